Source: an optimization exercise on an open RTL-to-GDS flow (aim: small area and few clock cycles). Production flows keep margins and buffers that such runs may drop. Only simulation tests tie the RTL to the original design; equivalence was not proved. The runs stand in the order in which they began. Some may have run side by side, so a run need not build on the results above it, and the first need not be the original design. Some runs may be left out. An edit can pass the tests and still lose a function that they never use. No activity file was given, so power comes from the tool's default toggle rates.

<file path="design/flow/config.mk">
export PLATFORM = sky130hd
export DESIGN_NAME = arq_engine
export DESIGN_NICKNAME = arq_engine
export VERILOG_FILES = /design/flow/design.v
export SDC_FILE = /design/flow/constraint.sdc
export NUM_CORES = 4
export LEC_CHECK = 0
export CAP_MARGIN = 20
export CORE_MARGIN = 2
export CORE_UTILIZATION = 40
export PLACE_DENSITY = 0.6
export SLEW_MARGIN = 20
export SYNTH_MEMORY_MAX_BITS = 16384
</file>
<file path="design/flow/constraint.sdc">
create_clock -name core_clock -period 10.0 [get_ports {clk}]
set_input_delay 2.0000 -clock core_clock [delete_from_list [all_inputs] [get_ports {clk}]]
set_output_delay 2.0000 -clock core_clock [all_outputs]
set_load 0.01 [all_outputs]
</file>
<file path="design/flow/design.v">
module arq_sender #(
    parameter MAX_CHUNK     = 512,
    parameter TIMEOUT_TICKS = 15,
    parameter CNT_W         = 32,
    parameter NI            = 16,
    parameter NT            = 8,
    parameter [NT*9-1:0] TAPS = 0
) (
    input  wire             clk,
    input  wire             rst,
    input  wire             src_valid,
    output wire             src_ready,
    input  wire [7:0]       src_data,
    input  wire             src_last,
    input  wire             src_empty,
    output wire             txd_valid,
    output wire [7:0]       txd_data,
    output wire             txd_last,
    input  wire             rxa_valid,
    output wire             rxa_ready,
    input  wire [7:0]       rxa_data,
    input  wire             rxa_last,
    input  wire             rxa_empty,
    input  wire             tick,
    output wire [1:0]       s_state,
    output wire             s_seq,
    output wire             s_done,
    output wire             s_aborted,
    output wire [CNT_W-1:0] s_total_sent
);
    localparam SW = $clog2(NI);
    localparam SB = 9 - SW;              
    localparam [2:0] P_READ = 3'd0;    
    localparam [2:0] P_TX   = 3'd1;    
    localparam [2:0] P_WAIT = 3'd2;    
    localparam [2:0] P_ACK  = 3'd3;    
    localparam [2:0] P_DONE = 3'd4;
    reg [2:0]       phase;
    reg             seq;
    reg [9:0]       len;           
    reg [1:0]       hdr;           
    reg [7:0]       sum;           
    reg [8:0]       p0;            
    reg [2:0]       tsel;          
    reg [CNT_W-1:0] cnt;
    reg [3:0]       timer;
    reg             ack_match;
    wire [8:0] wpos   = p0 - len[8:0] + 9'd1;
    wire       wok    = (len == 10'd0) || (wpos[SB-1:0] == {SB{1'b0}});
    wire       src_fire = src_valid && src_ready;
    wire       rxa_fire = rxa_valid && rxa_ready;
    wire       we     = src_fire && !src_empty;
    wire [8:0] p2 = p0 + 9'd2;
    reg        hit;
    reg  [2:0] hidx;
    integer k;
    always @* begin
        hit  = 1'b0;
        hidx = 3'd0;
        for (k = 0; k < NT; k = k + 1)
            if (p2 == TAPS[9*k +: 9]) begin
                hit  = 1'b1;
                hidx = k;
            end
    end
    wire       eof_frame = (len == 10'd0);
    wire       tx_go     = (phase == P_TX) && (hdr != 2'd0 || hit || eof_frame);
    wire       tx_end    = (phase == P_TX) && (eof_frame ? hdr == 2'd1 : hdr == 2'd2 && wpos == TAPS[9*tsel +: 9]);
    wire       cnt_max   = &cnt;
    wire       rxa_match = !rxa_empty && (rxa_data == {7'd0, seq});
    wire [7:0] ring_q;
    arq_ring #(.N(MAX_CHUNK), .NI(NI), .NT(NT), .SW(SW), .TW(3), .TAPS(TAPS)) u_ring (
        .clk  (clk),
        .din  (src_data),
        .we   (we),
        .wsel (len == 10'd0 ? {SW{1'b0}} : wpos[8:SB]),
        .tsel (tsel),
        .dout (ring_q)
    );
    assign src_ready = (phase == P_READ) && wok;
    assign rxa_ready = (phase == P_WAIT) || (phase == P_ACK);
    assign txd_valid = tx_go;
    assign txd_data  = (hdr == 2'd0) ? {7'd0, seq} : (hdr == 2'd1) ? sum : ring_q;
    assign txd_last  = tx_end;
    assign s_state      = (phase == P_DONE) ? 2'd2 : (phase == P_READ) ? 2'd0 : 2'd1;
    assign s_seq        = seq;
    assign s_done       = (phase == P_DONE);
    assign s_aborted    = 1'b0;
    assign s_total_sent = cnt;
    always @(posedge clk) begin
        if (rst) begin
            phase     <= P_READ;
            seq       <= 1'b0;
            len       <= 10'd0;
            hdr       <= 2'd0;
            sum       <= 8'd0;
            p0        <= 9'd0;
            tsel      <= 3'd0;
            cnt       <= {CNT_W{1'b0}};
            timer     <= 4'd0;
            ack_match <= 1'b0;
        end else begin
            p0 <= (we && len == 10'd0) ? 9'd0 : p0 + 9'd1;
            case (phase)
            P_READ: if (src_fire) begin
                if (!src_empty) begin
                    len <= len + 10'd1;
                    sum <= sum + src_data;
                end
                if (src_last)
                    phase <= P_TX;
            end
            P_TX: if (tx_go) begin
                if (hdr == 2'd0)
                    tsel <= hidx;
                if (tx_end) begin
                    hdr   <= 2'd0;
                    timer <= TIMEOUT_TICKS;
                    if (!cnt_max)
                        cnt <= cnt + 1'b1;
                    phase <= P_WAIT;
                end else if (hdr != 2'd2) begin
                    hdr <= hdr + 2'd1;
                end
            end
            P_WAIT: begin
                if (rxa_fire) begin
                    if (rxa_last) begin
                        if (rxa_match) begin
                            seq   <= ~seq;
                            len   <= 10'd0;
                            sum   <= 8'd0;
                            phase <= eof_frame ? P_DONE : P_READ;
                        end else begin
                            phase <= P_TX;           
                        end
                    end else begin
                        ack_match <= rxa_match;
                        phase     <= P_ACK;
                    end
                end else if (timer == 4'd0) begin
                    phase <= P_TX;                   
                end else if (tick) begin
                    timer <= timer - 4'd1;
                end
            end
            P_ACK: if (rxa_fire && rxa_last) begin
                if (ack_match) begin
                    seq   <= ~seq;
                    len   <= 10'd0;
                    sum   <= 8'd0;
                    phase <= eof_frame ? P_DONE : P_READ;
                end else begin
                    phase <= P_TX;
                end
            end
            default: ;                               
            endcase
        end
    end
endmodule
module arq_receiver #(
    parameter MAX_CHUNK = 512,
    parameter NI        = 4,
    parameter NT        = 8,
    parameter [NT*9-1:0] TAPS = 0
) (
    input  wire       clk,
    input  wire       rst,
    input  wire       rxd_valid,
    output wire       rxd_ready,
    input  wire [7:0] rxd_data,
    input  wire       rxd_last,
    input  wire       rxd_empty,
    output wire       txa_valid,
    output wire [7:0] txa_data,
    output wire       snk_valid,
    output wire [7:0] snk_data,
    output wire       snk_last,
    output wire       snk_close,
    output wire       r_state,
    output wire       r_expected,
    output wire       r_closed
);
    localparam SW = $clog2(NI);
    localparam SB = 9 - SW;              
    localparam [1:0] P_RX     = 2'd0;    
    localparam [1:0] P_OUT    = 2'd1;    
    localparam [1:0] P_CLOSED = 2'd2;
    reg [1:0]  phase;
    reg        exp;
    reg [9:0]  len;            
    reg [7:0]  diff;           
    reg        seq_ok;         
    reg [8:0]  p0;             
    reg        strm;           
    reg [2:0]  tsel_q;
    wire       rxd_fire = rxd_valid && rxd_ready;
    wire [9:0] plen     = len - 10'd2;    
    wire [8:0] wpos = p0 - plen[8:0] + 9'd1;
    wire       wok  = (len <= 10'd2) || (wpos[SB-1:0] == {SB{1'b0}}) || (len >= MAX_CHUNK + 2);
    wire       we   = rxd_fire && !rxd_empty && (len >= 10'd2) && (len < MAX_CHUNK + 2);
    reg        hit;
    reg  [2:0] hidx;
    integer k;
    always @* begin
        hit  = 1'b0;
        hidx = 3'd0;
        for (k = 0; k < NT; k = k + 1)
            if (p0 == TAPS[9*k +: 9]) begin
                hit  = 1'b1;
                hidx = k;
            end
    end
    wire corrupt = (len < 10'd2) || (diff != 8'd0);
    wire good    = !corrupt && seq_ok;
    wire is_eof  = good && (len == 10'd2);
    wire out     = (phase == P_OUT);
    wire [2:0] tsel = strm ? tsel_q : hidx;
    wire sv      = out && good && !is_eof && (strm || hit);
    wire s_last  = sv && (wpos == TAPS[9*tsel +: 9]);
    wire ack     = out && (!good || is_eof || s_last);
    wire [7:0] ring_q;
    arq_ring #(.N(MAX_CHUNK), .NI(NI), .NT(NT), .SW(SW), .TW(3), .TAPS(TAPS)) u_ring (
        .clk  (clk),
        .din  (rxd_data),
        .we   (we),
        .wsel (len == 10'd2 ? {SW{1'b0}} : wpos[8:SB]),
        .tsel (tsel),
        .dout (ring_q)
    );
    assign rxd_ready  = (phase == P_RX) && wok;
    assign txa_valid  = ack;
    assign txa_data   = {7'd0, good ? exp : ~exp};
    assign snk_valid  = sv;
    assign snk_data   = ring_q;
    assign snk_last   = s_last;
    assign snk_close  = out && is_eof;
    assign r_state    = (phase == P_CLOSED);
    assign r_expected = exp;
    assign r_closed   = (phase == P_CLOSED);
    always @(posedge clk) begin
        if (rst) begin
            phase  <= P_RX;
            exp    <= 1'b0;
            len    <= 10'd0;
            diff   <= 8'd0;
            seq_ok <= 1'b0;
            p0     <= 9'd0;
            strm   <= 1'b0;
            tsel_q <= 3'd0;
        end else begin
            p0 <= (we && len == 10'd2) ? 9'd0 : p0 + 9'd1;
            case (phase)
            P_RX: if (rxd_fire) begin
                if (!rxd_empty) begin
                    len <= len + 10'd1;
                    if (len == 10'd0)
                        seq_ok <= (rxd_data == {7'd0, exp});
                    else if (len == 10'd1)
                        diff <= rxd_data;
                    else
                        diff <= diff - rxd_data;
                end
                if (rxd_last)
                    phase <= P_OUT;
            end
            P_OUT: begin
                if (sv) begin
                    strm <= 1'b1;
                    if (!strm)
                        tsel_q <= hidx;
                end
                if (ack) begin
                    len    <= 10'd0;
                    diff   <= 8'd0;
                    strm   <= 1'b0;
                    if (good && !is_eof)
                        exp <= ~exp;
                    phase  <= is_eof ? P_CLOSED : P_RX;
                end
            end
            default: ;                               
            endcase
        end
    end
endmodule
module arq_engine (
    input  wire        clk,
    input  wire        rst,
    input  wire        src_valid,
    output wire        src_ready,
    input  wire [7:0]  src_data,
    input  wire        src_last,
    input  wire        src_empty,
    output wire        txd_valid,
    output wire [7:0]  txd_data,
    output wire        txd_last,
    input  wire        rxa_valid,
    output wire        rxa_ready,
    input  wire [7:0]  rxa_data,
    input  wire        rxa_last,
    input  wire        rxa_empty,
    input  wire        tick,
    output wire [1:0]  s_state,
    output wire        s_seq,
    output wire        s_done,
    output wire        s_aborted,
    output wire [31:0] s_total_sent,
    input  wire        rxd_valid,
    output wire        rxd_ready,
    input  wire [7:0]  rxd_data,
    input  wire        rxd_last,
    input  wire        rxd_empty,
    output wire        txa_valid,
    output wire [7:0]  txa_data,
    output wire        snk_valid,
    output wire [7:0]  snk_data,
    output wire        snk_last,
    output wire        snk_close,
    output wire        r_state,
    output wire        r_expected,
    output wire        r_closed
);
    localparam MAX_CHUNK     = 512;
    localparam TIMEOUT_TICKS = 15;
    localparam [8*9-1:0] S_TAPS = {9'd426, 9'd341, 9'd256, 9'd171, 9'd86, 9'd21, 9'd10, 9'd1};
    localparam [6*9-1:0] R_TAPS = {9'd425, 9'd340, 9'd255, 9'd170, 9'd85, 9'd511};
    arq_sender #(
        .MAX_CHUNK     (MAX_CHUNK),
        .TIMEOUT_TICKS (TIMEOUT_TICKS),
        .CNT_W         (32),
        .NT            (8),
        .TAPS          (S_TAPS)
    ) u_sender (
        .clk          (clk),
        .rst          (rst),
        .src_valid    (src_valid),
        .src_ready    (src_ready),
        .src_data     (src_data),
        .src_last     (src_last),
        .src_empty    (src_empty),
        .txd_valid    (txd_valid),
        .txd_data     (txd_data),
        .txd_last     (txd_last),
        .rxa_valid    (rxa_valid),
        .rxa_ready    (rxa_ready),
        .rxa_data     (rxa_data),
        .rxa_last     (rxa_last),
        .rxa_empty    (rxa_empty),
        .tick         (tick),
        .s_state      (s_state),
        .s_seq        (s_seq),
        .s_done       (s_done),
        .s_aborted    (s_aborted),
        .s_total_sent (s_total_sent)
    );
    arq_receiver #(
        .MAX_CHUNK (MAX_CHUNK),
        .NT        (6),
        .TAPS      (R_TAPS)
    ) u_receiver (
        .clk        (clk),
        .rst        (rst),
        .rxd_valid  (rxd_valid),
        .rxd_ready  (rxd_ready),
        .rxd_data   (rxd_data),
        .rxd_last   (rxd_last),
        .rxd_empty  (rxd_empty),
        .txa_valid  (txa_valid),
        .txa_data   (txa_data),
        .snk_valid  (snk_valid),
        .snk_data   (snk_data),
        .snk_last   (snk_last),
        .snk_close  (snk_close),
        .r_state    (r_state),
        .r_expected (r_expected),
        .r_closed   (r_closed)
    );
endmodule
module arq_ring #(
    parameter N    = 512,
    parameter NI   = 4,
    parameter NT   = 8,
    parameter SW   = 2,                  
    parameter TW   = 3,                  
    parameter [NT*9-1:0] TAPS = 0        
) (
    input  wire          clk,
    input  wire [7:0]    din,
    input  wire          we,
    input  wire [SW-1:0] wsel,
    input  wire [TW-1:0] tsel,
    output wire [7:0]    dout
);
    localparam SP = N / NI;
    reg  [8*N-1:0] r;
    wire [8*N-1:0] rot = {r[8*N-9:0], r[8*N-1:8*N-8]};
    wire [8*N-1:0] nxt;
    genvar k;
    generate
        for (k = 0; k < N; k = k + 1) begin : g_byte
            if (k % SP == 0) begin : g_ins
                assign nxt[8*k+7:8*k] = (we && wsel == k / SP) ? din : rot[8*k+7:8*k];
            end else begin : g_sh
                assign nxt[8*k+7:8*k] = rot[8*k+7:8*k];
            end
        end
    endgenerate
    always @(posedge clk)
        r <= nxt;
    wire [7:0] tap [0:NT-1];
    generate
        for (k = 0; k < NT; k = k + 1) begin : g_tap
            assign tap[k] = r[8*TAPS[9*k+8:9*k]+7 -: 8];
        end
    endgenerate
    assign dout = tap[tsel];
endmodule
</file>
<file path="design/flow/run.sh">
#!/bin/bash
# synth_recipe.tcl (not shown) runs the flow's synth.tcl, then flattens the netlist and writes it again
# the make line also repeats each setting of config.mk as NAME=value (left out here)
make -C /OpenROAD-flow-scripts/flow DESIGN_CONFIG=/design/flow/config.mk WORK_HOME=/design/flow/orfs CLKGATE_MAP_FILE= SYNTH_SCRIPT=/design/flow/synth_recipe.tcl finish
</file>
==> flow_metrics.tcl, run 1 <==
set metrics [dict create \
    cp.arrival_ps 6760 \
    vias 64000 \
    critical-path-max-stage-delay_ps 690 \
    die_h_um 665 \
    cts-buffers-inserted 720 \
    pre_cts_slack_ps 2150 \
    ys_async_sr_fraction_pct 0 \
    setup_viol 0 \
    power_leakage_uw 0.0829 \
    powerDensity_nw_per_um2 298 \
    fin_worst_skew_ps 90.7 \
    dieArea_um2 443000 \
    rsz0062_at_grt "no" \
    synth_cell_type_count 87 \
    ys_ff_latch 8300 \
    drive_gt1_share_pct 12.9 \
    synth_area_um2 175000 \
    grt_pass1_vias 66300 \
    ir_drop_mv 0.204 \
    wire_per_inst_um 14.5 \
    clkSinkCount 8300 \
    end_kind "primary output" \
    drt_iter0_drc 2857 \
    core_area_um2 435000 \
    cp_max_fo 9 \
    htreeDepth 6 \
    fin_nets 10500 \
    clk_pin_slew_ps 70 \
    fp-row-count 242 \
    seq_area_frac_synth_pct 94.9 \
    worstSetupPathType "flip-flop to primary output" \
    wl_um 242000 \
    final.setup.worst_slack_ps 1240 \
    dp.final_hpwl_um 140000 \
    grt_usage_pct 10.8 \
    gp_congestion 0.810 \
    start_util_pct 40.2 \
    postRouteAntennaNets 0 \
    tns_ps 0 \
    syn_to_final_growth_pct 18.9 \
    post-route-drc-count 0 \
    vias_per_cell 3.84 \
    yosys_warnings 4 \
    multiInputGateArea_um2 8280 \
    syn_avg_cell_area_um2 18.3 \
    grt_max_degree 49 \
    slew_violations 0 \
    grt_pass1_wl_um 377000 \
    worstPathRequired_ps 8000 \
    nFillCells 35400 \
    ys.flop_type "dfxtp_1" \
    synth-edff-count 0 \
    fin_crit_ps 8760 \
    clock_path_buffers 4 \
    die_x_um 665 \
    r2r_slack_ps 4590 \
    syn_inst 9560 \
    hold_violations 0 \
    tightest_slew_ps 1110 \
    finalCritPeriodShare_pct 87.6 \
    grt.overflow.total 0 \
    worstPathCellList "inv_1, ha_1, ha_1, fa_1, a211o_1, a2111oi_0, nand3b_1, nand2_1, o221a_2, a2111oi_0, nand3_1, a21oi_2, clkdlybuf4s50_1" \
    io_pins 109 \
    slowest_stage "clkdlybuf4s50_1" \
    cts_resized 0 \
    worstHoldPathType "flip-flop to flip-flop" \
    maxCapViolCount 0 \
    clock_latency_ps 1050 \
    cts_tree "done" \
    numPortBuffers 100 \
    slew_headroom_pct 25.1 \
    cts_hold_buffers 0 \
    dr.pass1.iters 6 \
    cts_setup_buffers 0 \
    cts_root_buf "clkbuf_16" \
    outcome "complete, no violations" \
    fmax_ghz 0.114 \
    seq_area_um2 166000 \
    worstSetupStartpointType "flip-flop" \
    antenna_found_initial 39 \
]
power by group:
group	switching [uW]	internal, uW	total (uW)
clock network	11700	16200	27900
logic	446	233	679
registers	113	33300	33400
total	12200	49800	62000
placed cells by master, fill, tap and decap left out, types with 27 or more instances in the layout:
master	synthesis	routed
nand2_1	90	90
bufinv_16	0	58
inv_1	73	73
clkinv_2	0	112
nand3_1	47	47
xnor2_1	43	43
a21oi_1	58	58
nor3_1	32	32
ha_1	70	70
buf_4	12	33
nor2_1	149	144
a221oi_1	27	27
clkdlybuf4s50_1	0	99
dfxtp_1	8300	8300
mux2_2	179	179
o21ai_0	41	41
clkbuf_16	0	724
clkbuf_8	0	159
clkinv_16	0	36
clkbuf_1	58	151
stage by stage:
stage / total power, uW / cell area (um2) / hold WS [ps] / std cells / utilization, %
after floorplan: 34500 / 175000 / 310 / 9567 / -
after global routing: 64200 / 208000 / 261 / 16700 / 47.8
after detailed placement: 34900 / 183000 / 312 / 15400 / 42.1
after global placement: 34900 / 183000 / 310 / 15400 / 42.1
final: 62000 / 208000 / 255 / 16700 / 47.8
after CTS: 62800 / 208000 / 252 / 16700 / 47.8
cells by family after synthesis:
group           share of synthesized area, %
xor+xnor                               0.358
fa+ha+maj                              0.546
other cells                          0.00214
mux                                     1.21
simple gates                            1.45
buf+inv                                0.368
flops                                   94.9
compound gates                          1.13
worst paths after layout:
kind	startpoint	to	cells after the start
worst max-delay path	u_receiver.len[1]	txa_valid	13
worst min-delay path	u_receiver.u_ring.r[2452]	u_receiver.u_ring.r[2460]	0
worst min register to register	u_receiver.u_ring.r[2452]	u_receiver.u_ring.r[2460]	0
worst max register to register	u_receiver.len[1]	u_receiver.strm	13
registers in the layout (all words and copies together) (netlist names), 2 cells and up:
name,cells
u_receiver.u_ring.r,4096
u_sender.u_ring.r,4096
u_sender.cnt,32
u_receiver.len,10
u_sender.len,10
u_receiver.p0,9
u_sender.p0,9
u_receiver.diff,8
u_sender.sum,8
u_sender.timer,4
u_receiver.tsel_q,3
u_sender.phase,3
u_sender.tsel,3
u_receiver.phase,2
u_sender.hdr,2
synth_stat cells, types with 12 or more instances:
cell type  instances  area, um2
a211oi_1          14        105
a21oi_1           58        290
a221oi_1          27        236
a22oi_1           24        180
and2_1            15       93.8
and3_1            14       87.6
buf_4             12       90.1
clkbuf_1          58        218
dfxtp_1         8300     166000
ha_1              70        876
inv_1             73        274
mux2_2           179       2020
nand2_1           90        338
nand2b_1          15       93.8
nand3_1           47        235
nand4_1           23        144
nor2_1           149        559
nor2b_1           23        144
nor3_1            32        160
nor4_1            19        119
o21ai_0           41        205
or3_1             17        106
or4_1             12       90.1
xnor2_1           43        377
xor2_1            26        228
critical path, delay by kind of cell, from the launching register on:
kind	cells	cell delay [ps]
buffers and inverters	2	940
AOI/OAI and AO/OA	5	2080
adders and majority gates	3	1040
and+or+nand+nor	3	1130
DFF	1	520
final cells by class:
type / count / area share, %
diodes: 15 / 0.0180
clock buffers: 1034 / 10.0
clock inverters: 273 / 1.95
inverters: 74 / 0.133
multi-input cells: 1113 / 3.98
flip-flops and latches: 8300 / 79.8
well taps: 5734 / 3.45
repair buffers: 133 / 0.602
metal layers:
| metal | part of all wire (%) | track usage [%] | vias up |
|---|---|---|---|
| met4 | 4.0 | 4.89 | 0 |
| li1 | - | - | 31900 |
| met5 | 0 | 0 | - |
| met2 | 42 | 16.0 | 1123 |
| met1 | 50 | 15.3 | 30400 |
| met3 | 4.4 | 2.34 | 531 |
Testbench counts, summed over its fixed seeds: cycles 234,515.
==> run 2: changes to the inputs <==
--- a/design/flow/design.v
+++ b/design/flow/design.v
@@ -47,8 +47,8 @@
     reg             ack_match;
-    wire [8:0] wpos   = p0 - len[8:0] + 9'd1;
-    wire       wok    = (len == 10'd0) || (wpos[SB-1:0] == {SB{1'b0}});
-    wire       src_fire = src_valid && src_ready;
-    wire       rxa_fire = rxa_valid && rxa_ready;
-    wire       we     = src_fire && !src_empty;
-    wire [8:0] p2 = p0 + 9'd2;
+    wire       eof_frame = (len == 10'd0);
+    wire       src_fire  = src_valid && src_ready;
+    wire       rxa_fire  = rxa_valid && rxa_ready;
+    wire       we        = src_fire && !src_empty;
+    wire [8:0] wpos = p0 - len[8:0] + 9'd1;
+    wire       wok  = eof_frame || (wpos[SB-1:0] == {SB{1'b0}});
     reg        hit;
@@ -60,3 +60,3 @@
         for (k = 0; k < NT; k = k + 1)
-            if (p2 == TAPS[9*k +: 9]) begin
+            if (p0 == TAPS[9*k +: 9] - 9'd2) begin
                 hit  = 1'b1;
@@ -65,3 +65,2 @@
     end
-    wire       eof_frame = (len == 10'd0);
     wire       tx_go     = (phase == P_TX) && (hdr != 2'd0 || hit || eof_frame);
@@ -75,3 +74,3 @@
         .we   (we),
-        .wsel (len == 10'd0 ? {SW{1'b0}} : wpos[8:SB]),
+        .wsel (eof_frame ? {SW{1'b0}} : wpos[8:SB]),
         .tsel (tsel),
@@ -90,15 +89,21 @@
     always @(posedge clk) begin
+        p0 <= (we && eof_frame) ? 9'd0 : p0 + 9'd1;
+        if (tx_go && hdr == 2'd0)
+            tsel <= hidx;
+        if (tx_end)
+            timer <= TIMEOUT_TICKS;
+        else if (tick && timer != 4'd0)
+            timer <= timer - 4'd1;
+        if (rxa_fire && phase == P_WAIT)
+            ack_match <= rxa_match;
+    end
+    always @(posedge clk) begin
         if (rst) begin
-            phase     <= P_READ;
-            seq       <= 1'b0;
-            len       <= 10'd0;
-            hdr       <= 2'd0;
-            sum       <= 8'd0;
-            p0        <= 9'd0;
-            tsel      <= 3'd0;
-            cnt       <= {CNT_W{1'b0}};
-            timer     <= 4'd0;
-            ack_match <= 1'b0;
+            phase <= P_READ;
+            seq   <= 1'b0;
+            len   <= 10'd0;
+            hdr   <= 2'd0;
+            sum   <= 8'd0;
+            cnt   <= {CNT_W{1'b0}};
         end else begin
-            p0 <= (we && len == 10'd0) ? 9'd0 : p0 + 9'd1;
             case (phase)
@@ -113,7 +118,4 @@
             P_TX: if (tx_go) begin
-                if (hdr == 2'd0)
-                    tsel <= hidx;
                 if (tx_end) begin
                     hdr   <= 2'd0;
-                    timer <= TIMEOUT_TICKS;
                     if (!cnt_max)
@@ -137,4 +139,3 @@
                     end else begin
-                        ack_match <= rxa_match;
-                        phase     <= P_ACK;
+                        phase <= P_ACK;
                     end
@@ -142,4 +143,2 @@
                     phase <= P_TX;                   
-                end else if (tick) begin
-                    timer <= timer - 4'd1;
                 end
@@ -184,4 +183,4 @@
 );
-    localparam SW = $clog2(NI);
-    localparam SB = 9 - SW;              
+    localparam SW = (NI > 1) ? $clog2(NI) : 1;
+    localparam SB = (NI > 1) ? 9 - $clog2(NI) : 9;    
     localparam [1:0] P_RX     = 2'd0;    
@@ -227,3 +226,3 @@
         .we   (we),
-        .wsel (len == 10'd2 ? {SW{1'b0}} : wpos[8:SB]),
+        .wsel (len == 10'd2 ? {SW{1'b0}} : wpos[8:9-SW]),
         .tsel (tsel),
@@ -242,24 +241,25 @@
     always @(posedge clk) begin
+        p0 <= (we && len == 10'd2) ? 9'd0 : p0 + 9'd1;
+        if (sv && !strm)
+            tsel_q <= hidx;
+        if (rxd_fire && !rxd_empty) begin
+            if (len == 10'd0)
+                seq_ok <= (rxd_data == {7'd0, exp});
+            else if (len == 10'd1)
+                diff <= rxd_data;
+            else
+                diff <= diff - rxd_data;
+        end
+    end
+    always @(posedge clk) begin
         if (rst) begin
-            phase  <= P_RX;
-            exp    <= 1'b0;
-            len    <= 10'd0;
-            diff   <= 8'd0;
-            seq_ok <= 1'b0;
-            p0     <= 9'd0;
-            strm   <= 1'b0;
-            tsel_q <= 3'd0;
+            phase <= P_RX;
+            exp   <= 1'b0;
+            len   <= 10'd0;
+            strm  <= 1'b0;
         end else begin
-            p0 <= (we && len == 10'd2) ? 9'd0 : p0 + 9'd1;
             case (phase)
             P_RX: if (rxd_fire) begin
-                if (!rxd_empty) begin
+                if (!rxd_empty)
                     len <= len + 10'd1;
-                    if (len == 10'd0)
-                        seq_ok <= (rxd_data == {7'd0, exp});
-                    else if (len == 10'd1)
-                        diff <= rxd_data;
-                    else
-                        diff <= diff - rxd_data;
-                end
                 if (rxd_last)
@@ -268,14 +268,10 @@
             P_OUT: begin
-                if (sv) begin
+                if (sv)
                     strm <= 1'b1;
-                    if (!strm)
-                        tsel_q <= hidx;
-                end
                 if (ack) begin
-                    len    <= 10'd0;
-                    diff   <= 8'd0;
-                    strm   <= 1'b0;
+                    len  <= 10'd0;
+                    strm <= 1'b0;
                     if (good && !is_eof)
                         exp <= ~exp;
-                    phase  <= is_eof ? P_CLOSED : P_RX;
+                    phase <= is_eof ? P_CLOSED : P_RX;
                 end
@@ -332,2 +328,3 @@
         .CNT_W         (32),
+        .NI            (16),
         .NT            (8),
@@ -359,2 +356,3 @@
         .MAX_CHUNK (MAX_CHUNK),
+        .NI        (4),
         .NT        (6),
--- a/design/flow/config.mk
+++ b/design/flow/config.mk
@@ -9,4 +9,6 @@
 export CORE_MARGIN = 2
-export CORE_UTILIZATION = 40
-export PLACE_DENSITY = 0.6
+export CORE_UTILIZATION = 70
+export CTS_CLUSTER_DIAMETER = 80
+export CTS_CLUSTER_SIZE = 20
+export PLACE_DENSITY = 0.78
 export SLEW_MARGIN = 20
==> flow_metrics.tcl, run 2 <==
set metrics [dict create \
    fin_worst_skew_ps 117 \
    final_cell_mix "8284 x dfxtp_1, 470 x clkbuf_16, 140 x mux2_2, 111 x nor2_1, 104 x nand2_1" \
    die_x_um 504 \
    synth.most_common_cell "dfxtp_1" \
    cts_resized 0 \
    start_util_pct 70.4 \
    numPortBuffers 100 \
    io_pins 109 \
    worstSetupStartpointType "flip-flop" \
    vias 64800 \
    cp_max_fo 14 \
    whs_ps 255 \
    cts_root_buf "clkbuf_16" \
    end_kind "primary output" \
    htreeDepth 5 \
    synth_top_area_share_pct 94.9 \
    tns_ps 0 \
    cts_setup_buffers 0 \
    dp_cells 12900 \
    rsz0062_at_grt "no" \
    cts-buffers-inserted 468 \
    syn_inst 9522 \
    synth_area_leaders "dfxtp_1 95%, mux2_2 0.90%, ha_1 0.49%" \
    grt_max_degree 55 \
    vias_per_cell 4.83 \
    synth_cell_type_count 83 \
    synth-edff-count 16 \
    fmax_ghz 0.131 \
    final_common_cell "dfxtp_1" \
    syn_avg_cell_area_um2 18.4 \
    dieArea_um2 254000 \
    cp.arrival_ps 5650 \
    ys_async_sr_fraction_pct 0 \
    maxCapViolCount 0 \
    wire_per_inst_um 23.5 \
    grt_pass1_wl_um 470000 \
    outcome "complete, no violations" \
    power_leakage_uw 0.0765 \
    worstSetupPathType "flip-flop to primary output" \
    ys_ff_latch 8300 \
    worstHoldPathType "flip-flop to flip-flop" \
    grt_usage_pct 25.1 \
    drt_iter0_drc 4530 \
    synth_largest_area_cell "dfxtp_1" \
    grt.overflow.total 0 \
    clk_pin_slew_ps 80 \
    gp_congestion 0.817 \
    ir_drop_mv 0.225 \
    slew_headroom_pct 25.1 \
    setup_viol 0 \
    finalCritPeriodShare_pct 76.5 \
    antenna_found_initial 50 \
    slew_violations 0 \
    post-route-drc-count 0 \
    wl_um 316000 \
    fp-row-count 183 \
    holdCritStartpoint "u_receiver.u_ring.r[700]" \
    synth_common_cells "8284 x dfxtp_1, 140 x mux2_2, 113 x nor2_1" \
    synth_area_um2 175000 \
    tightest_slew_ps 1120 \
    syn_to_final_growth_pct 9.82 \
    dr.pass1.iters 6 \
    die_h_um 504 \
    postRouteAntennaNets 0 \
    core_area_um2 248000 \
    clock_latency_ps 1030 \
    grt_pass1_vias 72100 \
    final_cell_count_no_fill 13400 \
    seq_area_frac_synth_pct 95.2 \
    clock_path_buffers 4 \
    yosys_warnings 4 \
    worstPathRequired_ps 8000 \
    fin_nets 10200 \
    cts_tree "done" \
    crit-reg2reg-launch "u_sender.p0[1]" \
    cts_hold_buffers 0 \
    dp.final_hpwl_um 152000 \
    fin_crit_ps 7650 \
    hold_violations 0 \
    reg_top3 "u_receiver.u_ring.r: 4096 flops, u_sender.u_ring.r: 4096 flops, u_sender.cnt: 32 flops" \
    powerDensity_nw_per_um2 279 \
    clkSinkCount 8300 \
    crit_start "u_receiver.p0[0]" \
    drive_gt1_share_pct 6.64 \
    fin_util_pct 77.3 \
    ys.flop_type "dfxtp_1" \
]
## run 2: critical path, cell delays in order (launching register included)
cell and delay [ps]:
dfxtp_1 470, ha_1 280, nand2_1 130, nor3_1 210
ha_1 320, inv_1 100, o32ai_1 680, mux2i_1 200
buf_4 250, nor2_1 470, a22oi_1 260, o22ai_1 420
o21a_1 340, clkdlybuf4s50_1 590
## run 2: logic make-up (layout without fill, tap and decap cells)
group,after synthesis,in the layout,synth area share (%)
DFF,8300,8300,95.2
and+or+nand+nor,466,466,1.38
buffers and inverters,145,687,0.334
muxes,166,166,1.07
other,1,18,0.00215
adders and majority gates,73,73,0.540
AOI/OAI and AO/OA,313,313,1.22
xor gates and xnor gates,58,58,0.299
## run 2: where the power goes
group	leakage, uW	internal (uW)	switching, uW	total, uW
logic	0.00370	447	766	1210
clock network	0.00594	8410	10200	18600
registers	0.0669	33500	276	33700
## run 2: area by class of cell
type / instances / area (um2)
Timing Repair Buffer: 116 / 1110
Multi-Input combinational cell: 1084 / 7930
Fill cell: 11800 / 56500
Clock inverter: 21 / 327
Sequential cell: 8300 / 166000
Clock buffer: 476 / 11800
Tap cell: 3330 / 4170
Inverter: 74 / 278
Antenna cell: 10 / 25.0
## run 2: worst paths after layout
path / to / slack (ps) / depth (start not counted)
hold reg to reg: u_receiver.u_ring.r[708] / 250 / 0
hold / removal: u_receiver.u_ring.r[708] / 250 / 0
setup reg to reg: u_sender.cnt[28] / 5150 / 14
setup / recovery: snk_data[4] / 2350 / 13
## run 2: stage by stage
| step | area [um2] | total power, uW | setup slack, ps |
|---|---|---|---|
| global route | 192000 | 55000 | 2120 |
| finish | 192000 | 53600 | 2350 |
| floorplan | 175000 | 35100 | 5030 |
| CTS | 192000 | 53900 | 2360 |
| detailed placement | 180000 | 35700 | 3430 |
| global placement | 180000 | 35700 | 3360 |
## run 2: layer usage
metal	share of wire, %	global-route usage [%]	up-vias	wire (um)
met5	0.0086	0	-	27
met4	2.3	6.20	4	7110
met3	3.7	3.57	524	11800
met2	51	43.8	1351	161000
met1	43	33.4	32100	136000
li1	-	-	30800	-
Testbench counts for the RTL of run 2, summed over its fixed seeds: cycles 234,515.
==> run 3: changes to the inputs <==
--- a/design/flow/config.mk
+++ b/design/flow/config.mk
@@ -10,4 +10,4 @@
 export CORE_UTILIZATION = 70
-export CTS_CLUSTER_DIAMETER = 80
-export CTS_CLUSTER_SIZE = 20
+export CTS_CLUSTER_DIAMETER = 70
+export CTS_CLUSTER_SIZE = 26
 export PLACE_DENSITY = 0.78
==> flow_metrics.tcl, run 3 <==
set metrics [dict create \
    clk_pin_slew_ps 90 \
    dr.pass1.iters 5 \
    hold_violations 0 \
    finalCritPeriodShare_pct 75.5 \
    critical-path-max-stage-delay_ps 680 \
    worstPathRequired_ps 8000 \
    synth_area_leaders "dfxtp_1 95%, mux2_2 0.90%, ha_1 0.49%" \
    worstHoldPathType "flip-flop to flip-flop" \
    wire_per_inst_um 22.7 \
    synth.most_common_cell "dfxtp_1" \
    postRouteAntennaNets 0 \
    antenna_found_initial 47 \
    tightest_slew_ps 1080 \
    switching_power_uw 10800 \
    ys_async_sr_fraction_pct 0 \
    final_common_cell "dfxtp_1" \
    grt_pass1_wl_um 451000 \
    cp_max_fo 8 \
    htreeDepth 5 \
    setup_viol 0 \
    ys_ff_latch 8300 \
    cp.arrival_ps 5550 \
    cts_setup_buffers 0 \
    start_util_pct 70.4 \
    synth-edff-count 16 \
    clkSinkCount 8300 \
    cp_num_buf_inv 2 \
    tns_ps 0 \
    slowest_stage "a21oi_1" \
    synth_top_area_share_pct 94.9 \
    dieArea_um2 254000 \
    drive_gt1_share_pct 5.87 \
    swShare_pct 20.9 \
    vias_per_cell 4.77 \
    grt_max_degree 55 \
    comb_power_share_pct 2.3 \
    p_clk_share_pct 32.4 \
    final_cell_mix "8284 x dfxtp_1, 384 x clkbuf_16, 140 x mux2_2, 111 x nor2_1, 104 x nand2_1" \
    vias 63500 \
    core_area_um2 248000 \
    worstPathCellList "ha_1, nand2_1, nor3_1, ha_1, inv_1, o32ai_1, mux2_2, nor3_1, a21oi_1, o22ai_1, a21oi_1, clkdlybuf4s50_1" \
    power_leakage_uw 0.0755 \
    slew_violations 0 \
    nFillCells 12100 \
    cts_tree "done" \
    maxCapViolCount 0 \
    die_h_um 504 \
    worstSetupPathType "flip-flop to primary output" \
    rsz0062_at_grt "no" \
    die_x_um 504 \
    fin_nets 10100 \
    seq_area_frac_synth_pct 95.2 \
    grt_pass1_vias 69900 \
    clock_latency_ps 990 \
    synth_largest_area_cell "dfxtp_1" \
    reg_top3 "u_receiver.u_ring.r: 4096 flops, u_sender.u_ring.r: 4096 flops, u_sender.cnt: 32 flops" \
    io_pins 109 \
    fp-row-count 183 \
    yosys_warnings 4 \
    seq_area_um2 166000 \
    grt_usage_pct 24.0 \
    slew_headroom_pct 28.2 \
    fin_crit_ps 7550 \
    cts-buffers-inserted 377 \
    syn_to_final_growth_pct 8.59 \
    fin_worst_skew_ps 95.2 \
    synth_cell_type_count 83 \
    fmax_ghz 0.132 \
    clock_path_buffers 4 \
    synth_common_cells "8284 x dfxtp_1, 140 x mux2_2, 113 x nor2_1" \
    power.internal_uw 40900 \
    post-route-drc-count 0 \
    p_seq_share_pct 65.3 \
    powerDensity_nw_per_um2 273 \
    ir_drop_mv 0.271 \
    multiInputGateArea_um2 7920 \
    critPathTopFamily "compound AO/OA/AOI/OAI gates" \
    end_kind "primary output" \
    syn_avg_cell_area_um2 18.4 \
    whs_ps 271 \
    numPortBuffers 100 \
    drt_iter0_drc 4337 \
    syn_inst 9522 \
    grt.overflow.total 0 \
    outcome "complete, no violations" \
    dp.final_hpwl_um 152000 \
    gp_congestion 0.817 \
    ys.flop_type "dfxtp_1" \
    wl_um 303000 \
    cts_resized 0 \
    cts_hold_buffers 0 \
    worstSetupStartpointType "flip-flop" \
    synth_area_um2 175000 \
    cts_root_buf "clkbuf_16" \
]
==> run 3: cell counts after synthesis <==
No cell type changed its count.
==> run 3: worst paths after layout <==
check	startpoint	to	slack, ps	cells after the start
hold reg to reg	u_sender.u_ring.r[4053]	u_sender.u_ring.r[4061]	270	0
setup reg to reg	u_sender.p0[1]	u_sender.cnt[28]	5160	14
hold / removal	u_sender.u_ring.r[4053]	u_sender.u_ring.r[4061]	270	0
setup / recovery	u_receiver.p0[0]	snk_data[7]	2450	12
==> run 3: per-layer routing <==
metal	vias to the layer above	global-route usage (%)	wire length (um)
li1	30600	-	-
met1	31300	33.0	135000
met2	1165	41.1	151000
met3	475	3.01	10100
met4	4	6.02	7220
met5	-	0	28
==> run 3: area by class of cell <==
| cell class | count | share of cell area [%] |
|---|---|---|
| inverters | 74 | 0.146 |
| clock buffers | 387 | 5.07 |
| repair buffers | 117 | 0.587 |
| flip-flops and latches | 8300 | 87.6 |
| multi-input cells | 1084 | 4.17 |
| well taps | 3330 | 2.20 |
| clock inverters | 24 | 0.186 |
| diodes | 8 | 0.0105 |
==> run 3: worst reg2reg max path: cells and delay by family (launching register included) <==
| family | cells | cell delay (ps) |
|---|---|---|
| AOI/OAI and AO/OA | 5 | 1360 |
| xor gates and xnor gates | 1 | 240 |
| adders and majority gates | 3 | 920 |
| buffers and inverters | 3 | 370 |
| DFF | 1 | 410 |
| and+or+nand+nor | 2 | 1430 |
==> run 3: logic make-up after synthesis <==
group | count (synthesis) | share of synthesized area (%)
AOI/OAI and AO/OA | 313 | 1.22
xor gates and xnor gates | 58 | 0.299
adders and majority gates | 73 | 0.540
buffers and inverters | 145 | 0.334
DFF | 8300 | 95.2
muxes | 166 | 1.07
other | 1 | 0.00215
and+or+nand+nor | 466 | 1.38
==> run 3: stage by stage <==
stage                     cells  instance area [um2]  total power [uW]  utilization (%)  setup WS, ps
after floorplan            9529               175000             35100                -          5030
after global placement    12900               180000             35700             72.4          3360
after detailed placement  12900               180000             35700             72.4          3430
after CTS                 13300               190000             52000             76.4          2390
after global routing      13300               190000             53100             76.4          2020
final                     13300               190000             51700             76.4          2450
==> run 3: power groups by stage <==
stage	sequential [uW]	clock, uW	combinational [uW]
floorplan	34300	0	808
global placement	34500	0	1200
detailed placement	34500	0	1180
CTS	33800	17000	1200
global route	33800	18000	1320
finish	33800	16800	1210
==> run 4: changes to the inputs <==
--- a/design/flow/design.v
+++ b/design/flow/design.v
@@ -99,2 +99,9 @@
     end
+    wire ack_ok = rxa_fire && rxa_last && (phase == P_ACK ? ack_match : rxa_match);
+    wire clr    = rst || ack_ok;
+    always @(posedge clk) begin
+        cnt <= rst ? {CNT_W{1'b0}} : cnt + {{(CNT_W-1){1'b0}}, tx_end && !cnt_max};
+        len <= clr ? 10'd0 : len + {9'd0, we};
+        sum <= clr ? 8'd0  : sum + (src_data & {8{we}});
+    end
     always @(posedge clk) begin
@@ -103,16 +110,7 @@
             seq   <= 1'b0;
-            len   <= 10'd0;
             hdr   <= 2'd0;
-            sum   <= 8'd0;
-            cnt   <= {CNT_W{1'b0}};
         end else begin
             case (phase)
-            P_READ: if (src_fire) begin
-                if (!src_empty) begin
-                    len <= len + 10'd1;
-                    sum <= sum + src_data;
-                end
-                if (src_last)
-                    phase <= P_TX;
-            end
+            P_READ: if (src_fire && src_last)
+                phase <= P_TX;
             P_TX: if (tx_go) begin
@@ -120,4 +118,2 @@
                     hdr   <= 2'd0;
-                    if (!cnt_max)
-                        cnt <= cnt + 1'b1;
                     phase <= P_WAIT;
@@ -132,4 +128,2 @@
                             seq   <= ~seq;
-                            len   <= 10'd0;
-                            sum   <= 8'd0;
                             phase <= eof_frame ? P_DONE : P_READ;
@@ -148,4 +142,2 @@
                     seq   <= ~seq;
-                    len   <= 10'd0;
-                    sum   <= 8'd0;
                     phase <= eof_frame ? P_DONE : P_READ;
@@ -197,2 +189,3 @@
     wire       rxd_fire = rxd_valid && rxd_ready;
+    wire       take     = rxd_fire && !rxd_empty;
     wire [9:0] plen     = len - 10'd2;    
@@ -244,10 +237,6 @@
             tsel_q <= hidx;
-        if (rxd_fire && !rxd_empty) begin
-            if (len == 10'd0)
-                seq_ok <= (rxd_data == {7'd0, exp});
-            else if (len == 10'd1)
-                diff <= rxd_data;
-            else
-                diff <= diff - rxd_data;
-        end
+        if (rxd_fire && !rxd_empty && len == 10'd0)
+            seq_ok <= (rxd_data == {7'd0, exp});
+        diff <= (take && len == 10'd1) ? rxd_data : diff - (rxd_data & {8{take && len >= 10'd2}});
+        len  <= (rst || ack) ? 10'd0 : len + {9'd0, take};
     end
@@ -257,3 +246,2 @@
             exp   <= 1'b0;
-            len   <= 10'd0;
             strm  <= 1'b0;
@@ -261,8 +249,4 @@
             case (phase)
-            P_RX: if (rxd_fire) begin
-                if (!rxd_empty)
-                    len <= len + 10'd1;
-                if (rxd_last)
-                    phase <= P_OUT;
-            end
+            P_RX: if (rxd_fire && rxd_last)
+                phase <= P_OUT;
             P_OUT: begin
@@ -271,3 +255,2 @@
                 if (ack) begin
-                    len  <= 10'd0;
                     strm <= 1'b0;
==> design/flow/flow/run.sh (new file) <==
#!/bin/bash
# The standard layout (standard.sh) with two changes, passed to ORFS through
# its own variables:
#  - clock tree: larger sink clusters and no dummy loads (CTS_ARGS);
#  - port buffers: the smallest buffer cell (BUFFER_PORTS_ARGS).
# Each tool's full output stays in orfs/logs; make's own output goes to
# standard.log in this folder.
set -euo pipefail
export CTS_ARGS="-sink_clustering_enable -repair_clock_nets -sink_clustering_size 26 -sink_clustering_max_diameter 70 -dont_use_dummy_load"
export BUFFER_PORTS_ARGS="-buffer_cell sky130_fd_sc_hd__buf_1"
bash standard.sh > standard.log 2>&1
==> design/flow/standard.sh (new file) <==
#!/bin/bash
# synth_recipe.tcl (not shown) runs the flow's synth.tcl, then flattens the netlist and writes it again
# the make line also repeats each setting of config.mk as NAME=value (left out here)
make -C /OpenROAD-flow-scripts/flow DESIGN_CONFIG=/design/flow/config.mk WORK_HOME=/design/flow/orfs CLKGATE_MAP_FILE= SYNTH_SCRIPT=/design/flow/synth_recipe.tcl "${@:-finish}"
removed: design/flow/run.sh
==> flow_metrics.tcl, run 4 <==
set metrics [dict create \
    pre_cts_slack_ps 3790 \
    finalCritPeriodShare_pct 70.8 \
    synthMuxAreaShare_pct 1.17 \
    swShare_pct 20.9 \
    post-route-drc-count 0 \
    slew_headroom_pct 25.0 \
    ys_ff_latch 8300 \
    slowest_stage "o211a_1" \
    grt_pass1_wl_um 452000 \
    critPathTopFamily "compound AO/OA/AOI/OAI gates" \
    hold_violations 0 \
    clkSinkCount 8300 \
    crit_start "u_receiver.p0[0]" \
    antenna_found_initial 31 \
    clock_latency_ps 1020 \
    power.internal_uw 40900 \
    postRouteAntennaNets 0 \
    io_pins 109 \
    wire_per_inst_um 22.8 \
    cts_resized 0 \
    synthAdderAreaFrac_pct 0.541 \
    worstSetupPathType "flip-flop to primary output" \
    slew_violations 0 \
    endpoint "snk_data[2]" \
    numPortBuffers 100 \
    cp.depth 13 \
    drt_iter0_drc 4114 \
    ys_async_sr_fraction_pct 0 \
    reg_top3 "u_receiver.u_ring.r: 4096 flops, u_sender.u_ring.r: 4096 flops, u_sender.cnt: 32 flops" \
    dp_cells 12800 \
    core_area_um2 248000 \
    clk_pin_slew_ps 90 \
    dpl_cell_area_um2 179000 \
    r2r_slack_ps 3870 \
    synth-edff-count 8 \
    syn_to_final_growth_pct 7.98 \
    wl_met2_um 155000 \
    synth_area_leaders "dfxtp_1 95%, mux2_2 1.1%, ha_1 0.50%" \
    maxCapViolCount 0 \
    power_leakage_uw 0.0749 \
    final_common_cell "dfxtp_1" \
    tightest_slew_ps 1120 \
    worstPathRequired_ps 8000 \
    synth_compound_gate_area_share_pct 0.826 \
    design_area_um2 188000 \
    syn_avg_cell_area_um2 18.5 \
    synth_common_cells "8292 x dfxtp_1, 177 x mux2_2, 119 x nor2_1" \
    fp-row-count 183 \
    syn_inst 9425 \
    grt_max_degree 51 \
    synth.most_common_cell "dfxtp_1" \
    r2r_cells 18 \
    dr.pass1.iters 6 \
    end_kind "primary output" \
    dieArea_um2 253000 \
    p_seq_share_pct 65.6 \
    worstHoldPathType "flip-flop to flip-flop" \
    cp.arrival_ps 5080 \
    die_h_um 503 \
    cp_max_fo 23 \
    top_layer "met4" \
    htreeDepth 5 \
    gp_congestion 0.823 \
    fin_worst_skew_ps 123 \
    vias 62600 \
    grt_usage_pct 24.2 \
    p_clk_share_pct 31.6 \
    critical-path-max-stage-delay_ps 720 \
    wl_um 301000 \
    synth_area_um2 174000 \
    cts-buffers-inserted 375 \
    fin_crit_ps 7080 \
    regToRegEndpoint "u_sender.cnt[30]" \
    worstSetupStartpointType "flip-flop" \
    ys.flop_type "dfxtp_1" \
    die_x_um 503 \
    ir_drop_mv 0.279 \
    grt_pass1_vias 70100 \
    outcome "complete, no violations" \
    synth_largest_area_cell "dfxtp_1" \
    yosys_warnings 4 \
    tns_ps 0 \
    fmax_ghz 0.141 \
    vias_per_cell 4.74 \
    worstPathCellList "ha_1, and3_1, nand3_1, nor2_1, ha_1, nand2b_1, a41o_1, o211a_1, a21oi_1, o21ai_0, a32oi_1, o21ai_0, buf_1" \
    drive_gt1_share_pct 6.27 \
    grt.overflow.total 0 \
    met3_length_um 10500 \
    final.setup.worst_slack_ps 2920 \
    rsz0062_at_grt "no" \
    synth_simple_gate_area_share_pct 1.34 \
    cts_setup_buffers 0 \
    cp_num_buf_inv 1 \
    final_cell_count_no_fill 13200 \
    final_cell_mix "8292 x dfxtp_1, 375 x clkbuf_16, 177 x mux2_2, 119 x nor2_1, 92 x buf_1" \
    cts_tree "done" \
    setup_viol 0 \
    cts_hold_buffers 0 \
    dp.final_hpwl_um 146000 \
    yosys.area_share.xor_xnor_pct 0.475 \
    cts_root_buf "clkbuf_16" \
    synth_cell_type_count 84 \
    clock_path_buffers 4 \
    powerDensity_nw_per_um2 274 \
    start_util_pct 70.3 \
    drt-met1-wl_um 129000 \
    synth_comb_area_leader "simple AND/OR/NAND/NOR gates" \
    comb_power_share_pct 2.8 \
    switching_power_uw 10800 \
    seq_area_frac_synth_pct 95.3 \
    synth_top_area_share_pct 95.2 \
    crit-reg2reg-launch "u_sender.len[2]" \
    fin_nets 9982 \
]
## run 4: cell types whose count changed after synthesis, sizes merged, moves of 18 or more
cell,previous run,this run
a21oi,66,46
mux2,161,179
nand2,104,80
o31ai,20,0
or4,22,3
xor2,18,42
## run 4: cells by family (layout without fill, tap and decap cells)
kind of cell,Yosys count,in the layout
AO/OA/AOI/OAI,209,209
adder cells (fa/ha/maj),73,73
buffers and inverters,127,566
flip-flops,8300,8300
other,1,22
XOR/XNOR,93,93
AND/OR/NAND/NOR,440,440
multiplexers,182,182
## run 4: worst min-delay path by stage
stage                                          from                   endpoint  slack (ps)  cells after the start
after CTS                 u_receiver.u_ring.r[2596]  u_receiver.u_ring.r[2604]         240                      0
after global placement    u_receiver.u_ring.r[3148]  u_receiver.u_ring.r[3156]         310                      0
after global routing      u_receiver.u_ring.r[2596]  u_receiver.u_ring.r[2604]         230                      0
after floorplan            u_receiver.u_ring.r[992]  u_receiver.u_ring.r[1000]         310                      0
final                     u_receiver.u_ring.r[2596]  u_receiver.u_ring.r[2604]         240                      0
after detailed placement  u_receiver.u_ring.r[1014]  u_receiver.u_ring.r[1022]         310                      0
## run 4: final cells by class
type	count	area [um2]
Antenna cell	14	35.0
Tap cell	3330	4170
Multi-Input combinational cell	1005	7650
Fill cell	12200	59900
Clock buffer	375	9380
Timing Repair Buffer	123	558
Sequential cell	8300	166000
Inverter	68	255
## run 4: power by group through the flow
stage	logic, uW	clock network [uW]	registers [uW]
after CTS	1450	16600	33900
after global routing	1590	17600	34000
after detailed placement	1410	0	34600
after floorplan	980	0	34500
after global placement	1400	0	34600
final	1450	16300	33900
## run 4: worst reg2reg max path: cells and delay by family (launching register included)
family / cells / cell delay, ps
buf+inv: 1 / 90
xor+xnor: 1 / 180
flops: 1 / 440
simple gates: 6 / 2180
compound gates: 6 / 1860
fa+ha+maj: 4 / 1190
## run 4: through the flow
stage,hold WS (ps),utilization (%),power (uW)
2_1_floorplan,310,-,35500
3_3_place_gp,309,72.1,36000
3_5_place_dp,312,72.1,36000
4_1_cts,240,75.8,52000
5_1_grt,228,75.8,53200
6_report,242,75.9,51700
## run 4: metal layers
metal,vias to the layer above,global-route usage [%]
met3,527,3.43
met5,-,0
met4,0,6.48
met2,1166,42.5
met1,30800,31.7
li1,30100,-
Testbench counts for the RTL of run 4, summed over its fixed seeds: cycles 234,515.
==> run 5: changes to the inputs <==
--- a/design/flow/flow/run.sh
+++ b/design/flow/flow/run.sh
@@ -8,3 +8,3 @@
 set -euo pipefail
-export CTS_ARGS="-sink_clustering_enable -repair_clock_nets -sink_clustering_size 26 -sink_clustering_max_diameter 70 -dont_use_dummy_load"
+export CTS_ARGS="-sink_clustering_enable -repair_clock_nets -sink_clustering_size 24 -sink_clustering_max_diameter 60 -dont_use_dummy_load"
 export BUFFER_PORTS_ARGS="-buffer_cell sky130_fd_sc_hd__buf_1"
--- a/design/flow/config.mk
+++ b/design/flow/config.mk
@@ -10,4 +10,4 @@
 export CORE_UTILIZATION = 70
-export CTS_CLUSTER_DIAMETER = 70
-export CTS_CLUSTER_SIZE = 26
+export CTS_CLUSTER_DIAMETER = 60
+export CTS_CLUSTER_SIZE = 24
 export PLACE_DENSITY = 0.78
==> flow_metrics.tcl, run 5 <==
set metrics [dict create \
    dr.pass1.iters 7 \
    drive_gt1_share_pct 6.56 \
    final_cell_mix "8292 x dfxtp_1, 405 x clkbuf_16, 177 x mux2_2, 119 x nor2_1, 92 x buf_1" \
    final_cell_count_no_fill 13200 \
    fin_crit_ps 7180 \
    endpoint "snk_data[0]" \
    synth_largest_area_cell "dfxtp_1" \
    cts-buffers-inserted 405 \
    ys.flop_type "dfxtp_1" \
    die_h_um 503 \
    tns_ps 0 \
    dp_cells 12800 \
    crit_start "u_receiver.p0[0]" \
    vias_per_cell 4.77 \
    worstSetupPathType "flip-flop to primary output" \
    grt_max_degree 51 \
    whs_ps 250 \
    regToRegEndpoint "u_sender.cnt[28]" \
    numPortBuffers 100 \
    vias 63200 \
    wire_per_inst_um 23.2 \
    worstHoldPathType "flip-flop to flip-flop" \
    postRouteAntennaNets 0 \
    cts_hold_buffers 0 \
    maxCapViolCount 0 \
    ys_ff_latch 8300 \
    setup_viol 0 \
    antenna_found_initial 21 \
    cts_resized 0 \
    worstPathRequired_ps 8000 \
    dp.final_hpwl_um 146000 \
    synth_area_um2 174000 \
    core_area_um2 248000 \
    fin_nets 10000 \
    start_util_pct 70.3 \
    nFillCells 12100 \
    yosys_warnings 4 \
    seq_area_frac_synth_pct 95.3 \
    powerDensity_nw_per_um2 277 \
    clock_path_buffers 4 \
    ir_drop_mv 0.239 \
    multiInputGateArea_um2 7650 \
    htreeDepth 5 \
    hold_violations 0 \
    seq_area_um2 166000 \
    crit-reg2reg-launch "u_sender.len[2]" \
    slew_violations 0 \
    cp_max_fo 21 \
    slew_headroom_pct 20.7 \
    cp.arrival_ps 5180 \
    clkSinkCount 8300 \
    synth_cell_type_count 84 \
    r2r_cells 18 \
    cts_tree "done" \
    outcome "complete, no violations" \
    finalCritPeriodShare_pct 71.8 \
    cts_root_buf "clkbuf_16" \
    synth-edff-count 8 \
    post-route-drc-count 0 \
    grt_usage_pct 24.6 \
    synth.most_common_cell "dfxtp_1" \
    tightest_slew_ps 1190 \
    power_leakage_uw 0.0753 \
    cts_setup_buffers 0 \
    fin_worst_skew_ps 136 \
    syn_avg_cell_area_um2 18.5 \
    synth_common_cells "8292 x dfxtp_1, 177 x mux2_2, 119 x nor2_1" \
    dieArea_um2 253000 \
    grt_pass1_vias 70900 \
    worstSetupStartpointType "flip-flop" \
    synth_area_leaders "dfxtp_1 95%, mux2_2 1.1%, ha_1 0.50%" \
    syn_inst 9425 \
    io_pins 109 \
    fmax_ghz 0.139 \
    ys_async_sr_fraction_pct 0 \
    wl_um 307000 \
    end_kind "primary output" \
    die_x_um 503 \
    final_common_cell "dfxtp_1" \
    syn_to_final_growth_pct 8.41 \
    gp_congestion 0.823 \
    r2r_slack_ps 3900 \
    fp-row-count 183 \
    clock_latency_ps 1030 \
    rsz0062_at_grt "no" \
    clk_pin_slew_ps 90 \
    reg_top3 "u_receiver.u_ring.r: 4096 flops, u_sender.u_ring.r: 4096 flops, u_sender.cnt: 32 flops" \
    drt_iter0_drc 3983 \
    grt_pass1_wl_um 459000 \
    grt.overflow.total 0 \
    synth_top_area_share_pct 95.2 \
]
[run 5: logic make-up after synthesis]
logic type | synth area share, %
flip-flops | 95.3
AND/OR/NAND/NOR | 1.34
AO/OA/AOI/OAI | 0.826
multiplexers | 1.17
buffers and inverters | 0.303
XOR/XNOR | 0.475
adder cells (fa/ha/maj) | 0.541
other | 0.00215
[run 5: how the worst min path moves through the flow]
stage,cells after the start,startpoint,end
floorplan,0,u_receiver.u_ring.r[992],u_receiver.u_ring.r[1000]
global placement,0,u_receiver.u_ring.r[3148],u_receiver.u_ring.r[3156]
detailed placement,0,u_receiver.u_ring.r[1014],u_receiver.u_ring.r[1022]
CTS,0,u_receiver.u_ring.r[3098],u_receiver.u_ring.r[3106]
global route,0,u_receiver.u_ring.r[3098],u_receiver.u_ring.r[3106]
finish,0,u_receiver.u_ring.r[3098],u_receiver.u_ring.r[3106]
[run 5: metrics by stage]
stage / utilization (%) / instance area [um2] / setup slack (ps) / power, uW
CTS: 76.1 / 189000 / 2740 / 52700
global placement: 72.1 / 179000 / 3790 / 36000
detailed placement: 72.1 / 179000 / 3790 / 36000
global route: 76.2 / 189000 / 2570 / 53800
floorplan: - / 174000 / 4780 / 35500
finish: 76.2 / 189000 / 2820 / 52400
[run 5: worst max-delay path: stages (launching register included)]
cell and delay, ps:
dfxtp_1 520, ha_1 240, and3_1 200, nand3_1 150, nor2_1 150, ha_1 250
o21bai_1 160, a32oi_2 110, inv_2 90, a21boi_1 60, buf_4 230, nor2_1 930
a32oi_1 290, o21ai_0 590, buf_1 240
[run 5: per-layer routing]
| metal | global-route usage (%) | vias to the layer above | routed length, um |
|---|---|---|---|
| met4 | 6.49 | 2 | 7720 |
| met2 | 44.0 | 1167 | 160000 |
| met1 | 31.5 | 31300 | 129000 |
| met3 | 3.23 | 552 | 9460 |
| met5 | 0 | - | 7 |
| li1 | - | 30200 | - |
[run 5: final cells by class]
class	count	area share, %
Inverter	68	0.135
Timing Repair Buffer	124	0.299
Antenna cell	14	0.0185
Sequential cell	8300	87.9
Tap cell	3330	2.20
Multi-Input combinational cell	1005	4.05
Clock buffer	405	5.36
[run 5: report_power, final]
part / leakage, uW / switching, uW / total [uW] / internal [uW]
sequential: 0.0669 / 312 / 33900 / 33600
combinational: 0.00346 / 944 / 1460 / 516
clock: 0.00499 / 9740 / 17000 / 7240
==> run 6: changes to the inputs <==
--- a/design/flow/flow/run.sh
+++ b/design/flow/flow/run.sh
@@ -8,3 +8,3 @@
 set -euo pipefail
-export CTS_ARGS="-sink_clustering_enable -repair_clock_nets -sink_clustering_size 24 -sink_clustering_max_diameter 60 -dont_use_dummy_load"
+export CTS_ARGS="-sink_clustering_enable -repair_clock_nets -sink_clustering_size 28 -sink_clustering_max_diameter 60 -dont_use_dummy_load"
 export BUFFER_PORTS_ARGS="-buffer_cell sky130_fd_sc_hd__buf_1"
--- a/design/flow/config.mk
+++ b/design/flow/config.mk
@@ -11,4 +11,4 @@
 export CTS_CLUSTER_DIAMETER = 60
-export CTS_CLUSTER_SIZE = 24
-export PLACE_DENSITY = 0.78
+export CTS_CLUSTER_SIZE = 28
+export PLACE_DENSITY = 0.7
 export SLEW_MARGIN = 20
==> flow_metrics.tcl, run 6 <==
set metrics [dict create \
    htreeDepth 5 \
    fin_crit_ps 6960 \
    synth-edff-count 8 \
    cts_hold_buffers 0 \
    multiInputGateArea_um2 7650 \
    worstHoldPathType "flip-flop to flip-flop" \
    core_area_um2 248000 \
    numPortBuffers 100 \
    synth_largest_area_cell "dfxtp_1" \
    ir_drop_mv 0.240 \
    cp.arrival_ps 4960 \
    worstPathRequired_ps 8000 \
    design_area_um2 188000 \
    drive_gt1_share_pct 6.10 \
    slew_headroom_pct 27.9 \
    cts_tree "done" \
    fin_util_pct 75.7 \
    cts_resized 0 \
    tns_ps 0 \
    setup_viol 0 \
    slew_violations 0 \
    p_clk_share_pct 30.9 \
    grt_pass1_wl_um 406000 \
    finalCritPeriodShare_pct 69.6 \
    power_leakage_uw 0.0748 \
    grt_usage_pct 21.4 \
    synth_simple_gate_area_share_pct 1.34 \
    die_x_um 503 \
    die_h_um 503 \
    reg_top3 "u_receiver.u_ring.r: 4096 flops, u_sender.u_ring.r: 4096 flops, u_sender.cnt: 32 flops" \
    synth_area_leaders "dfxtp_1 95%, mux2_2 1.1%, ha_1 0.50%" \
    final_cell_count_no_fill 13200 \
    dp_cells 12800 \
    tightest_slew_ps 1080 \
    outcome "complete, no violations" \
    synth_area_um2 174000 \
    final_common_cell "dfxtp_1" \
    nFillCells 12700 \
    comb_power_share_pct 2.7 \
    power.internal_uw 40600 \
    maxCapViolCount 0 \
    worstSetupStartpointType "flip-flop" \
    clock_latency_ps 990 \
    fin_worst_skew_ps 116 \
    cts_root_buf "clkbuf_16" \
    switching_power_uw 10400 \
    syn_to_final_growth_pct 7.77 \
    dieArea_um2 253000 \
    fp-row-count 183 \
    dpl_cell_area_um2 179000 \
    syn_avg_cell_area_um2 18.5 \
    rsz0062_at_grt "no" \
    hold_violations 0 \
    worstSetupPathType "flip-flop to primary output" \
    clock_path_buffers 4 \
    dr.pass1.iters 5 \
    synth_comb_area_leader "simple AND/OR/NAND/NOR gates" \
    synthAdderAreaFrac_pct 0.541 \
    cp_max_fo 8 \
    end_kind "primary output" \
    dp.final_hpwl_um 134000 \
    yosys_warnings 4 \
    cts-buffers-inserted 360 \
    swShare_pct 20.5 \
    vias 61100 \
    clkSinkCount 8300 \
    cts_setup_buffers 0 \
    final_cell_mix "8292 x dfxtp_1, 360 x clkbuf_16, 177 x mux2_2, 119 x nor2_1, 95 x buf_1" \
    seq_area_um2 166000 \
    p_seq_share_pct 66.4 \
    powerDensity_nw_per_um2 272 \
    synth_common_cells "8292 x dfxtp_1, 177 x mux2_2, 119 x nor2_1" \
    clk_pin_slew_ps 90 \
    seq_area_frac_synth_pct 95.3 \
    vias_per_cell 4.63 \
    postRouteAntennaNets 0 \
    antenna_found_initial 30 \
    syn_inst 9425 \
    post-route-drc-count 0 \
    grt_pass1_vias 66200 \
    synthMuxAreaShare_pct 1.17 \
    synth.most_common_cell "dfxtp_1" \
    synth_compound_gate_area_share_pct 0.826 \
    ys_ff_latch 8300 \
    synth_cell_type_count 84 \
    start_util_pct 70.3 \
    wl_um 268000 \
    wire_per_inst_um 20.3 \
    grt_max_degree 51 \
    ys.flop_type "dfxtp_1" \
    fmax_ghz 0.144 \
    drt_iter0_drc 3487 \
    io_pins 109 \
    ys_async_sr_fraction_pct 0 \
    gp_congestion 0.807 \
    grt.overflow.total 0 \
    fin_nets 9968 \
    synth_top_area_share_pct 95.2 \
    yosys.area_share.xor_xnor_pct 0.475 \
]
-- run 6: cell counts after synthesis --
No cell type changed its count.
-- run 6: worst max-delay path: stages (launching register included) --
cell and delay, ps:
dfxtp_1 460, inv_1 120, ha_1 290, ha_1 220, fa_1 270, a21o_1 150, a21oi_1 130, or4b_2 630
o2111ai_1 300, and3_1 300, mux2i_1 140, nor3b_1 780, buf_1 220
-- run 6: kinds of logic after synthesis --
group,Yosys count
xor+xnor,93
other cells,1
mux,182
compound gates,209
buf+inv,127
flops,8300
fa+ha+maj,73
simple gates,440
-- run 6: final cells by class --
type	instances	area share, %
tap	3330	2.22
inverter	68	0.136
clock buffer	360	4.79
antenna	15	0.0200
multi-input combinational	1005	4.07
sequential	8300	88.5
timing repair buffer	124	0.299
-- run 6: power by group through the flow --
stage / Sequential [uW] / Combinational (uW) / Clock [uW]
after global routing: 34000 / 1540 / 17100
after CTS: 33900 / 1400 / 16100
final: 33900 / 1390 / 15700
after floorplan: 34500 / 980 / 0
after global placement: 34600 / 1380 / 0
after detailed placement: 34600 / 1380 / 0
-- run 6: worst paths after layout --
path                            from                      end  slack (ps)  cells after the start
max                u_receiver.len[1]                 snk_last        3040                     12
min          u_sender.u_ring.r[2778]  u_sender.u_ring.r[2786]         260                      0
max reg2reg         u_receiver.p0[3]       u_receiver.diff[7]        4280                     17
min reg2reg  u_sender.u_ring.r[2778]  u_sender.u_ring.r[2786]         260                      0
-- run 6: per-layer routing --
layer  up-vias  global-route usage, %  share of wire [%]
li1      30100                      -                  -
met1     29600                   29.5                 46
met2       942                   35.3                 48
met3       420                   3.24                3.6
met4         4                   6.92                3.1
met5         -                      0             0.0060
-- run 6: per-stage QoR --
step / power [uW] / setup slack (ps) / hold WS [ps]
detailed placement: 36000 / 3980 / 312
CTS: 51400 / 2920 / 260
finish: 51000 / 3040 / 260
global route: 52600 / 2720 / 254
global placement: 36000 / 3860 / 310
floorplan: 35500 / 4780 / 310
==> run 7: changes to the inputs <==
--- a/design/flow/flow/run.sh
+++ b/design/flow/flow/run.sh
@@ -8,3 +8,3 @@
 set -euo pipefail
-export CTS_ARGS="-sink_clustering_enable -repair_clock_nets -sink_clustering_size 28 -sink_clustering_max_diameter 60 -dont_use_dummy_load"
+export CTS_ARGS="-sink_clustering_enable -repair_clock_nets -sink_clustering_size 30 -sink_clustering_max_diameter 60 -dont_use_dummy_load"
 export BUFFER_PORTS_ARGS="-buffer_cell sky130_fd_sc_hd__buf_1"
--- a/design/flow/config.mk
+++ b/design/flow/config.mk
@@ -11,4 +11,4 @@
 export CTS_CLUSTER_DIAMETER = 60
-export CTS_CLUSTER_SIZE = 28
-export PLACE_DENSITY = 0.7
+export CTS_CLUSTER_SIZE = 30
+export PLACE_DENSITY = 0.66
 export SLEW_MARGIN = 20
==> flow_metrics.tcl, run 7 <==
set metrics [dict create \
    outcome "complete, no violations" \
    fin_nets 9949 \
    cts_tree "done" \
    dp.final_hpwl_um 135000 \
    hold_violations 0 \
    nFillCells 12900 \
    synth.most_common_cell "dfxtp_1" \
    cts_hold_buffers 0 \
    core_area_um2 248000 \
    synth_top_area_share_pct 95.2 \
    grt.overflow.total 0 \
    clock_path_buffers 4 \
    drt_iter0_drc 3759 \
    fp-row-count 183 \
    worstPathCellList "inv_1, ha_1, inv_1, ha_1, a211o_1, nand4_1, a32o_1, xor2_1, a311oi_1, nor3_1, nor3b_1, buf_1" \
    gp_congestion 0.801 \
    fin_crit_ps 6970 \
    grt_usage_pct 20.9 \
    swShare_pct 20.6 \
    end_kind "primary output" \
    synth_largest_area_cell "dfxtp_1" \
    finalCritPeriodShare_pct 69.7 \
    clkSinkCount 8300 \
    syn_avg_cell_area_um2 18.5 \
    synth_cell_type_count 84 \
    critPathTopFamily "simple AND/OR/NAND/NOR gates" \
    die_x_um 503 \
    post-route-drc-count 0 \
    syn_inst 9425 \
    worstSetupPathType "flip-flop to primary output" \
    synth-edff-count 8 \
    comb_power_share_pct 2.8 \
    wl_um 271000 \
    grt_pass1_wl_um 397000 \
    vias 60800 \
    crit_start "u_receiver.p0[2]" \
    cts_resized 0 \
    die_h_um 503 \
    dieArea_um2 253000 \
    tns_ps 0 \
    postRouteAntennaNets 0 \
    grt_use_met3_pct 2.72 \
    fmax_ghz 0.144 \
    final_cell_mix "8292 x dfxtp_1, 342 x clkbuf_16, 177 x mux2_2, 119 x nor2_1, 95 x buf_1" \
    ys_ff_latch 8300 \
    worstPathRequired_ps 8000 \
    ys.flop_type "dfxtp_1" \
    powerDensity_nw_per_um2 271 \
    cts_root_buf "clkbuf_16" \
    maxCapViolCount 0 \
    vias_per_cell 4.62 \
    setup_viol 0 \
    start_util_pct 70.3 \
    worstSetupStartpointType "flip-flop" \
    htreeDepth 5 \
    wire_per_inst_um 20.5 \
    clock_latency_ps 990 \
    r2r_slack_ps 4390 \
    reg_top3 "u_receiver.u_ring.r: 4096 flops, u_sender.u_ring.r: 4096 flops, u_sender.cnt: 32 flops" \
    syn_to_final_growth_pct 7.50 \
    synth_common_cells "8292 x dfxtp_1, 177 x mux2_2, 119 x nor2_1" \
    worstHoldPathType "flip-flop to flip-flop" \
    final_common_cell "dfxtp_1" \
    switching_power_uw 10400 \
    clk_pin_slew_ps 100 \
    p_seq_share_pct 66.8 \
    slew_headroom_pct 25.2 \
    slew_violations 0 \
    io_pins 109 \
    dr.pass1.iters 5 \
    ys_async_sr_fraction_pct 0 \
    cts-buffers-inserted 342 \
    met1_usage_pct 29.2 \
    power.internal_uw 40300 \
    cts_setup_buffers 0 \
    cp.arrival_ps 4970 \
    grt_pass1_vias 64800 \
    critical-path-max-stage-delay_ps 730 \
    finalPower_uw 50700 \
    busiest_layer "met2" \
    synth_area_leaders "dfxtp_1 95%, mux2_2 1.1%, ha_1 0.50%" \
    p_clk_share_pct 30.4 \
    antenna_found_initial 37 \
    cp_max_fo 7 \
    ir_drop_mv 0.216 \
    power_leakage_uw 0.0745 \
    cp_num_buf_inv 3 \
    met2_usage_pct 34.8 \
    seq_area_frac_synth_pct 95.3 \
    synth_area_um2 174000 \
    holdCritStartpoint "u_sender.u_ring.r[2074]" \
    yosys_warnings 4 \
    drive_gt1_share_pct 5.94 \
    fin_worst_skew_ps 133 \
    crit-reg2reg-launch "u_sender.p0[2]" \
    grt_max_degree 58 \
    rsz0062_at_grt "no" \
    numPortBuffers 100 \
    tightest_slew_ps 1120 \
    slowest_stage "nor3b_1" \
]
-- run 7: changes by cell type in the layout (fill, tap and decap cells not counted), sizes merged --
cell,change
clkbuf,-18
diode,-7
buf,-1
-- run 7: path summary, 6_finish.rpt --
| path | to | cells past startpoint |
|---|---|---|
| max | snk_last | 12 |
| min | u_sender.u_ring.r[2082] | 0 |
| max reg2reg | u_sender.cnt[28] | 18 |
| min reg2reg | u_sender.u_ring.r[2082] | 0 |
-- run 7: final cells by class --
class | instances | area, um2 | area share [%]
multi-input cells | 1005 | 7650 | 4.08
repair buffers | 123 | 554 | 0.296
diodes | 8 | 20.0 | 0.0107
flip-flops and latches | 8300 | 166000 | 88.7
inverters | 68 | 255 | 0.136
well taps | 3330 | 4170 | 2.22
clock buffers | 342 | 8560 | 4.57
-- run 7: per-stage QoR --
step | worst slack (ps) | util, % | instances | hold WS [ps] | instance area, um2
2_1_floorplan | 4780 | - | 9432 | 310 | 174000
3_3_place_gp | 3960 | 72.1 | 12800 | 309 | 179000
3_5_place_dp | 3980 | 72.1 | 12800 | 312 | 179000
4_1_cts | 2930 | 75.5 | 13200 | 228 | 187000
5_1_grt | 2710 | 75.5 | 13200 | 229 | 187000
6_report | 3030 | 75.5 | 13200 | 226 | 187000
-- run 7: power by group through the flow --
stage               clock network (uW)  registers, uW  logic (uW)
finish                           15400          33900        1400
global route                     16700          34000        1530
CTS                              15700          33900        1400
detailed placement                   0          34600        1380
global placement                     0          34600        1370
floorplan                            0          34500         980
-- run 7: kinds of logic (layout without fill, tap and decap cells) --
| family | count (synthesis) | count (layout) | synth area share, % |
|---|---|---|---|
| DFF | 8300 | 8300 | 95.3 |
| AOI/OAI and AO/OA | 209 | 209 | 0.826 |
| xor gates and xnor gates | 93 | 93 | 0.475 |
| and+or+nand+nor | 440 | 440 | 1.34 |
| other | 1 | 16 | 0.00215 |
| buffers and inverters | 127 | 533 | 0.303 |
| adders and majority gates | 73 | 73 | 0.541 |
| muxes | 182 | 182 | 1.17 |
-- run 7: worst register-to-register path: cells and delay by family, from the launching register on --
family	cells	cell delay [ps]
AOI/OAI and AO/OA	5	1480
xor gates and xnor gates	2	540
adders and majority gates	4	1190
buffers and inverters	1	210
DFF	1	590
and+or+nand+nor	6	1420
-- run 7: routing by layer --
layer  wire, um  share of wire (%)  up-vias
met3       7800                2.9      445
li1           -                  -    30000
met2     132000                 49      832
met4       6570                2.4        2
met1     124000                 46    29600
met5         15             0.0055        -
==> run 8: changes to the inputs <==
--- a/design/flow/flow/run.sh
+++ b/design/flow/flow/run.sh
@@ -8,3 +8,3 @@
 set -euo pipefail
-export CTS_ARGS="-sink_clustering_enable -repair_clock_nets -sink_clustering_size 30 -sink_clustering_max_diameter 60 -dont_use_dummy_load"
+export CTS_ARGS="-sink_clustering_enable -repair_clock_nets -sink_clustering_size 30 -sink_clustering_max_diameter 70 -dont_use_dummy_load"
 export BUFFER_PORTS_ARGS="-buffer_cell sky130_fd_sc_hd__buf_1"
--- a/design/flow/config.mk
+++ b/design/flow/config.mk
@@ -10,5 +10,5 @@
 export CORE_UTILIZATION = 70
-export CTS_CLUSTER_DIAMETER = 60
+export CTS_CLUSTER_DIAMETER = 70
 export CTS_CLUSTER_SIZE = 30
-export PLACE_DENSITY = 0.66
+export PLACE_DENSITY = 0.72
 export SLEW_MARGIN = 20
==> flow_metrics.tcl, run 8 <==
set metrics [dict create \
    cts_hold_buffers 0 \
    crit_start "u_receiver.p0[0]" \
    ys_ff_latch 8300 \
    synth-edff-count 8 \
    die_h_um 503 \
    tightest_slew_ps 1050 \
    start_util_pct 70.3 \
    maxCapViolCount 0 \
    powerDensity_nw_per_um2 269 \
    grt_max_degree 59 \
    fin_worst_skew_ps 135 \
    finalPower_uw 50500 \
    worstPathCellList "ha_1, and3_1, nand3_1, nor2_1, ha_1, nand2b_1, a41o_1, o211ai_1, o211ai_1, xnor2_1, mux2i_1, nor4b_4, buf_4, o21a_1, buf_1" \
    finalCritPeriodShare_pct 70.4 \
    core_area_um2 248000 \
    crit-reg2reg-launch "u_sender.p0[4]" \
    ys.flop_type "dfxtp_1" \
    die_x_um 503 \
    htreeDepth 5 \
    cts_resized 0 \
    final_common_cell "dfxtp_1" \
    antenna_found_initial 40 \
    holdCritStartpoint "u_receiver.u_ring.r[1039]" \
    grt_pass1_wl_um 389000 \
    clock_latency_ps 980 \
    synth_area_um2 174000 \
    cts-buffers-inserted 335 \
    clock_path_buffers 4 \
    fin_crit_ps 7040 \
    tns_ps 0 \
    post-route-drc-count 0 \
    cp.depth 15 \
    dr.pass1.iters 5 \
    hold_violations 0 \
    rsz0062_at_grt "no" \
    fmax_ghz 0.142 \
    worstSetupStartpointType "flip-flop" \
    syn_avg_cell_area_um2 18.5 \
    cp.arrival_ps 5040 \
    cp_max_fo 14 \
    synth_area_leaders "dfxtp_1 95%, mux2_2 1.1%, ha_1 0.50%" \
    io_pins 109 \
    clkSinkCount 8300 \
    slowest_stage "dfxtp_1" \
    vias_per_cell 4.60 \
    postRouteAntennaNets 0 \
    yosys_warnings 4 \
    ys_async_sr_fraction_pct 0 \
    r2r_slack_ps 4410 \
    dp.final_hpwl_um 131000 \
    syn_to_final_growth_pct 7.42 \
    r2r_cells 18 \
    cts_setup_buffers 0 \
    worstPathRequired_ps 8000 \
    endpoint "txa_valid" \
    fp-row-count 183 \
    grt.overflow.total 0 \
    regToRegEndpoint "u_sender.cnt[30]" \
    wire_per_inst_um 19.4 \
    final_cell_mix "8292 x dfxtp_1, 335 x clkbuf_16, 177 x mux2_2, 119 x nor2_1, 93 x buf_1" \
    slew_headroom_pct 29.8 \
    numPortBuffers 100 \
    synth_top_area_share_pct 95.2 \
    gp_congestion 0.819 \
    synth.most_common_cell "dfxtp_1" \
    drive_gt1_share_pct 5.90 \
    grt_pass1_vias 64400 \
    critPathTopFamily "compound AO/OA/AOI/OAI gates" \
    setup_viol 0 \
    worstHoldPathType "flip-flop to flip-flop" \
    worstSetupPathType "flip-flop to primary output" \
    vias 60600 \
    cp_num_buf_inv 2 \
    synth_common_cells "8292 x dfxtp_1, 177 x mux2_2, 119 x nor2_1" \
    syn_inst 9425 \
    critical-path-max-stage-delay_ps 510 \
    ir_drop_mv 0.219 \
    wl_um 256000 \
    final.setup.worst_slack_ps 2960 \
    grt_usage_pct 20.4 \
    power_leakage_uw 0.0745 \
    clk_pin_slew_ps 100 \
    reg_top3 "u_receiver.u_ring.r: 4096 flops, u_sender.u_ring.r: 4096 flops, u_sender.cnt: 32 flops" \
    synth_cell_type_count 84 \
    end_kind "primary output" \
    fin_nets 9944 \
    seq_area_frac_synth_pct 95.3 \
    pre_cts_slack_ps 3940 \
    synth_largest_area_cell "dfxtp_1" \
    cts_tree "done" \
    slew_violations 0 \
    cts_root_buf "clkbuf_16" \
    drt_iter0_drc 3446 \
    outcome "complete, no violations" \
    dieArea_um2 253000 \
]
-- run 8: changes by cell type in the layout (fill, tap and decap cells not counted), moves of 2 or more --
| cell | delta |
|---|---|
| clkbuf_2 | +2 |
| buf_1 | -2 |
| diode_2 | +3 |
| buf_4 | +2 |
| clkbuf_16 | -7 |
-- run 8: kinds of logic (layout without fill, tap and decap cells) --
logic type	after synthesis	after routing	share of synthesized area, %
XOR/XNOR	93	93	0.475
AND/OR/NAND/NOR	440	440	1.34
AO/OA/AOI/OAI	209	209	0.826
adder cells (fa/ha/maj)	73	73	0.541
multiplexers	182	182	1.17
other	1	19	0.00215
buffers and inverters	127	528	0.303
flip-flops	8300	8300	95.3
-- run 8: routing by layer --
metal	global-route usage (%)	up-vias	wire, um
met4	5.61	10	6780
li1	-	30000	-
met1	29.2	29200	122000
met3	2.90	463	8310
met5	0	-	66
met2	33.0	858	119000
-- run 8: worst min-delay path by stage --
| stage | slack [ps] | end | depth (start not counted) |
|---|---|---|---|
| after floorplan | 310 | u_receiver.u_ring.r[1000] | 0 |
| after global placement | 310 | u_sender.u_ring.r[2964] | 0 |
| final | 220 | u_receiver.u_ring.r[1047] | 0 |
| after CTS | 210 | u_receiver.u_ring.r[1047] | 0 |
| after detailed placement | 310 | u_receiver.u_ring.r[1005] | 0 |
| after global routing | 200 | u_receiver.u_ring.r[1047] | 0 |
-- run 8: where the power goes --
group | total [uW] | internal [uW] | leakage [uW] | switching, uW
registers | 33900 | 33600 | 0.0669 | 276
clock network | 15200 | 6050 | 0.00413 | 9130
logic | 1380 | 516 | 0.00346 | 864
total | 50500 | 40200 | 0.0745 | 10300
-- run 8: cell type report --
type / instances / area [um2]
Sequential cell: 8300 / 166000
Fill cell: 13100 / 60900
Clock buffer: 335 / 8380
Multi-Input combinational cell: 1005 / 7660
Tap cell: 3330 / 4170
Timing Repair Buffer: 125 / 572
Inverter: 68 / 255
Antenna cell: 11 / 27.5
-- run 8: stage by stage --
step / util [%] / instances / hold WS, ps / area, um2
floorplan: - / 9432 / 310 / 174000
global placement: 72.1 / 12800 / 309 / 179000
detailed placement: 72.1 / 12800 / 312 / 179000
CTS: 75.5 / 13200 / 213 / 187000
global route: 75.5 / 13200 / 201 / 187000
finish: 75.5 / 13200 / 216 / 187000
==> run 9: changes to the inputs <==
--- a/design/flow/design.v
+++ b/design/flow/design.v
@@ -311,3 +311,3 @@
         .CNT_W         (32),
-        .NI            (16),
+        .NI            (32),
         .NT            (8),
--- a/design/flow/flow/run.sh
+++ b/design/flow/flow/run.sh
@@ -8,3 +8,3 @@
 set -euo pipefail
-export CTS_ARGS="-sink_clustering_enable -repair_clock_nets -sink_clustering_size 30 -sink_clustering_max_diameter 70 -dont_use_dummy_load"
+export CTS_ARGS="-sink_clustering_enable -repair_clock_nets -sink_clustering_size 30 -sink_clustering_max_diameter 60 -dont_use_dummy_load"
 export BUFFER_PORTS_ARGS="-buffer_cell sky130_fd_sc_hd__buf_1"
--- a/design/flow/config.mk
+++ b/design/flow/config.mk
@@ -10,5 +10,5 @@
 export CORE_UTILIZATION = 70
-export CTS_CLUSTER_DIAMETER = 70
+export CTS_CLUSTER_DIAMETER = 60
 export CTS_CLUSTER_SIZE = 30
-export PLACE_DENSITY = 0.72
+export PLACE_DENSITY = 0.7
 export SLEW_MARGIN = 20
==> flow_metrics.tcl, run 9 <==
set metrics [dict create \
    outcome "complete, no violations" \
    syn_inst 9571 \
    ys_ff_latch 8300 \
    synth_area_um2 176000 \
    grt_pass1_vias 63900 \
    clock_latency_ps 970 \
    synth-edff-count 8 \
    grt_max_degree 46 \
    hold_end "u_receiver.u_ring.r[1292]" \
    ys_async_sr_fraction_pct 0 \
    synth_cell_type_count 85 \
    setup_viol 0 \
    io_pins 109 \
    worstSetupPathType "flip-flop to primary output" \
    regToRegEndpoint "u_sender.cnt[28]" \
    tightest_slew_ps 1160 \
    cp_common_cell "inv_1" \
    drive_gt1_share_pct 6.96 \
    grt_usage_pct 19.7 \
    clkSinkCount 8300 \
    yosys_warnings 4 \
    fin_worst_skew_ps 107 \
    wire_per_inst_um 18.8 \
    synth_area_leaders "dfxtp_1 94%, mux2_2 1.9%, ha_1 0.49%" \
    slowest_stage "o41ai_1" \
    cp_max_fo 7 \
    synth_common_cells "8292 x dfxtp_1, 299 x mux2_2, 143 x nor2_1" \
    finalCritPeriodShare_pct 75.3 \
    numPortBuffers 100 \
    cp_num_buf_inv 4 \
    final_common_cell "dfxtp_1" \
    slew_violations 0 \
    worstPathRequired_ps 8000 \
    end_kind "primary output" \
    post-route-drc-count 0 \
    crit-reg2reg-launch "u_sender.p0[1]" \
    power_leakage_uw 0.0752 \
    cts_hold_buffers 0 \
    r2r_cells 19 \
    worstHoldPathType "flip-flop to flip-flop" \
    gp_congestion 0.816 \
    ys.flop_type "dfxtp_1" \
    whs_ps 236 \
    powerDensity_nw_per_um2 268 \
    holdCritStartpoint "u_receiver.u_ring.r[1284]" \
    rsz0062_at_grt "no" \
    die_h_um 505 \
    critPathTopFamily "compound AO/OA/AOI/OAI gates" \
    vias_per_cell 4.62 \
    worstHoldPathCells 0 \
    slew_headroom_pct 21.7 \
    postRouteAntennaNets 0 \
    fin_nets 10100 \
    critical-path-max-stage-delay_ps 730 \
    worstPathCellList "inv_1, ha_1, inv_1, ha_1, fa_1, a211oi_1, o21ai_0, a211oi_2, mux2i_1, o41ai_1, nand2_1, inv_1, buf_1" \
    cts_setup_buffers 0 \
    cp.arrival_ps 5530 \
    r2r_slack_ps 3590 \
    dieArea_um2 255000 \
    crit_start "u_sender.p0[1]" \
    nFillCells 13600 \
    grt_pass1_wl_um 385000 \
    reg_top3 "u_receiver.u_ring.r: 4096 flops, u_sender.u_ring.r: 4096 flops, u_sender.cnt: 32 flops" \
    dr.pass1.iters 8 \
    antenna_found_initial 43 \
    worstSetupStartpointType "flip-flop" \
    seq_area_frac_synth_pct 94.6 \
    dp.final_hpwl_um 132000 \
    clk_pin_slew_ps 100 \
    cts-buffers-inserted 338 \
    tns_ps 0 \
    ir_drop_mv 0.211 \
    synth.most_common_cell "dfxtp_1" \
    cts_resized 0 \
    cts_root_buf "clkbuf_16" \
    core_area_um2 249000 \
    synth_top_area_share_pct 94.5 \
    drt_iter0_drc 3537 \
    fp-row-count 183 \
    hold_violations 0 \
    fmax_ghz 0.133 \
    die_x_um 505 \
    vias 61400 \
    clock_path_buffers 4 \
    synth_largest_area_cell "dfxtp_1" \
    wl_um 251000 \
    fin_crit_ps 7530 \
    cts_tree "done" \
    start_util_pct 70.5 \
    htreeDepth 5 \
    syn_to_final_growth_pct 7.34 \
    maxCapViolCount 0 \
    final_cell_mix "8292 x dfxtp_1, 338 x clkbuf_16, 299 x mux2_2, 143 x nor2_1, 91 x buf_1" \
    syn_avg_cell_area_um2 18.4 \
    grt.overflow.total 0 \
]
## run 9: cell types whose count changed in the layout (fill, tap and decap cells not counted), sizes merged, moves of 6 or more
cell and change:
a221oi -6, nor2 +28, a31oi -7, a222oi +7, nor4 -10, a22o +7, a21oi +10, mux2 +123
nor3 +13, buf -8
## run 9: cell families after synthesis
logic type / count (synthesis) / share of synthesized area, %
compound gates: 214 / 0.836
xor+xnor: 88 / 0.446
fa+ha+maj: 73 / 0.537
buf+inv: 134 / 0.310
flops: 8300 / 94.6
mux: 306 / 1.96
other cells: 1 / 0.00213
simple gates: 455 / 1.32
## run 9: final cells by class
class                           count  area, um2  share of cell area, %
Timing Repair Buffer              112        498                  0.264
Tap cell                         3330       4170                   2.21
Multi-Input combinational cell   1144       9010                   4.78
Antenna cell                       11       27.5                 0.0146
Inverter                           65        245                  0.130
Sequential cell                  8300     166000                   88.1
Clock buffer                      338       8460                   4.48
## run 9: worst max-delay path by stage
stage / end / slack (ps) / cells after the start
after floorplan: txd_last / 4630 / 12
after global placement: txd_last / 3400 / 13
after detailed placement: txd_last / 3340 / 13
after CTS: txd_last / 2340 / 13
after global routing: txd_last / 2050 / 13
final: txd_last / 2470 / 13
## run 9: per-stage QoR
| stage | power, uW | cell area, um2 | worst slack [ps] | util (%) | cells |
|---|---|---|---|---|---|
| after global placement | 36100 | 180000 | 3400 | 72.3 | 13000 |
| after detailed placement | 36200 | 180000 | 3340 | 72.3 | 13000 |
| after CTS | 50900 | 189000 | 2340 | 75.7 | 13300 |
| final | 50600 | 189000 | 2470 | 75.7 | 13300 |
| after global routing | 52200 | 189000 | 2050 | 75.7 | 13300 |
| after floorplan | 35600 | 176000 | 4630 | - | 9578 |
## run 9: per-layer routing
metal | vias to the layer above | part of all wire (%) | track usage (%)
met2 | 914 | 45 | 30.9
met1 | 29500 | 49 | 29.6
met4 | 2 | 2.4 | 4.96
li1 | 30600 | - | -
met5 | - | 0.0048 | 0
met3 | 435 | 3.9 | 2.61
## run 9: power by group
group          switching [uW]  internal (uW)
Combinational             923            574
Sequential                267          33700
Clock                    9020           6100
Testbench counts for the RTL of run 9, summed over its fixed seeds: cycles 234,515.
==> run 10: changes to the inputs <==
--- a/design/flow/design.v
+++ b/design/flow/design.v
@@ -311,3 +311,3 @@
         .CNT_W         (32),
-        .NI            (32),
+        .NI            (64),
         .NT            (8),
==> flow_metrics.tcl, run 10 <==
set metrics [dict create \
    outcome "complete, no violations" \
    synth-edff-count 8 \
    powerDensity_nw_per_um2 263 \
    fp-row-count 185 \
    setup_viol 0 \
    cts_resized 0 \
    maxCapViolCount 0 \
    grt_pass1_wl_um 394000 \
    postRouteAntennaNets 0 \
    cts_root_buf "clkbuf_16" \
    start_util_pct 70.5 \
    wire_per_inst_um 19.2 \
    cts_setup_buffers 0 \
    ys.flop_type "dfxtp_1" \
    fin_crit_ps 7240 \
    synth_area_um2 179000 \
    swShare_pct 20.1 \
    dp_cells 13300 \
    cp.arrival_ps 5240 \
    synth_largest_area_cell "dfxtp_1" \
    fin_nets 10400 \
    vias 63900 \
    tightest_slew_ps 1100 \
    worstHoldPathType "flip-flop to flip-flop" \
    holdCritStartpoint "u_sender.u_ring.r[625]" \
    r2r_slack_ps 4020 \
    ys_ff_latch 8300 \
    fin_worst_skew_ps 143 \
    p_seq_share_pct 67.1 \
    die_x_um 510 \
    worstSetupPathType "flip-flop to primary output" \
    hold_end "u_sender.u_ring.r[633]" \
    rsz0062_at_grt "no" \
    antenna_found_initial 28 \
    htreeDepth 5 \
    dr.pass1.iters 7 \
    final_cell_count_no_fill 13700 \
    vias_per_cell 4.68 \
    worstPathRequired_ps 8000 \
    post-route-drc-count 0 \
    slew_violations 0 \
    syn_inst 9943 \
    clkSinkCount 8300 \
    worstSetupStartpointType "flip-flop" \
    nFillCells 14100 \
    hold_violations 0 \
    crit-reg2reg-launch "u_sender.p0[1]" \
    ys_async_sr_fraction_pct 0 \
    grt_pass1_vias 66000 \
    regToRegEndpoint "u_sender.cnt[26]" \
    synth_cell_type_count 75 \
    power_leakage_uw 0.0769 \
    drt_iter0_drc 3739 \
    cts-buffers-inserted 343 \
    numPortBuffers 100 \
    p_clk_share_pct 30.0 \
    ir_drop_mv 0.200 \
    syn_avg_cell_area_um2 18.0 \
    cts_hold_buffers 0 \
    wl_um 263000 \
    gp_congestion 0.813 \
    drive_gt1_share_pct 9.50 \
    final_common_cell "dfxtp_1" \
    core_area_um2 254000 \
    yosys_warnings 4 \
    synth.most_common_cell "dfxtp_1" \
    cp_max_fo 8 \
    worstHoldPathCells 0 \
    cts_tree "done" \
    end_kind "primary output" \
    grt_usage_pct 20.1 \
    tns_ps 0 \
    r2r_cells 21 \
    final_cell_mix "8292 x dfxtp_1, 566 x mux2_2, 343 x clkbuf_16, 152 x nor2_1, 107 x nand2_1" \
    switching_power_uw 10200 \
    seq_area_frac_synth_pct 92.7 \
    syn_to_final_growth_pct 7.22 \
    synth_area_leaders "dfxtp_1 93%, mux2_2 3.6%, ha_1 0.48%" \
    synth_top_area_share_pct 92.6 \
    die_h_um 510 \
    synth_common_cells "8292 x dfxtp_1, 566 x mux2_2, 156 x nor2_1" \
    clk_pin_slew_ps 110 \
    clock_latency_ps 970 \
    dp.final_hpwl_um 148000 \
    io_pins 109 \
    comb_power_share_pct 2.9 \
    fmax_ghz 0.138 \
    grt_max_degree 58 \
    slew_headroom_pct 26.6 \
    power.internal_uw 40400 \
    grt.overflow.total 0 \
    seq_area_um2 166000 \
    dieArea_um2 260000 \
    reg_top3 "u_receiver.u_ring.r: 4096 flops, u_sender.u_ring.r: 4096 flops, u_sender.cnt: 32 flops" \
    multiInputGateArea_um2 12300 \
    finalCritPeriodShare_pct 72.4 \
    clock_path_buffers 4 \
]
## run 10: cells by family (layout without fill, tap and decap cells)
logic type | after synthesis | after routing | synth area share [%]
flip-flops | 8300 | 8300 | 92.7
adder cells (fa/ha/maj) | 73 | 73 | 0.526
buffers and inverters | 187 | 533 | 0.422
XOR/XNOR | 94 | 94 | 0.475
multiplexers | 578 | 578 | 3.62
other | 1 | 12 | 0.00209
AND/OR/NAND/NOR | 498 | 498 | 1.41
AO/OA/AOI/OAI | 212 | 212 | 0.799
## run 10: layout make-up
type,instances,area share (%)
diodes,4,0.00521
clock buffers,343,4.47
inverters,71,0.139
multi-input cells,1463,6.40
flip-flops and latches,8300,86.5
well taps,3366,2.19
repair buffers,119,0.293
## run 10: worst max-delay path by stage
stage	cells past startpoint	end	from
floorplan	14	txa_valid	u_receiver.len[0]
global placement	12	snk_last	u_receiver.len[1]
detailed placement	12	snk_last	u_receiver.len[1]
CTS	11	snk_last	u_receiver.p0[1]
global route	12	snk_last	u_receiver.len[1]
finish	12	snk_last	u_receiver.len[0]
## run 10: through the flow
step	hold slack (ps)	area, um2	power (uW)	util [%]	worst slack (ps)
after global routing	245	192000	52100	75.5	2360
after floorplan	310	179000	35600	-	4440
final	242	192000	50600	75.5	2760
after CTS	247	192000	50900	75.5	2720
after global placement	310	184000	36100	72.2	3660
after detailed placement	312	184000	36200	72.2	3730
## run 10: power groups by stage
| stage | sequential (uW) | combinational [uW] | clock [uW] |
|---|---|---|---|
| 6_report | 33900 | 1470 | 15200 |
| 5_1_grt | 34000 | 1610 | 16500 |
| 4_1_cts | 34000 | 1470 | 15500 |
| 3_5_place_dp | 34700 | 1460 | 0 |
| 3_3_place_gp | 34700 | 1440 | 0 |
| 2_1_floorplan | 34600 | 1030 | 0 |
## run 10: layer usage
layer	vias to the layer above	GRT usage [%]	share of wire, %
met5	-	0	0.0030
met4	2	4.83	2.2
met3	401	2.61	2.9
met2	807	32.3	46
met1	30900	29.5	49
li1	31800	-	-
## run 10: critical path, cell delays in order, from the launching register on
cell	delay [ps]
dfxtp_1	500
inv_1	110
ha_1	190
ha_1	230
fa_1	460
a211oi_1	220
o21ai_0	180
xnor2_1	220
nor4b_1	850
a21oi_1	190
o2111a_1	310
nor3_1	670
buf_1	240
Testbench counts for the RTL of run 10, summed over its fixed seeds: cycles 234,515.

-- static timing again, ports no longer ideal --
How much do the figures lean on ideal ports? The routed layouts below were timed once more, with nothing changed but the port constraints. Step 1: set_driving_cell puts a clkbuf_16 on clk and a buf_2 on each other input, an assumption about the parent block. Step 2, shift: input delay + t, output delay - t, t = (earliest + latest rising clock arrival at the registers) / 2. This alone moves slack from input paths to output paths. a / b / c = no drivers / after step 1 / after step 2; a / b = the first two.
run	shift t [ns]	setup WS [ns]	hold slack, ns	clock arrival spread, ns	worst slew at a driven data input, ns
run 1	1.102	1.239 / 1.137 / 2.239	0.255 / 0.255 / 0.255	0.108 / 0.107	0.09
run 2	1.071	2.346 / 2.249 / 3.320	0.255 / 0.255 / 0.255	0.130 / 0.129	0.05
run 3	1.038	2.447 / 2.351 / 3.389	0.271 / 0.271 / 0.271	0.109 / 0.110	0.05
run 4	1.060	2.922 / 2.823 / 3.866	0.242 / 0.242 / 0.242	0.142 / 0.142	0.06
run 5	1.055	2.821 / 2.719 / 3.774	0.250 / 0.250 / 0.250	0.163 / 0.164	0.06
run 6	1.023	3.039 / 2.941 / 3.964	0.260 / 0.260 / 0.260	0.138 / 0.138	0.10
run 7	1.012	3.032 / 2.938 / 3.950	0.226 / 0.226 / 0.226	0.161 / 0.161	0.13
run 8	1.011	2.959 / 2.862 / 3.873	0.216 / 0.216 / 0.216	0.154 / 0.154	0.09
run 9	1.010	2.474 / 2.382 / 3.392	0.236 / 0.236 / 0.236	0.109 / 0.109	0.08
run 10	1.000	2.764 / 2.669 / 3.669	0.242 / 0.242 / 0.242	0.147 / 0.147	0.06
After both steps setup and hold are still met in every run listed.
